Source: an optimization exercise on an open RTL-to-GDS flow (aim: a short achievable clock period and few clock cycles). Production flows keep margins and buffers that such runs may drop. The RTL was checked by simulation tests, not by an equivalence proof against the original design. Order is by start time. A run may have started before the one above it ended, and the first run may already hold edits. The series may have gaps, and a smaller design here may also do less where the tests do not look. No activity file was given, so power comes from the tool's default toggle rates.

**config.mk**
```make
export PLATFORM = sky130hd
export DESIGN_NAME = rld_block
export DESIGN_NICKNAME = rld_block
export VERILOG_FILES = /design/flow/design.v
export SDC_FILE = /design/flow/constraint.sdc
export NUM_CORES = 4
export LEC_CHECK = 0
export CAP_MARGIN = 20
export CORE_MARGIN = 2
export CORE_UTILIZATION = 40
export SLEW_MARGIN = 20
```
**constraint.sdc**
```tcl
create_clock -name core_clock -period 11.0 [get_ports {clk}]
set_input_delay 2.2000 -clock core_clock [delete_from_list [all_inputs] [get_ports {clk}]]
set_output_delay 2.2000 -clock core_clock [all_outputs]
set_load 0.01 [all_outputs]
```
**design.v**
```verilog
module rld_block (
    input  wire        clk,
    input  wire        rst,
    input  wire        host_we,
    input  wire [4:0]  host_addr,
    input  wire [16:0] host_wdata,
    output reg  [16:0] host_rdata,
    output wire        busy,
    output reg         mem_req,
    output reg         mem_we,
    output reg  [15:0] mem_addr,
    output reg  [7:0]  mem_wdata,
    input  wire        mem_gnt,
    input  wire [7:0]  mem_rdata,
    output wire [7:0]  xlat_idx,
    input  wire [7:0]  xlat_data
);
    localparam [7:0] C_NOP = 8'h00, C_INIT = 8'h01, C_NEXT = 8'h02,
                     C_SKIP8 = 8'h03, C_SKIP16 = 8'h04, C_FILL = 8'h05,
                     C_FILLS = 8'h06, C_PROJECT = 8'h07, C_CLRERR = 8'h0F;
    localparam [7:0] E_EOS = 8'd1, E_OVF = 8'd2, E_NOINIT = 8'd5,
                     E_PARAM = 8'd6, E_BADCMD = 8'd7;
    localparam [4:0] S_IDLE     = 5'd0,
                     S_INIT_REQ = 5'd1,
                     S_INIT_DAT = 5'd2,
                     S_NB_START = 5'd3,
                     S_NB_CREQ  = 5'd4,
                     S_NB_CDAT  = 5'd5,
                     S_NB_LREQ  = 5'd6,
                     S_NB_LDAT  = 5'd7,
                     S_NB_DREQ  = 5'd8,
                     S_NB_DDAT  = 5'd9,
                     S_BYTE     = 5'd10,
                     S_FILL_WR  = 5'd11,
                     S_FCHK     = 5'd12,
                     S_PCHK     = 5'd13,
                     S_PR_RD    = 5'd14,
                     S_PR_DAT   = 5'd15,
                     S_PR_XLAT  = 5'd16,
                     S_PR_WR    = 5'd17;
    reg [16:0] src_r, send_r, dst_r, dcap_r, tmsrc_r, clsrc_r, cdst_r;
    reg [15:0] count_r;
    reg [7:0]  width_r, height_r, vpw_r, vph_r, dstride_r, drow_r;
    reg [1:0]  ctrl_r;
    reg [7:0]  data_r;
    reg [7:0]  dict_r [0:3];
    reg [5:0]  rem_r;
    reg        mode_r;
    reg [7:0]  latch_r;
    reg        inited_r;
    reg        err_r;
    reg [7:0]  errcode_r;
    reg [16:0] erraddr_r;
    reg [4:0]  state;
    reg [7:0]  cmd_r;        
    reg [1:0]  k_r;          
    reg [15:0] cnt_r;        
    reg [15:0] idx_r;        
    reg [7:0]  ctl_r;        
    reg [7:0]  byte_r;       
    reg        plane_r;      
    reg [7:0]  row_r, col_r;
    reg [16:0] srow_r;       
    reg [16:0] drow_a_r;     
    assign busy     = (state != S_IDLE);
    assign xlat_idx = byte_r;
    wire src_ok = (src_r < send_r) && !src_r[16];
    wire [15:0] fill_n   = (cmd_r == C_FILLS) ? (width_r * height_r) : count_r;
    wire [17:0] fill_end = {1'b0, dst_r} + {2'b00, fill_n};
    wire        fill_bad = ({1'b0, fill_n} > dcap_r) || (fill_end > 18'd65536);
    wire        geom_bad = (vpw_r > width_r) || (vph_r > height_r) || (vpw_r > dstride_r);
    wire        win_empty = (vpw_r == 8'd0) || (vph_r == 8'd0);
    wire [16:0] sext     = (vph_r - 8'd1) * width_r + vpw_r;
    wire [8:0]  last_row = {1'b0, drow_r} + {1'b0, vph_r} - 9'd1;
    wire [17:0] span     = last_row * dstride_r + vpw_r;
    wire        tm_bad   = ({1'b0, tmsrc_r} + {1'b0, sext}) > 18'd65536;
    wire        cl_bad   = ctrl_r[0] && (({1'b0, clsrc_r} + {1'b0, sext}) > 18'd65536);
    wire        dst_bad  = (span > {1'b0, dcap_r}) || (({1'b0, dst_r} + span) > 18'd65536);
    wire        cdst_bad = ctrl_r[0] && (({1'b0, cdst_r} + span) > 18'd65536);
    wire [15:0] drow_off = drow_r * dstride_r;
    always @(*) begin
        mem_req   = 1'b0;
        mem_we    = 1'b0;
        mem_addr  = src_r[15:0];
        mem_wdata = byte_r;
        case (state)
            S_INIT_REQ, S_NB_CREQ, S_NB_LREQ, S_NB_DREQ: begin
                mem_req  = src_ok;
                mem_addr = src_r[15:0];
            end
            S_FILL_WR: begin
                mem_req  = 1'b1;
                mem_we   = 1'b1;
                mem_addr = dst_r[15:0] + idx_r;
            end
            S_PR_RD: begin
                mem_req  = 1'b1;
                mem_addr = srow_r[15:0] + {8'd0, col_r};
            end
            S_PR_WR: begin
                mem_req  = 1'b1;
                mem_we   = 1'b1;
                mem_addr = drow_a_r[15:0] + {8'd0, col_r};
            end
            default: ;
        endcase
    end
    always @(*) begin
        case (host_addr)
            5'h01: host_rdata = {13'd0, mode_r, inited_r, err_r, busy};
            5'h02: host_rdata = {9'd0, errcode_r};
            5'h03: host_rdata = erraddr_r;
            5'h04: host_rdata = {15'd0, ctrl_r};
            5'h05: host_rdata = {9'd0, data_r};
            5'h06: host_rdata = src_r;
            5'h07: host_rdata = send_r;
            5'h08: host_rdata = dst_r;
            5'h09: host_rdata = dcap_r;
            5'h0A: host_rdata = {1'b0, count_r};
            5'h0B: host_rdata = {9'd0, width_r};
            5'h0C: host_rdata = {9'd0, height_r};
            5'h0D: host_rdata = tmsrc_r;
            5'h0E: host_rdata = clsrc_r;
            5'h0F: host_rdata = cdst_r;
            5'h10: host_rdata = {9'd0, vpw_r};
            5'h11: host_rdata = {9'd0, vph_r};
            5'h12: host_rdata = {9'd0, dstride_r};
            5'h13: host_rdata = {9'd0, drow_r};
            5'h18: host_rdata = {9'd0, dict_r[0]};
            5'h19: host_rdata = {9'd0, dict_r[1]};
            5'h1A: host_rdata = {9'd0, dict_r[2]};
            5'h1B: host_rdata = {9'd0, dict_r[3]};
            5'h1C: host_rdata = {11'd0, rem_r};
            5'h1D: host_rdata = {9'd0, latch_r};
            default: host_rdata = 17'd0;
        endcase
    end
    wire [7:0] cmd_in = host_wdata[7:0];
    always @(posedge clk) begin
        if (state == S_INIT_DAT)
            dict_r[k_r] <= mem_rdata;
        if (state == S_BYTE && cmd_r == C_NEXT)
            data_r <= byte_r;
    end
    always @(posedge clk) begin
        if (rst) begin
            src_r     <= 17'd0;
            send_r    <= 17'd0;
            dst_r     <= 17'd0;
            dcap_r    <= 17'd0;
            count_r   <= 16'd0;
            width_r   <= 8'd0;
            height_r  <= 8'd0;
            tmsrc_r   <= 17'd0;
            clsrc_r   <= 17'd0;
            cdst_r    <= 17'd0;
            vpw_r     <= 8'd0;
            vph_r     <= 8'd0;
            dstride_r <= 8'd0;
            drow_r    <= 8'd1;
            ctrl_r    <= 2'd0;
            rem_r     <= 6'd0;
            mode_r    <= 1'b0;
            inited_r  <= 1'b0;
            err_r     <= 1'b0;
            errcode_r <= 8'd0;
            erraddr_r <= 17'd0;
            byte_r    <= 8'd0;
            state     <= S_IDLE;
        end else begin
            case (state)
            S_IDLE: begin
                if (host_we && host_addr != 5'h00) begin
                    case (host_addr)
                        5'h04: ctrl_r    <= host_wdata[1:0];
                        5'h06: src_r     <= host_wdata;
                        5'h07: send_r    <= host_wdata;
                        5'h08: dst_r     <= host_wdata;
                        5'h09: dcap_r    <= host_wdata;
                        5'h0A: count_r   <= host_wdata[15:0];
                        5'h0B: width_r   <= host_wdata[7:0];
                        5'h0C: height_r  <= host_wdata[7:0];
                        5'h0D: tmsrc_r   <= host_wdata;
                        5'h0E: clsrc_r   <= host_wdata;
                        5'h0F: cdst_r    <= host_wdata;
                        5'h10: vpw_r     <= host_wdata[7:0];
                        5'h11: vph_r     <= host_wdata[7:0];
                        5'h12: dstride_r <= host_wdata[7:0];
                        5'h13: drow_r    <= host_wdata[7:0];
                        default: ;
                    endcase
                end else if (host_we) begin
                    cmd_r <= cmd_in;
                    if (cmd_in == C_CLRERR) begin
                        err_r     <= 1'b0;
                        errcode_r <= 8'd0;
                        erraddr_r <= 17'd0;
                        inited_r  <= 1'b0;
                        rem_r     <= 6'd0;
                        mode_r    <= 1'b0;
                    end else if (err_r) begin
                    end else if (cmd_in > C_PROJECT) begin
                        err_r     <= 1'b1;
                        errcode_r <= E_BADCMD;
                        erraddr_r <= 17'd0;
                    end else if (cmd_in == C_INIT) begin
                        inited_r <= 1'b0;
                        k_r      <= 2'd0;
                        state    <= S_INIT_REQ;
                    end else if (cmd_in == C_PROJECT) begin
                        state <= S_PCHK;
                    end else if (cmd_in != C_NOP) begin
                        if (!inited_r) begin
                            err_r     <= 1'b1;
                            errcode_r <= E_NOINIT;
                            erraddr_r <= 17'd0;
                        end else if (cmd_in == C_FILL || cmd_in == C_FILLS) begin
                            state <= S_FCHK;
                        end else if (cmd_in == C_NEXT) begin
                            cnt_r <= 16'd1;
                            state <= S_NB_START;
                        end else if (cmd_in == C_SKIP8) begin
                            cnt_r <= {8'd0, count_r[7:0]};
                            if (count_r[7:0] != 8'd0)
                                state <= S_NB_START;
                        end else begin
                            cnt_r <= count_r;
                            if (count_r != 16'd0)
                                state <= S_NB_START;
                        end
                    end
                end
            end
            S_INIT_REQ: begin
                if (!src_ok) begin
                    err_r     <= 1'b1;
                    errcode_r <= E_EOS;
                    erraddr_r <= src_r;
                    state     <= S_IDLE;
                end else if (mem_gnt) begin
                    src_r <= src_r + 17'd1;
                    state <= S_INIT_DAT;
                end
            end
            S_INIT_DAT: begin
                if (k_r == 2'd3) begin
                    rem_r    <= 6'd0;
                    mode_r   <= 1'b0;
                    inited_r <= 1'b1;
                    state    <= S_IDLE;
                end else begin
                    k_r   <= k_r + 2'd1;
                    state <= S_INIT_REQ;
                end
            end
            S_NB_START: begin
                if (rem_r != 6'd0) begin
                    rem_r <= rem_r - 6'd1;
                    if (mode_r) begin
                        byte_r <= latch_r;
                        state  <= S_BYTE;
                    end else begin
                        state <= S_NB_DREQ;
                    end
                end else begin
                    state <= S_NB_CREQ;
                end
            end
            S_NB_CREQ: begin
                if (!src_ok) begin
                    err_r     <= 1'b1;
                    errcode_r <= E_EOS;
                    erraddr_r <= src_r;
                    state     <= S_IDLE;
                end else if (mem_gnt) begin
                    src_r <= src_r + 17'd1;
                    state <= S_NB_CDAT;
                end
            end
            S_NB_CDAT: begin
                if (mem_rdata[7]) begin
                    rem_r   <= (mem_rdata[4:0] == 5'd0) ? 6'd31 : {1'b0, mem_rdata[4:0] - 5'd1};
                    latch_r <= dict_r[mem_rdata[6:5]];
                    mode_r  <= 1'b1;
                    byte_r  <= dict_r[mem_rdata[6:5]];
                    state   <= S_BYTE;
                end else if (mem_rdata[6]) begin
                    ctl_r <= mem_rdata;
                    state <= S_NB_LREQ;
                end else begin
                    rem_r  <= mem_rdata[5:0];
                    mode_r <= 1'b0;
                    state  <= S_NB_DREQ;
                end
            end
            S_NB_LREQ: begin
                if (!src_ok) begin
                    err_r     <= 1'b1;
                    errcode_r <= E_EOS;
                    erraddr_r <= src_r;
                    state     <= S_IDLE;
                end else if (mem_gnt) begin
                    src_r <= src_r + 17'd1;
                    state <= S_NB_LDAT;
                end
            end
            S_NB_LDAT: begin
                rem_r   <= ctl_r[5:0];
                latch_r <= mem_rdata;
                mode_r  <= 1'b1;
                byte_r  <= mem_rdata;
                state   <= S_BYTE;
            end
            S_NB_DREQ: begin
                if (!src_ok) begin
                    err_r     <= 1'b1;
                    errcode_r <= E_EOS;
                    erraddr_r <= src_r;
                    state     <= S_IDLE;
                end else if (mem_gnt) begin
                    src_r <= src_r + 17'd1;
                    state <= S_NB_DDAT;
                end
            end
            S_NB_DDAT: begin
                byte_r <= mem_rdata;
                state  <= S_BYTE;
            end
            S_BYTE: begin
                if (cmd_r == C_FILL || cmd_r == C_FILLS) begin
                    state <= S_FILL_WR;
                end else begin
                    cnt_r <= cnt_r - 16'd1;
                    state <= (cnt_r == 16'd1) ? S_IDLE : S_NB_START;
                end
            end
            S_FILL_WR: begin
                if (mem_gnt) begin
                    idx_r <= idx_r + 16'd1;
                    cnt_r <= cnt_r - 16'd1;
                    state <= (cnt_r == 16'd1) ? S_IDLE : S_NB_START;
                end
            end
            S_FCHK: begin
                if (fill_bad) begin
                    err_r     <= 1'b1;
                    errcode_r <= E_OVF;
                    erraddr_r <= dst_r;
                    state     <= S_IDLE;
                end else begin
                    cnt_r <= fill_n;
                    idx_r <= 16'd0;
                    state <= (fill_n == 16'd0) ? S_IDLE : S_NB_START;
                end
            end
            S_PCHK: begin
                state <= S_IDLE;
                if (geom_bad) begin
                    err_r     <= 1'b1;
                    errcode_r <= E_PARAM;
                    erraddr_r <= 17'd0;
                end else if (!win_empty) begin
                    if (tm_bad) begin
                        err_r     <= 1'b1;
                        errcode_r <= E_PARAM;
                        erraddr_r <= tmsrc_r;
                    end else if (cl_bad) begin
                        err_r     <= 1'b1;
                        errcode_r <= E_PARAM;
                        erraddr_r <= clsrc_r;
                    end else if (dst_bad) begin
                        err_r     <= 1'b1;
                        errcode_r <= E_OVF;
                        erraddr_r <= dst_r;
                    end else if (cdst_bad) begin
                        err_r     <= 1'b1;
                        errcode_r <= E_OVF;
                        erraddr_r <= cdst_r;
                    end else begin
                        plane_r  <= 1'b0;
                        row_r    <= 8'd0;
                        col_r    <= 8'd0;
                        srow_r   <= tmsrc_r;
                        drow_a_r <= dst_r + {1'b0, drow_off};
                        state    <= S_PR_RD;
                    end
                end
            end
            S_PR_RD: begin
                if (mem_gnt)
                    state <= S_PR_DAT;
            end
            S_PR_DAT: begin
                byte_r <= mem_rdata;
                state  <= (plane_r && ctrl_r[1]) ? S_PR_XLAT : S_PR_WR;
            end
            S_PR_XLAT: begin
                byte_r <= xlat_data;
                state  <= S_PR_WR;
            end
            S_PR_WR: begin
                if (mem_gnt) begin
                    state <= S_PR_RD;
                    if (col_r != vpw_r - 8'd1) begin
                        col_r <= col_r + 8'd1;
                    end else begin
                        col_r <= 8'd0;
                        if (row_r != vph_r - 8'd1) begin
                            row_r    <= row_r + 8'd1;
                            srow_r   <= srow_r + {9'd0, width_r};
                            drow_a_r <= drow_a_r + {9'd0, dstride_r};
                        end else if (!plane_r && ctrl_r[0]) begin
                            plane_r  <= 1'b1;
                            row_r    <= 8'd0;
                            srow_r   <= clsrc_r;
                            drow_a_r <= cdst_r + {1'b0, drow_off};
                        end else begin
                            state <= S_IDLE;
                        end
                    end
                end
            end
            default: state <= S_IDLE;
            endcase
        end
    end
endmodule
```
**run.sh**
```bash
#!/bin/bash
# synth_recipe.tcl (not shown) runs the flow's synth.tcl, then flattens the netlist and writes it again
# the make line also repeats each setting of config.mk as NAME=value (left out here)
make -C /OpenROAD-flow-scripts/flow DESIGN_CONFIG=/design/flow/config.mk WORK_HOME=/design/flow/orfs CLKGATE_MAP_FILE= SYNTH_SCRIPT=/design/flow/synth_recipe.tcl finish
```
==> metrics.cfg, run 1 <==
[status]
status = no timing/DRC/antenna violations

[critical_path]
r2r-end = erraddr_r[16]
reg2regPathDepth = 36
max_stage_delay_ns = 1.10
cp_top_family = adder cells
start_kind = register
cp-startpoint = drow_r[1]
crit_type = reg2reg
cp_max_fo = 17
crit_path_end_kind = register
slowest_stage = nor4_4
worstPathRequired_ns = 11.51
crit_arrival_ns = 10.99
r2r_slack_ns = 0.52
cp.depth = 36
r2r-start = drow_r[1]
endpoint = erraddr_r[16]
path_buf_inv = 6

[pwr]
p_leak_nw = 18.2
seq_power_share_pct = 43.8
combPwrFrac_pct = 9.7
power_density_nw_per_um2 = 77.0
intPower_w = 0.00240
p_sw_share_pct = 27.2
clock_power_share_pct = 46.5
power.switching_w = 0.000897
irDropWorstVdd_mv = 0.119

[placement]
place_area_um2 = 41300
port_buffers = 93
dp_hpwl_um = 124000
gp_congestion = 1.01
dp_cells = 6008

[layout]
final_cell_area_um2 = 42800
area_growth_pct = 10.9
nNetsFinal = 5432
multi_input_comb_area_um2 = 27300
final_common_cell = nand2_1
layout-drive-gt1-share_pct = 5.54
stdcell_count = 6090
register_area_um2 = 8900
final_cell_mix = 713 x nand2_1, 454 x inv_1, 400 x ha_1
nFillCells = 9531

[floorplan]
fp.dieW_um = 315
io_pins = 94
core_area_um2 = 95300
dieArea_um2 = 99100
initial_core_util_pct = 40.5
num_rows = 113
fp.dieH_um = 315

[sta]
hold_viol = 0
tightest_slew_ns = 1.21
maxSlewHeadroom_pct = 18.2
setup_viol = 0
skew_ns = 0.0557
fmax_mhz = 95.4
finalCritPeriodShare_pct = 95.3
period_minus_slack_ns = 10.48
drv_slew = 0

[logic_synthesis]
synth_top_area_share_pct = 13.0
synth_largest_area_cell = ha_1
syn_area_um2 = 38600
syn_inst = 4740
ys_seq_elements = 372
synth-main-ff-cell = dfxtp_1
synth_enable_flop_cells = 145
yosys_warnings = 1
syn_area_per_cell_um2 = 8.15
synth-async-reset-ratio_pct = 0
synth.area.top_cells = ha_1 13%, dfxtp_1 12%, edfxtp_1 11%
synth_seq_area_share_pct = 23.0
synth_cell_type_count = 90

[global_route]
grt_pass1_vias = 35494
grt_overflow = 0
track_usage_pct = 31.7
grt_pass1_wl_um = 235000
grt_max_degree = 92
grt_antenna_before_repair = 2

[detailed_routing]
vias_per_cell = 6.17
drt_iter0_markers = 4986
wl_per_cell_um = 26.3
drtPass1Iterations = 11
ant_nets = 0
dr_total_vias = 37566
drc_errors = 0
wirelength_um = 160000

[clock_tree]
cts_root_buffer = clkbuf_16
cts_tree = built
cts_sinks = 372
clk_latency_ns = 0.62
cts_buffer_depth = 3
clk_pin_slew_worst_paths_ns = 0.06
cts_buffers = 43
htreeDepth = 2

[min_path]
min_from = send_r[0]
hp-class = reg2reg
min_path_cells = 2

[flow_run]
maxCapViolCount = 0

## cell type report
class                      instances  area share, %
antenna                            2         0.0117
clock buffer                      60           2.97
clock inverter                    20          0.488
inverter                         456           3.99
multi-input combinational       3702           63.8
sequential                       372           20.8
tap                             1265           3.69
timing repair buffer             213           4.31
## sequential cells by signal (all words and copies together) (netlist names), 16 cells and up
register / flops
erraddr_r: 17
tmsrc_r: 17
dcap_r: 17
src_r: 17
drow_a_r: 16
dict_r: 32
dst_r: 17
srow_r: 16
clsrc_r: 17
send_r: 17
cdst_r: 17
idx_r: 16
count_r: 16
cnt_r: 16
## power groups by stage
stage	Combinational, W	Clock [W]	Sequential (W)
floorplan	0.000182	0	0.00146
global placement	0.000305	0	0.00147
detailed placement	0.000306	0	0.00147
CTS	0.000308	0.00153	0.00144
global route	0.000338	0.00158	0.00144
finish	0.000320	0.00153	0.00144
## worst min-delay path: cells and delay by family (launching register included)
family / cells / cell delay (ns)
compound gates: 1 / 0.05
flops: 1 / 0.32
simple gates: 1 / 0.06
## worst min-delay path by stage
stage / endpoint / slack, ns
6_report: send_r[0] / 0.48
2_1_floorplan: dcap_r[10] / 0.45
3_5_place_dp: send_r[14] / 0.47
4_1_cts: send_r[14] / 0.48
3_3_place_gp: send_r[8] / 0.46
5_1_grt: send_r[11] / 0.50
## what timing repair did
item                                    in CTS  in global routing
hold endpoints to repair                     0                  0
setup buffers                                0                  0
hold buffers                                 0                  0
resized for setup                            0                  5
endpoints found under the setup margin       0                 48
## metal layers
metal  up-vias  part of all wire (%)  global-route usage (%)
li1      16877                     -                       -
met1     18035                    40                    42.2
met2      2135                    42                    48.1
met4         4                   7.1                    18.3
met3       515                    10                    5.95
met5         -                0.0081                       0
## stage by stage
step | total power, W | util, % | hold WS [ns] | setup TNS [ns] | setup WS [ns]
2_1_floorplan | 0.00165 | - | 0.449 | 0 | 0.0445
3_3_place_gp | 0.00178 | 43.3 | 0.462 | 0 | 0.672
3_5_place_dp | 0.00178 | 43.3 | 0.468 | 0 | 0.538
4_1_cts | 0.00328 | 44.9 | 0.477 | 0 | 0.412
5_1_grt | 0.00336 | 45.0 | 0.501 | -0.238 | -0.0179
6_report | 0.00330 | 45.0 | 0.479 | 0 | 0.517
## cell families (layout without fill, tap and decap cells)
family | after synthesis | in the layout | share of synthesized area, %
multiplexers | 64 | 64 | 1.96
flip-flops | 372 | 372 | 23.0
other | 0 | 2 | 0
buffers and inverters | 666 | 749 | 6.65
adder cells (fa/ha/maj) | 602 | 602 | 23.4
AO/OA/AOI/OAI | 1220 | 1220 | 21.0
XOR/XNOR | 226 | 226 | 5.12
AND/OR/NAND/NOR | 1590 | 1590 | 18.9
## Yosys cell counts (86+ instances only)
| library cell | instances |
|---|---|
| clkbuf_1 | 177 |
| ha_1 | 400 |
| nor2_1 | 337 |
| nand3_1 | 86 |
| nand2_1 | 713 |
| o21ai_0 | 193 |
| a22oi_1 | 110 |
| fa_1 | 202 |
| xnor2_1 | 145 |
| edfxtp_1 | 145 |
| a21oi_1 | 364 |
| inv_1 | 454 |
| dfxtp_1 | 227 |
Testbench counts, summed over its fixed seeds: cycles 282,656.
==> inputs of run 2 (changes only) <==
==> design.v (replaced) <==
module rld_block (
    input  wire        clk,
    input  wire        rst,
    input  wire        host_we,
    input  wire [4:0]  host_addr,
    input  wire [16:0] host_wdata,
    output reg  [16:0] host_rdata,
    output wire        busy,
    output wire        mem_req,
    output wire        mem_we,
    output wire [15:0] mem_addr,
    output wire [7:0]  mem_wdata,
    input  wire        mem_gnt,
    input  wire [7:0]  mem_rdata,
    output wire [7:0]  xlat_idx,
    input  wire [7:0]  xlat_data
);
    localparam [7:0] C_NOP = 8'h00, C_INIT = 8'h01, C_NEXT = 8'h02,
                     C_SKIP8 = 8'h03, C_SKIP16 = 8'h04, C_FILL = 8'h05,
                     C_FILLS = 8'h06, C_PROJECT = 8'h07, C_CLRERR = 8'h0F;
    localparam [2:0] E_EOS = 3'd1, E_OVF = 3'd2, E_NOINIT = 3'd5,
                     E_PARAM = 3'd6, E_BADCMD = 3'd7;
    reg [16:0] src_r, send_r, dst_r, dcap_r, tmsrc_r, clsrc_r, cdst_r;
    reg [15:0] count_r;
    reg [7:0]  width_r, height_r, vpw_r, vph_r, dstride_r, drow_r;
    reg [1:0]  ctrl_r;
    reg [7:0]  data_r;
    reg [7:0]  dict0_r, dict1_r, dict2_r, dict3_r;
    reg [5:0]  rem_r;
    reg        mode_r;
    reg [7:0]  latch_r;
    reg        inited_r;
    reg        err_r;
    reg [2:0]  errcode_r;
    reg [16:0] erraddr_r;
    reg        busy_r;
    reg        st_dec;       
    reg        st_fchk;      
    reg        st_pchk1;     
    reg        st_pchk2;     
    reg        st_proj;      
    reg        k_init, k_fill, k_fills, k_next, k_skip;
    reg [1:0]  ki_r;         
    reg [15:0] cnt_r;        
    reg [1:0]  pend_r;       
    reg [5:0]  ctl_r;        
    reg [16:0] fptr_r;       
    reg        s_infl;       
    reg [7:0]  sf0, sf1, sf2, sf3;
    reg [1:0]  sf_wp, sf_rp;
    reg [2:0]  sf_cnt;
    reg [7:0]  of0, of1, of2, of3;
    reg [1:0]  of_wp, of_rp;
    reg [2:0]  of_cnt;
    reg [15:0] wptr_r;       
    reg [15:0] rptr_r, rbase_r, wbase_r;
    reg [7:0]  rcol_r, rrow_r, wcol_r, wrow_r;
    reg        rplane_r, wplane_r, rdone_r;
    reg        p_infl, p_infl_x;    
    reg [7:0]  x_r;                 
    reg        x_v;
    reg [15:0] whp_r;        
    reg [15:0] pm1_r;        
    reg [16:0] pm2_r;        
    reg [15:0] dro_r;        
    reg [16:0] sext_r;
    reg [17:0] span_r;
    reg [15:0] wb0_r, cwb0_r;
    assign busy     = busy_r;
    assign xlat_idx = x_r;
    wire p_act   = st_pchk1 | st_pchk2 | st_proj;
    wire s_act   = st_dec | st_fchk;
    wire wr_go   = (of_cnt != 3'd0) && (st_dec | st_proj);
    wire fptr_ok = (fptr_r < send_r) && !fptr_r[16];
    wire s_rd    = s_act && fptr_ok && (({1'b0, sf_cnt} + {3'd0, s_infl}) < 4'd4);
    wire p_rd    = p_act && !rdone_r &&
                   (({1'b0, of_cnt} + {3'd0, p_infl} + {3'd0, x_v}) < 4'd4);
    assign mem_req   = !busy_r | wr_go | s_rd | p_rd;
    assign mem_we    = wr_go;
    assign mem_addr  = wr_go ? wptr_r : p_act ? rptr_r : busy_r ? fptr_r[15:0] : src_r[15:0];
    assign mem_wdata = (of_rp == 2'd0) ? of0 : (of_rp == 2'd1) ? of1 :
                       (of_rp == 2'd2) ? of2 : of3;
    wire acc      = mem_gnt & ~rst;
    wire wr_acc   = wr_go & acc;
    wire s_acc    = ~wr_go & s_rd & acc;
    wire p_acc    = ~wr_go & p_rd & acc;
    wire idle_acc = ~busy_r & acc;
    wire [7:0] h   = (sf_rp == 2'd0) ? sf0 : (sf_rp == 2'd1) ? sf1 :
                     (sf_rp == 2'd2) ? sf2 : sf3;
    wire       h_v = (sf_cnt != 3'd0);
    wire src_ok    = (src_r < send_r) && !src_r[16];
    wire [7:0] dsel = (h[6:5] == 2'd0) ? dict0_r : (h[6:5] == 2'd1) ? dict1_r :
                      (h[6:5] == 2'd2) ? dict2_r : dict3_r;
    wire i_on    = st_dec & k_init;
    wire i_fault = i_on & ~src_ok;
    wire i_take  = i_on & src_ok & h_v;
    wire run_now = (pend_r == 2'd0) && (rem_r != 6'd0) && mode_r;
    wire is_ctl  = (pend_r == 2'd0) && (rem_r == 6'd0);
    wire lit0    = (pend_r == 2'd0) && (rem_r != 6'd0) && !mode_r;
    wire nb      = st_dec & ~k_init & (cnt_r != 16'd0) & (~k_fill | (of_cnt != 3'd4));
    wire nb_run  = nb & run_now;
    wire nb_need = nb & ~run_now;
    wire nb_fault = nb_need & ~src_ok & (~k_fill | (of_cnt == 3'd0));
    wire nb_take  = nb_need & src_ok & h_v;
    wire out_v    = nb_run | (nb_take & (~is_ctl | h[7]));
    wire [7:0] out_b = nb_run ? latch_r : (is_ctl ? dsel : h);
    wire skip_run   = nb_run & k_skip;
    wire skip_inrun = (cnt_r[15:6] == 10'd0) && (cnt_r[5:0] <= rem_r);
    wire pop = i_take | nb_take;
    wire [15:0] cnt_dec = cnt_r - 16'd1;
    wire nb_last = out_v & (skip_run ? skip_inrun : (cnt_r == 16'd1));
    wire fill_end = st_dec & k_fill & (cnt_r == 16'd0) &
                    ((of_cnt == 3'd0) | ((of_cnt == 3'd1) & wr_acc));
    wire [15:0] fill_n   = k_fills ? whp_r : count_r;
    wire [17:0] fill_e   = {1'b0, dst_r} + {2'b00, fill_n};
    wire        fill_bad = ({1'b0, fill_n} > dcap_r) || (fill_e > 18'd65536);
    wire        geom_bad  = (vpw_r > width_r) || (vph_r > height_r) || (vpw_r > dstride_r);
    wire        win_empty = (vpw_r == 8'd0) || (vph_r == 8'd0);
    wire        tm_bad    = ({1'b0, tmsrc_r} + {1'b0, sext_r}) > 18'd65536;
    wire        cl_bad    = ctrl_r[0] && (({1'b0, clsrc_r} + {1'b0, sext_r}) > 18'd65536);
    wire        dst_bad   = (span_r > {1'b0, dcap_r}) || (({1'b0, dst_r} + span_r) > 18'd65536);
    wire        cdst_bad  = ctrl_r[0] && (({1'b0, cdst_r} + span_r) > 18'd65536);
    wire w_lcol = (wcol_r == 8'd0);
    wire w_lrow = (wrow_r == 8'd0);
    wire r_lcol = (rcol_r == 8'd0);
    wire r_lrow = (rrow_r == 8'd0);
    wire [15:0] wbase_nx = wbase_r + {8'd0, dstride_r};
    wire [15:0] rbase_nx = rbase_r + {8'd0, width_r};
    wire p_wlast = w_lcol & w_lrow & (wplane_r | ~ctrl_r[0]);
    wire       push_v = (st_dec & k_fill & out_v) | (p_infl & ~p_infl_x) | x_v;
    wire [7:0] push_b = x_v ? xlat_data : p_infl ? mem_rdata : out_b;
    wire       of_pop = wr_acc;
    wire [7:0] cmd_in = host_wdata[7:0];
    wire       cmd_we = host_we & ~busy_r & (host_addr == 5'h00);
    wire       reg_we = host_we & ~busy_r & (host_addr != 5'h00);
    always @(*) begin
        case (host_addr)
            5'h01: host_rdata = {13'd0, mode_r, inited_r, err_r, busy_r};
            5'h02: host_rdata = {14'd0, errcode_r};
            5'h03: host_rdata = erraddr_r;
            5'h04: host_rdata = {15'd0, ctrl_r};
            5'h05: host_rdata = {9'd0, data_r};
            5'h06: host_rdata = src_r;
            5'h07: host_rdata = send_r;
            5'h08: host_rdata = dst_r;
            5'h09: host_rdata = dcap_r;
            5'h0A: host_rdata = {1'b0, count_r};
            5'h0B: host_rdata = {9'd0, width_r};
            5'h0C: host_rdata = {9'd0, height_r};
            5'h0D: host_rdata = tmsrc_r;
            5'h0E: host_rdata = clsrc_r;
            5'h0F: host_rdata = cdst_r;
            5'h10: host_rdata = {9'd0, vpw_r};
            5'h11: host_rdata = {9'd0, vph_r};
            5'h12: host_rdata = {9'd0, dstride_r};
            5'h13: host_rdata = {9'd0, drow_r};
            5'h18: host_rdata = {9'd0, dict0_r};
            5'h19: host_rdata = {9'd0, dict1_r};
            5'h1A: host_rdata = {9'd0, dict2_r};
            5'h1B: host_rdata = {9'd0, dict3_r};
            5'h1C: host_rdata = {11'd0, rem_r};
            5'h1D: host_rdata = {9'd0, latch_r};
            default: host_rdata = 17'd0;
        endcase
    end
    always @(posedge clk) begin
        whp_r  <= width_r * height_r;
        pm1_r  <= (vph_r - 8'd1) * width_r;
        pm2_r  <= ({1'b0, drow_r} + {1'b0, vph_r} - 9'd1) * dstride_r;
        dro_r  <= drow_r * dstride_r;
        sext_r <= {1'b0, pm1_r} + {9'd0, vpw_r};
        span_r <= {1'b0, pm2_r} + {10'd0, vpw_r};
        wb0_r  <= dst_r[15:0] + dro_r;
        cwb0_r <= cdst_r[15:0] + dro_r;
        if (i_take) begin
            case (ki_r)
                2'd0: dict0_r <= h;
                2'd1: dict1_r <= h;
                2'd2: dict2_r <= h;
                default: dict3_r <= h;
            endcase
        end
        if (cmd_we && cmd_in == C_NEXT && !err_r && inited_r && rem_r != 6'd0 && mode_r)
            data_r <= latch_r;
        else if (st_dec && k_next && out_v)
            data_r <= out_b;
        if (nb_take && is_ctl && h[7])
            latch_r <= dsel;
        else if (nb_take && pend_r == 2'd2)
            latch_r <= h;
        if (nb_take && is_ctl)
            ctl_r <= h[5:0];
        if (push_v) begin
            case (of_wp)
                2'd0: of0 <= push_b;
                2'd1: of1 <= push_b;
                2'd2: of2 <= push_b;
                default: of3 <= push_b;
            endcase
        end
        if (s_infl) begin
            case (sf_wp)
                2'd0: sf0 <= mem_rdata;
                2'd1: sf1 <= mem_rdata;
                2'd2: sf2 <= mem_rdata;
                default: sf3 <= mem_rdata;
            endcase
        end
        if (p_infl && p_infl_x)
            x_r <= mem_rdata;
    end
    always @(posedge clk) begin
        if (rst) begin
            src_r     <= 17'd0;
            send_r    <= 17'd0;
            dst_r     <= 17'd0;
            dcap_r    <= 17'd0;
            count_r   <= 16'd0;
            width_r   <= 8'd0;
            height_r  <= 8'd0;
            tmsrc_r   <= 17'd0;
            clsrc_r   <= 17'd0;
            cdst_r    <= 17'd0;
            vpw_r     <= 8'd0;
            vph_r     <= 8'd0;
            dstride_r <= 8'd0;
            drow_r    <= 8'd1;
            ctrl_r    <= 2'd0;
            rem_r     <= 6'd0;
            mode_r    <= 1'b0;
            inited_r  <= 1'b0;
            err_r     <= 1'b0;
            errcode_r <= 3'd0;
            erraddr_r <= 17'd0;
            busy_r    <= 1'b0;
            st_dec    <= 1'b0;
            st_fchk   <= 1'b0;
            st_pchk1  <= 1'b0;
            st_pchk2  <= 1'b0;
            st_proj   <= 1'b0;
            k_init    <= 1'b0;
            k_fill    <= 1'b0;
            k_fills   <= 1'b0;
            k_next    <= 1'b0;
            k_skip    <= 1'b0;
            ki_r      <= 2'd0;
            cnt_r     <= 16'd0;
            pend_r    <= 2'd0;
            fptr_r    <= 17'd0;
            s_infl    <= 1'b0;
            sf_wp     <= 2'd0;
            sf_rp     <= 2'd0;
            sf_cnt    <= 3'd0;
            of_wp     <= 2'd0;
            of_rp     <= 2'd0;
            of_cnt    <= 3'd0;
            wptr_r    <= 16'd0;
            rptr_r    <= 16'd0;
            rbase_r   <= 16'd0;
            wbase_r   <= 16'd0;
            rcol_r    <= 8'd0;
            rrow_r    <= 8'd0;
            wcol_r    <= 8'd0;
            wrow_r    <= 8'd0;
            rplane_r  <= 1'b0;
            wplane_r  <= 1'b0;
            rdone_r   <= 1'b0;
            p_infl    <= 1'b0;
            p_infl_x  <= 1'b0;
            x_v       <= 1'b0;
        end else begin
            s_infl <= s_acc;
            if (s_acc)
                fptr_r <= fptr_r + 17'd1;
            if (s_infl)
                sf_wp <= sf_wp + 2'd1;
            if (pop)
                sf_rp <= sf_rp + 2'd1;
            sf_cnt <= sf_cnt + {2'd0, s_infl} - {2'd0, pop};
            if (push_v)
                of_wp <= of_wp + 2'd1;
            if (of_pop)
                of_rp <= of_rp + 2'd1;
            of_cnt <= of_cnt + {2'd0, push_v} - {2'd0, of_pop};
            p_infl   <= p_acc;
            p_infl_x <= rplane_r & ctrl_r[1];
            x_v      <= p_infl & p_infl_x;
            if (i_take) begin
                src_r <= src_r + 17'd1;
                ki_r  <= ki_r + 2'd1;
                if (ki_r == 2'd3) begin
                    rem_r    <= 6'd0;
                    mode_r   <= 1'b0;
                    inited_r <= 1'b1;
                    busy_r   <= 1'b0;
                    st_dec   <= 1'b0;
                end
            end
            if (i_fault) begin
                err_r     <= 1'b1;
                errcode_r <= E_EOS;
                erraddr_r <= src_r;
                busy_r    <= 1'b0;
                st_dec    <= 1'b0;
            end
            if (nb_run) begin
                if (skip_run) begin
                    if (skip_inrun) begin
                        rem_r <= rem_r - cnt_r[5:0];
                        cnt_r <= 16'd0;
                    end else begin
                        rem_r <= 6'd0;
                        cnt_r <= cnt_r - {10'd0, rem_r};
                    end
                end else begin
                    rem_r <= rem_r - 6'd1;
                    cnt_r <= cnt_dec;
                end
            end
            if (nb_take) begin
                src_r <= src_r + 17'd1;
                if (is_ctl) begin
                    if (h[7]) begin
                        rem_r  <= (h[4:0] == 5'd0) ? 6'd31 : {1'b0, h[4:0] - 5'd1};
                        mode_r <= 1'b1;
                        cnt_r  <= cnt_dec;
                    end else if (h[6]) begin
                        pend_r <= 2'd2;
                    end else begin
                        rem_r  <= h[5:0];
                        mode_r <= 1'b0;
                        pend_r <= 2'd1;
                    end
                end else if (pend_r == 2'd2) begin
                    rem_r  <= ctl_r;
                    mode_r <= 1'b1;
                    pend_r <= 2'd0;
                    cnt_r  <= cnt_dec;
                end else begin
                    if (lit0)
                        rem_r <= rem_r - 6'd1;
                    pend_r <= 2'd0;
                    cnt_r  <= cnt_dec;
                end
            end
            if (nb_fault) begin
                if (lit0)
                    rem_r <= rem_r - 6'd1;
                pend_r    <= 2'd0;
                err_r     <= 1'b1;
                errcode_r <= E_EOS;
                erraddr_r <= src_r;
                busy_r    <= 1'b0;
                st_dec    <= 1'b0;
            end
            if (nb_last && !k_fill) begin
                busy_r <= 1'b0;
                st_dec <= 1'b0;
            end
            if (st_dec && k_fill && of_pop)
                wptr_r <= wptr_r + 16'd1;
            if (fill_end) begin
                busy_r <= 1'b0;
                st_dec <= 1'b0;
            end
            if (st_fchk) begin
                st_fchk <= 1'b0;
                if (fill_bad) begin
                    err_r     <= 1'b1;
                    errcode_r <= E_OVF;
                    erraddr_r <= dst_r;
                    busy_r    <= 1'b0;
                end else if (fill_n == 16'd0) begin
                    busy_r <= 1'b0;
                end else begin
                    cnt_r  <= fill_n;
                    wptr_r <= dst_r[15:0];
                    st_dec <= 1'b1;
                end
            end
            if (p_acc) begin
                if (!r_lcol) begin
                    rcol_r <= rcol_r - 8'd1;
                    rptr_r <= rptr_r + 16'd1;
                end else begin
                    rcol_r <= vpw_r - 8'd1;
                    if (!r_lrow) begin
                        rrow_r  <= rrow_r - 8'd1;
                        rbase_r <= rbase_nx;
                        rptr_r  <= rbase_nx;
                    end else if (!rplane_r && ctrl_r[0]) begin
                        rplane_r <= 1'b1;
                        rrow_r   <= vph_r - 8'd1;
                        rbase_r  <= clsrc_r[15:0];
                        rptr_r   <= clsrc_r[15:0];
                    end else begin
                        rdone_r <= 1'b1;
                    end
                end
            end
            if (st_proj && wr_acc) begin
                if (!w_lcol) begin
                    wcol_r <= wcol_r - 8'd1;
                    wptr_r <= wptr_r + 16'd1;
                end else begin
                    wcol_r <= vpw_r - 8'd1;
                    if (!w_lrow) begin
                        wrow_r  <= wrow_r - 8'd1;
                        wbase_r <= wbase_nx;
                        wptr_r  <= wbase_nx;
                    end else if (!wplane_r && ctrl_r[0]) begin
                        wplane_r <= 1'b1;
                        wrow_r   <= vph_r - 8'd1;
                        wbase_r  <= cwb0_r;
                        wptr_r   <= cwb0_r;
                    end else begin
                        st_proj <= 1'b0;
                        busy_r  <= 1'b0;
                    end
                end
            end
            if (st_pchk1) begin
                st_pchk1 <= 1'b0;
                if (geom_bad) begin
                    err_r     <= 1'b1;
                    errcode_r <= E_PARAM;
                    erraddr_r <= 17'd0;
                    busy_r    <= 1'b0;
                end else if (win_empty) begin
                    busy_r <= 1'b0;
                end else begin
                    st_pchk2 <= 1'b1;
                end
            end
            if (st_pchk2) begin
                st_pchk2 <= 1'b0;
                if (tm_bad) begin
                    err_r     <= 1'b1;
                    errcode_r <= E_PARAM;
                    erraddr_r <= tmsrc_r;
                    busy_r    <= 1'b0;
                end else if (cl_bad) begin
                    err_r     <= 1'b1;
                    errcode_r <= E_PARAM;
                    erraddr_r <= clsrc_r;
                    busy_r    <= 1'b0;
                end else if (dst_bad) begin
                    err_r     <= 1'b1;
                    errcode_r <= E_OVF;
                    erraddr_r <= dst_r;
                    busy_r    <= 1'b0;
                end else if (cdst_bad) begin
                    err_r     <= 1'b1;
                    errcode_r <= E_OVF;
                    erraddr_r <= cdst_r;
                    busy_r    <= 1'b0;
                end else begin
                    st_proj <= 1'b1;
                    wbase_r <= wb0_r;
                    wptr_r  <= wb0_r;
                end
            end
            if (reg_we) begin
                case (host_addr)
                    5'h04: ctrl_r    <= host_wdata[1:0];
                    5'h06: src_r     <= host_wdata;
                    5'h07: send_r    <= host_wdata;
                    5'h08: dst_r     <= host_wdata;
                    5'h09: dcap_r    <= host_wdata;
                    5'h0A: count_r   <= host_wdata[15:0];
                    5'h0B: width_r   <= host_wdata[7:0];
                    5'h0C: height_r  <= host_wdata[7:0];
                    5'h0D: tmsrc_r   <= host_wdata;
                    5'h0E: clsrc_r   <= host_wdata;
                    5'h0F: cdst_r    <= host_wdata;
                    5'h10: vpw_r     <= host_wdata[7:0];
                    5'h11: vph_r     <= host_wdata[7:0];
                    5'h12: dstride_r <= host_wdata[7:0];
                    5'h13: drow_r    <= host_wdata[7:0];
                    default: ;
                endcase
            end
            if (cmd_we) begin
                sf_wp    <= 2'd0;
                sf_rp    <= 2'd0;
                sf_cnt   <= 3'd0;
                of_wp    <= 2'd0;
                of_rp    <= 2'd0;
                of_cnt   <= 3'd0;
                p_infl   <= 1'b0;
                x_v      <= 1'b0;
                pend_r   <= 2'd0;
                s_infl   <= idle_acc;
                fptr_r   <= src_r + {16'd0, idle_acc};
                k_init   <= (cmd_in == C_INIT);
                k_fill   <= (cmd_in == C_FILL) || (cmd_in == C_FILLS);
                k_fills  <= (cmd_in == C_FILLS);
                k_next   <= (cmd_in == C_NEXT);
                k_skip   <= (cmd_in == C_SKIP8) || (cmd_in == C_SKIP16);
                ki_r     <= 2'd0;
                rptr_r   <= tmsrc_r[15:0];
                rbase_r  <= tmsrc_r[15:0];
                rcol_r   <= vpw_r - 8'd1;
                rrow_r   <= vph_r - 8'd1;
                rplane_r <= 1'b0;
                rdone_r  <= 1'b0;
                wcol_r   <= vpw_r - 8'd1;
                wrow_r   <= vph_r - 8'd1;
                wplane_r <= 1'b0;
                if (cmd_in == C_CLRERR) begin
                    err_r     <= 1'b0;
                    errcode_r <= 3'd0;
                    erraddr_r <= 17'd0;
                    inited_r  <= 1'b0;
                    rem_r     <= 6'd0;
                    mode_r    <= 1'b0;
                end else if (err_r) begin
                end else if (cmd_in > C_PROJECT) begin
                    err_r     <= 1'b1;
                    errcode_r <= E_BADCMD;
                    erraddr_r <= 17'd0;
                end else if (cmd_in == C_INIT) begin
                    inited_r <= 1'b0;
                    busy_r   <= 1'b1;
                    st_dec   <= 1'b1;
                end else if (cmd_in == C_PROJECT) begin
                    busy_r   <= 1'b1;
                    st_pchk1 <= 1'b1;
                end else if (cmd_in != C_NOP) begin
                    if (!inited_r) begin
                        err_r     <= 1'b1;
                        errcode_r <= E_NOINIT;
                        erraddr_r <= 17'd0;
                    end else if (cmd_in == C_FILL || cmd_in == C_FILLS) begin
                        busy_r  <= 1'b1;
                        st_fchk <= 1'b1;
                    end else if (cmd_in == C_NEXT) begin
                        if (rem_r != 6'd0 && mode_r) begin
                            rem_r <= rem_r - 6'd1;
                        end else begin
                            cnt_r  <= 16'd1;
                            busy_r <= 1'b1;
                            st_dec <= 1'b1;
                        end
                    end else if (cmd_in == C_SKIP8) begin
                        cnt_r <= {8'd0, count_r[7:0]};
                        if (count_r[7:0] != 8'd0) begin
                            busy_r <= 1'b1;
                            st_dec <= 1'b1;
                        end
                    end else begin
                        cnt_r <= count_r;
                        if (count_r != 16'd0) begin
                            busy_r <= 1'b1;
                            st_dec <= 1'b1;
                        end
                    end
                end
            end
        end
    end
endmodule
==> metrics.cfg, run 2 <==
[status]
status = no timing/DRC/antenna violations

[critical_path]
crit_type = in2out
worstPathRequired_ns = 8.80  ; -2.71 ns
cp_max_fo = 11  ; -6
crit_arrival_ns = 5.51  ; -5.48 ns
crit_path_end_kind = output port
r2r_slack_ns = 3.87  ; +3.35 ns
start_kind = input port

[clock_tree]
postCtsHoldBufs = 0  ; unchanged
cts_sinks = 637  ; +71%
clk_latency_ns = 0.68  ; +0.06 ns
cts_root_buffer = clkbuf_16
post_cts_buffers = 0  ; unchanged
clk_pin_slew_worst_paths_ns = 0.06  ; about the same
post_cts_resized = 0  ; unchanged
cts_buffer_depth = 3  ; unchanged
cts_tree = built
cts_buffers = 78  ; +81%
htreeDepth = 3  ; +1

[placement]
dp_cells = 7816  ; +30%
gp_congestion = 1.05  ; +4.0%
dp_hpwl_um = 175000  ; +41%
port_buffers = 93  ; unchanged
dpl_worst_slack_ns = 3.43  ; +2.89 ns

[logic_synthesis]
synth_cell_type_count = 93  ; +3.3%
synth.area.top_cells = dfxtp_1 20%, ha_1 11%, fa_1 8.2%
synth_simple_gate_area_share_pct = 19.5  ; +0.63 points
synth-async-reset-ratio_pct = 0  ; unchanged
synth-compound-area-share_pct = 20.3  ; -0.69 points
synthTopCellsByCount = 799 x nand2_1, 514 x inv_1, 511 x dfxtp_1
synth_enable_flop_cells = 126  ; -13%
synthAdderAreaFrac_pct = 18.8  ; -4.7 points
synth_top_area_share_pct = 20.2  ; +7.2 points
muxShareOfSynthArea_pct = 3.01  ; +1.1 points
synth_comb_area_leader = compound AO/OA/AOI/OAI gates
synth_largest_area_cell = dfxtp_1
syn_inst = 6219  ; +31%
syn_area_um2 = 50800  ; +31%
synth_xor_area_share_pct = 4.62  ; -0.50 points
syn_area_per_cell_um2 = 8.16  ; +0.16%
ys_seq_elements = 637  ; +71%
yosysMostFrequentCell = nand2_1
yosys_warnings = 1  ; unchanged
synth-main-ff-cell = dfxtp_1
synth_seq_area_share_pct = 27.6  ; +4.6 points

[layout]
stdcell_count = 7965  ; +31%
largest-register = span_r
multi_input_comb_area_um2 = 33700  ; +23%
final_cell_mix = 797 x nand2_1, 514 x inv_1, 511 x dfxtp_1
register_area_um2 = 14000  ; +57%
nFillCells = 12468  ; +31%
nNetsFinal = 6924  ; +27%
largest_reg_flops = 18  ; -44%
final_common_cell = nand2_1
layout-drive-gt1-share_pct = 6.04  ; +0.50 points
area_growth_pct = 11.4

[floorplan]
fp.dieH_um = 360  ; +14%
dieArea_um2 = 130000  ; +31%
fp.dieW_um = 360  ; +14%
core_area_um2 = 126000  ; +32%
initial_core_util_pct = 40.4  ; -0.16 points
num_rows = 130  ; +15%
io_pins = 94  ; unchanged

[global_route]
grt_overflow = 0  ; unchanged
grt_max_degree = 85  ; -7.6%
grt_antenna_before_repair = 16  ; +14
track_usage_pct = 34.2  ; +2.5 points
grt_pass1_wl_um = 325000  ; +39%
grt_pass1_vias = 45401  ; +28%

[detailed_routing]
wl_per_cell_um = 28.7  ; +9.3%
drtPass1Iterations = 7  ; -4
vias_per_cell = 6.22  ; +0.87%
topRoutingLayerUsed = met5
drt_iter0_markers = 6337  ; +27%
ant_nets = 0  ; unchanged
drc_errors = 0  ; unchanged
wirelength_um = 229000  ; +43%
wl_met1_um = 94500  ; +47%
wl_met3_um = 26200  ; +58%
wl_met2_um = 92900  ; +37%
dr_total_vias = 49557  ; +32%

[sta]
maxSlewHeadroom_pct = 17.3  ; -0.95 points
skew_ns = 0.0345  ; -0.0212 ns
setup_slack_ns = 3.29  ; +2.77 ns
tightest_slew_ns = 1.24  ; +0.0263 ns
rsz0062_at_grt = false
setup_tns_ns = 0  ; unchanged
hold_viol = 0  ; unchanged
fmax_mhz = 130  ; +36%
period_minus_slack_ns = 7.71  ; -2.77 ns
finalCritPeriodShare_pct = 70.1  ; -25 points
setup_viol = 0  ; unchanged
drv_slew = 0  ; unchanged

[pwr]
p_leak_nw = 22.4  ; +23%
irDropWorstVdd_mv = 0.0873  ; -27%
power_density_nw_per_um2 = 101  ; +31%

[min_path]
hp-class = reg2reg

[flow_run]
maxCapViolCount = 0  ; unchanged

run 2: worst max-delay path: stages:
cell and delay [ns]:
clkdlybuf4s50_1 0.69, or3b_1 0.44, nor2_1 0.61, buf_4 0.33
a22oi_1 0.12, nand3_1 0.20, nor2_1 0.07, nand4_1 0.23
clkdlybuf4s50_1 0.61
run 2: area by class of cell:
class / count / area share [%]
clock inverter: 36 / 0.728
sequential: 637 / 24.8
multi-input combinational: 4748 / 59.6
tap: 1650 / 3.65
inverter: 521 / 3.46
antenna: 4 / 0.0177
clock buffer: 109 / 3.95
timing repair buffer: 260 / 3.86
run 2: layer usage:
metal	vias to the layer above	global-route usage [%]
met5	-	0
met4	6	19.9
met3	584	8.50
met2	2839	49.0
met1	24082	46.5
li1	22046	-
run 2: path summary, 6_finish.rpt:
check | startpoint | end | cells after the start
worst min-delay path | pm1_r[0] | sext_r[0] | 1
worst max-delay path | host_addr[3] | host_rdata[1] | 9
worst max register to register | drow_r[1] | pm2_r[16] | 26
worst min register to register | pm1_r[0] | sext_r[0] | 1
run 2: report_power, final:
part           leakage (nW)  internal, W  switching [W]
Sequential             5.25      0.00239      0.0000326
Clock                  1.30      0.00159        0.00114
Combinational          15.9     0.000149       0.000385
run 2: cell families after synthesis:
logic type,after synthesis
XOR/XNOR,268
buffers and inverters,834
adder cells (fa/ha/maj),636
multiplexers,149
AO/OA/AOI/OAI,1567
flip-flops,637
AND/OR/NAND/NOR,2128
run 2: stage by stage:
stage | util, % | cell area (um2) | power, W | hold slack, ns
after floorplan | - | 50800 | 0.00275 | 0.420
after global placement | 42.9 | 53900 | 0.00298 | 0.434
after detailed placement | 42.9 | 53900 | 0.00299 | 0.429
after CTS | 45.0 | 56600 | 0.00568 | 0.446
after global routing | 45.0 | 56600 | 0.00582 | 0.464
final | 45.0 | 56600 | 0.00569 | 0.441
Testbench counts for the RTL of run 2, summed over its fixed seeds: cycles 120,424.
==> inputs of run 3 (changes only) <==
--- a/design.v
+++ b/design.v
@@ -62,2 +62,4 @@
     reg [15:0] whp_r;        
+    reg [7:0]  a1_r;         
+    reg [8:0]  a2_r;         
     reg [15:0] pm1_r;        
@@ -65,5 +67,7 @@
     reg [15:0] dro_r;        
-    reg [16:0] sext_r;
-    reg [17:0] span_r;
-    reg [15:0] wb0_r, cwb0_r;
+    reg [16:0] flim_r;       
+    reg        fneg_r;       
+    reg [16:0] tlim_r, clim_r, cdlim_r;    
+    reg        tneg_r, cneg_r, cdneg_r;    
+    reg        fptr_ok_r;    
     assign busy     = busy_r;
@@ -73,3 +77,3 @@
     wire wr_go   = (of_cnt != 3'd0) && (st_dec | st_proj);
-    wire fptr_ok = (fptr_r < send_r) && !fptr_r[16];
+    wire fptr_ok = fptr_ok_r;
     wire s_rd    = s_act && fptr_ok && (({1'b0, sf_cnt} + {3'd0, s_infl}) < 4'd4);
@@ -91,2 +95,6 @@
     wire src_ok    = (src_r < send_r) && !src_r[16];
+    wire [16:0] src_p1  = src_r + 17'd1;
+    wire [16:0] fptr_p1 = fptr_r + 17'd1;
+    wire src1_ok   = (src_p1 < send_r) && !src_p1[16];
+    wire fptr1_ok  = (fptr_p1 < send_r) && !fptr_p1[16];
     wire [7:0] dsel = (h[6:5] == 2'd0) ? dict0_r : (h[6:5] == 2'd1) ? dict1_r :
@@ -114,10 +122,25 @@
     wire [15:0] fill_n   = k_fills ? whp_r : count_r;
-    wire [17:0] fill_e   = {1'b0, dst_r} + {2'b00, fill_n};
-    wire        fill_bad = ({1'b0, fill_n} > dcap_r) || (fill_e > 18'd65536);
+    wire        fill_bad = fneg_r || ({1'b0, fill_n} > flim_r);
     wire        geom_bad  = (vpw_r > width_r) || (vph_r > height_r) || (vpw_r > dstride_r);
     wire        win_empty = (vpw_r == 8'd0) || (vph_r == 8'd0);
-    wire        tm_bad    = ({1'b0, tmsrc_r} + {1'b0, sext_r}) > 18'd65536;
-    wire        cl_bad    = ctrl_r[0] && (({1'b0, clsrc_r} + {1'b0, sext_r}) > 18'd65536);
-    wire        dst_bad   = (span_r > {1'b0, dcap_r}) || (({1'b0, dst_r} + span_r) > 18'd65536);
-    wire        cdst_bad  = ctrl_r[0] && (({1'b0, cdst_r} + span_r) > 18'd65536);
+    wire [16:0] sext      = {1'b0, pm1_r} + {9'd0, vpw_r};
+    wire [17:0] span      = {1'b0, pm2_r} + {10'd0, vpw_r};
+    wire        tm_bad    = tneg_r || ({1'b0, sext} > {1'b0, tlim_r});
+    wire        cl_bad    = ctrl_r[0] && (cneg_r || ({1'b0, sext} > {1'b0, clim_r}));
+    wire        dst_bad   = fneg_r || (span > {1'b0, flim_r});
+    wire        cdst_bad  = ctrl_r[0] && (cdneg_r || (span > {1'b0, cdlim_r}));
+    wire [15:0] wb0       = dst_r[15:0] + dro_r;
+    wire [15:0] cwb0      = cdst_r[15:0] + dro_r;
+    function [17:0] room;
+        input [16:0] base;
+        reg   [17:0] r;
+        begin
+            r    = 18'd65536 - {1'b0, base};
+            room = r;
+        end
+    endfunction
+    wire [17:0] f_room  = room(dst_r);
+    wire [17:0] t_room  = room(tmsrc_r);
+    wire [17:0] c_room  = room(clsrc_r);
+    wire [17:0] cd_room = room(cdst_r);
     wire w_lcol = (wcol_r == 8'd0);
@@ -167,9 +190,15 @@
         whp_r  <= width_r * height_r;
-        pm1_r  <= (vph_r - 8'd1) * width_r;
-        pm2_r  <= ({1'b0, drow_r} + {1'b0, vph_r} - 9'd1) * dstride_r;
+        a1_r   <= vph_r - 8'd1;
+        a2_r   <= {1'b0, drow_r} + {1'b0, vph_r} - 9'd1;
+        pm1_r  <= a1_r * width_r;
+        pm2_r  <= a2_r * dstride_r;
         dro_r  <= drow_r * dstride_r;
-        sext_r <= {1'b0, pm1_r} + {9'd0, vpw_r};
-        span_r <= {1'b0, pm2_r} + {10'd0, vpw_r};
-        wb0_r  <= dst_r[15:0] + dro_r;
-        cwb0_r <= cdst_r[15:0] + dro_r;
+        fneg_r <= f_room[17];
+        flim_r <= (!f_room[17] && f_room[16:0] < dcap_r) ? f_room[16:0] : dcap_r;
+        tneg_r <= t_room[17];
+        tlim_r <= t_room[16:0];
+        cneg_r <= c_room[17];
+        clim_r <= c_room[16:0];
+        cdneg_r <= cd_room[17];
+        cdlim_r <= cd_room[16:0];
         if (i_take) begin
@@ -249,2 +278,3 @@
             fptr_r    <= 17'd0;
+            fptr_ok_r <= 1'b0;
             s_infl    <= 1'b0;
@@ -272,4 +302,6 @@
             s_infl <= s_acc;
-            if (s_acc)
-                fptr_r <= fptr_r + 17'd1;
+            if (s_acc) begin
+                fptr_r    <= fptr_p1;
+                fptr_ok_r <= fptr1_ok;
+            end
             if (s_infl)
@@ -413,4 +445,4 @@
                         wrow_r   <= vph_r - 8'd1;
-                        wbase_r  <= cwb0_r;
-                        wptr_r   <= cwb0_r;
+                        wbase_r  <= cwb0;
+                        wptr_r   <= cwb0;
                     end else begin
@@ -458,4 +490,4 @@
                     st_proj <= 1'b1;
-                    wbase_r <= wb0_r;
-                    wptr_r  <= wb0_r;
+                    wbase_r <= wb0;
+                    wptr_r  <= wb0;
                 end
@@ -493,3 +525,4 @@
                 s_infl   <= idle_acc;
-                fptr_r   <= src_r + {16'd0, idle_acc};
+                fptr_r    <= idle_acc ? src_p1 : src_r;
+                fptr_ok_r <= idle_acc ? src1_ok : src_ok;
                 k_init   <= (cmd_in == C_INIT);
--- a/config.mk
+++ b/config.mk
@@ -7,2 +7,3 @@
 export LEC_CHECK = 0
+export ABC_CLOCK_PERIOD_IN_PS = 4000
 export CAP_MARGIN = 20
@@ -10,2 +11,3 @@
 export CORE_UTILIZATION = 40
+export SETUP_SLACK_MARGIN = 5
 export SLEW_MARGIN = 20
==> metrics.cfg, run 3 <==
[logic_synthesis]
syn_area_um2 = 49200  ; -3.0%
synth_largest_area_cell = dfxtp_1
syn_inst = 5972  ; -4.0%
synth_enable_flop_cells = 126  ; unchanged
synth_cell_type_count = 102  ; +9.7%
synth-main-ff-cell = dfxtp_1
synth_seq_area_share_pct = 29.4  ; +1.8 points
synth.area.top_cells = dfxtp_1 22%, ha_1 12%, edfxtp_1 7.7%
synthTopCellsByCount = 796 x nand2_1, 534 x dfxtp_1, 524 x nor2_1
syn_area_per_cell_um2 = 8.25  ; +1.0%
synth-async-reset-ratio_pct = 0  ; unchanged
synth_top_area_share_pct = 21.7  ; +1.6 points
yosys_warnings = 1  ; unchanged
ys_seq_elements = 660  ; +3.6%
yosysMostFrequentCell = nand2_1

[pwr]
irDropWorstVdd_mv = 0.129  ; +47%
p_sw_share_pct = 27.2  ; -0.18 points
power.switching_w = 0.00160  ; +2.5%
clock_power_share_pct = 47.3  ; -0.7 points
intPower_w = 0.00427  ; +3.4%
p_leak_nw = 23.5  ; +4.8%
combPwrFrac_pct = 9.7  ; +0.3 points
seq_power_share_pct = 43.1  ; +0.5 points
power_density_nw_per_um2 = 105  ; +4.4%

[clock_tree]
postCtsHoldBufs = 0  ; unchanged
cts_buffers = 79  ; +1.3%
cts_sinks = 660  ; +3.6%
clk_pin_slew_worst_paths_ns = 0.06  ; about the same
htreeDepth = 3  ; unchanged
clk_latency_ns = 0.70  ; +0.02 ns
cts_root_buffer = clkbuf_16
cts_buffer_depth = 3  ; unchanged
cts_tree = built

[floorplan]
core_area_um2 = 122000  ; -2.9%
dieArea_um2 = 126000  ; -3.0%
initial_core_util_pct = 40.4  ; about the same
fp.dieW_um = 355  ; -1.5%
fp.dieH_um = 355  ; -1.5%
num_rows = 128  ; -1.5%
io_pins = 94  ; unchanged

[sta]
finalCritPeriodShare_pct = 56.6  ; -13 points
setup_slack_ns = 4.77  ; +1.48 ns
skew_ns = 0.0297  ; -0.00482 ns
hold_viol = 0  ; unchanged
rsz0062_at_grt = true
whs_ns = 0.464  ; +0.0228 ns
period_minus_slack_ns = 6.23  ; -1.48 ns
setup_viol = 0  ; unchanged
setup_tns_ns = 0  ; unchanged
tightest_slew_ns = 1.29  ; +0.0520 ns
fmax_mhz = 161  ; +24%
maxSlewHeadroom_pct = 13.5  ; -3.8 points
drv_slew = 0  ; unchanged

[critical_path]
max_stage_delay_ns = 0.29  ; -0.40 ns
slowest_stage = or3b_4
crit_arrival_ns = 4.03  ; -1.48 ns
path_buf_inv = 4  ; +1
r2r-start = vpw_r[0]
crit_type = in2out
r2r-end = wbase_r[14]
cp_max_fo = 7  ; -4
worstPathRequired_ns = 8.80  ; about the same
reg2regPathDepth = 21  ; -19%
cp_top_family = simple AND/OR/NAND/NOR gates
cp.depth = 10  ; +1
r2r_slack_ns = 5.30  ; +1.43 ns
cpMostUsedCell = buf_12
crit_path_end_kind = output port
start_kind = input port
path_cells = buf_12, or3b_4, buf_6, nor2_4, buf_12, a32o_2, a221oi_2, and4_1, nand4_1, buf_2

[global_route]
use_met2_pct = 46.0  ; -3.0 points
grt_pass1_vias = 42784  ; -5.8%
grt_pass1_wl_um = 291000  ; -11%
use_met1_pct = 41.3  ; -5.1 points
grt_antenna_before_repair = 10  ; -6
grt_overflow = 0  ; unchanged
grt_max_degree = 157  ; +85%
track_usage_pct = 31.0  ; -3.2 points
grt_use_met3_pct = 7.17  ; -1.3 points
top_usage_layer = met2

[min_path]
min_path_cells = 2  ; +1
hp-class = reg2reg
min_from = ctrl_r[1]
holdPathEnd = p_infl_x

[detailed_routing]
wl_per_cell_um = 26.1  ; -9.3%
ant_nets = 0  ; unchanged
vias_per_cell = 5.99  ; -3.8%
drc_errors = 0  ; unchanged
drt_iter0_markers = 5511  ; -13%
dr_total_vias = 46243  ; -6.7%
drtPass1Iterations = 8  ; +1
wirelength_um = 201000  ; -12%

[layout]
area_growth_pct = 13.5
stdcell_count = 7722  ; -3.1%
nFillCells = 12024  ; -3.6%
final_common_cell = nand2_1
final_cell_mix = 793 x nand2_1, 532 x dfxtp_1, 501 x nor2_1
layout-drive-gt1-share_pct = 8.77  ; +2.7 points
postLayoutCoreUtil_pct = 45.8  ; +0.83 points
nNetsFinal = 6688  ; -3.4%

[placement]
port_buffers = 93  ; unchanged
dp_hpwl_um = 152000  ; -13%
gp_congestion = 1.04  ; -1.5%
dpl_worst_slack_ns = 3.26  ; -0.164 ns
dp_cells = 7498  ; -4.1%

[status]
status = no timing/DRC/antenna violations

[flow_run]
maxCapViolCount = 0  ; unchanged

run 3: cell types whose count changed after synthesis, moves of 33 or more:
cell	previous run	this run
xor2_1	83	125
nand3_1	207	163
a211oi_1	84	123
and2_1	96	140
o31ai_1	60	10
inv_1	514	481
or4_1	41	7
o21ai_0	280	220
nor2_1	473	524
fa_1	208	161
a21oi_1	460	403
run 3: final cells by class:
cell class              count  area [um2]  share of cell area, %
multi-input cells        4511       32200                   57.5
repair buffers            296        2680                   4.79
clock buffers              99        2180                   3.90
flip-flops and latches    660       14500                   25.9
diodes                      5        12.5                 0.0224
inverters                 483        1820                   3.25
well taps                1625        2030                   3.64
clock inverters            43         553                  0.989
run 3: routing by layer:
layer | part of all wire (%) | up-vias
met4 | 6.8 | 8
met5 | 0.028 | -
li1 | - | 20879
met2 | 42 | 2474
met1 | 41 | 22325
met3 | 11 | 557
run 3: worst reg2reg max path, delay by kind of cell (launching register included):
kind,cells,cell delay (ns)
and+or+nand+nor,8,2.27
AOI/OAI and AO/OA,8,1.26
adders and majority gates,3,1.07
DFF,1,0.50
buffers and inverters,1,0.31
xor gates and xnor gates,1,0.18
run 3: how the worst max path moves through the flow:
stage,from,end,slack (ns)
CTS,host_addr[2],host_rdata[2],4.80
global placement,host_addr[3],host_rdata[3],3.24
floorplan,host_addr[2],host_rdata[7],5.00
detailed placement,host_addr[3],host_rdata[3],3.26
finish,host_addr[2],host_rdata[2],4.77
global route,host_addr[2],host_rdata[2],4.75
run 3: repair_timing:
action                     in CTS  in global routing
gates cloned                    1                  1
setup endpoints to repair      43                 40
setup buffers                  46                 29
gates resized for setup       166                 52
pin swaps                      31                 41
run 3: per-stage QoR:
step / cell area [um2] / total power [W]
floorplan: 49300 / 0.00290
global placement: 52000 / 0.00310
detailed placement: 52000 / 0.00310
CTS: 55400 / 0.00587
global route: 55900 / 0.00603
finish: 55900 / 0.00587
run 3: logic make-up (layout without fill, tap and decap cells):
group	after synthesis	after routing	synth area share (%)
buf+inv	801	921	6.32
flops	660	660	29.4
xor+xnor	327	327	5.82
other cells	0	5	0
fa+ha+maj	615	615	18.1
compound gates	1323	1323	17.6
mux	152	152	3.20
simple gates	2094	2094	19.6
run 3: power by group through the flow:
stage               Combinational, W  Sequential (W)  Clock (W)
global placement            0.000518         0.00258          0
CTS                         0.000542         0.00253    0.00280
global route                0.000603         0.00253    0.00290
finish                      0.000568         0.00253    0.00278
detailed placement          0.000524         0.00258          0
floorplan                   0.000340         0.00256          0
Testbench counts for the RTL of run 3, summed over its fixed seeds: cycles 120,424.
==> inputs of run 4 (changes only) <==
--- a/design.v
+++ b/design.v
@@ -75,3 +75,3 @@
     wire p_act   = st_pchk1 | st_pchk2 | st_proj;
-    wire s_act   = st_dec | st_fchk;
+    wire s_act   = st_dec;
     wire wr_go   = (of_cnt != 3'd0) && (st_dec | st_proj);
@@ -91,5 +91,7 @@
     wire idle_acc = ~busy_r & acc;
-    wire [7:0] h   = (sf_rp == 2'd0) ? sf0 : (sf_rp == 2'd1) ? sf1 :
-                     (sf_rp == 2'd2) ? sf2 : sf3;
-    wire       h_v = (sf_cnt != 3'd0);
+    wire       sf_any = (sf_cnt != 3'd0);
+    wire [7:0] sf_h = (sf_rp == 2'd0) ? sf0 : (sf_rp == 2'd1) ? sf1 :
+                      (sf_rp == 2'd2) ? sf2 : sf3;
+    wire [7:0] h   = sf_any ? sf_h : mem_rdata;
+    wire       h_v = sf_any | s_infl;
     wire src_ok    = (src_r < send_r) && !src_r[16];
@@ -107,3 +109,5 @@
     wire lit0    = (pend_r == 2'd0) && (rem_r != 6'd0) && !mode_r;
-    wire nb      = st_dec & ~k_init & (cnt_r != 16'd0) & (~k_fill | (of_cnt != 3'd4));
+    wire [15:0] cnt_cur = st_fchk ? fill_n : cnt_r;
+    wire nb      = st_dec & ~k_init & (cnt_cur != 16'd0) & (~k_fill | (of_cnt != 3'd4)) &
+                   ~(st_fchk & fill_bad);
     wire nb_run  = nb & run_now;
@@ -117,5 +121,5 @@
     wire pop = i_take | nb_take;
-    wire [15:0] cnt_dec = cnt_r - 16'd1;
+    wire [15:0] cnt_dec = cnt_cur - 16'd1;
     wire nb_last = out_v & (skip_run ? skip_inrun : (cnt_r == 16'd1));
-    wire fill_end = st_dec & k_fill & (cnt_r == 16'd0) &
+    wire fill_end = st_dec & k_fill & ~st_fchk & (cnt_r == 16'd0) &
                     ((of_cnt == 3'd0) | ((of_cnt == 3'd1) & wr_acc));
@@ -337,2 +341,16 @@
             end
+            if (st_fchk) begin
+                st_fchk <= 1'b0;
+                cnt_r   <= fill_n;
+                if (fill_bad) begin
+                    err_r     <= 1'b1;
+                    errcode_r <= E_OVF;
+                    erraddr_r <= dst_r;
+                    busy_r    <= 1'b0;
+                    st_dec    <= 1'b0;
+                end else if (fill_n == 16'd0) begin
+                    busy_r <= 1'b0;
+                    st_dec <= 1'b0;
+                end
+            end
             if (nb_run) begin
@@ -397,17 +415,2 @@
             end
-            if (st_fchk) begin
-                st_fchk <= 1'b0;
-                if (fill_bad) begin
-                    err_r     <= 1'b1;
-                    errcode_r <= E_OVF;
-                    erraddr_r <= dst_r;
-                    busy_r    <= 1'b0;
-                end else if (fill_n == 16'd0) begin
-                    busy_r <= 1'b0;
-                end else begin
-                    cnt_r  <= fill_n;
-                    wptr_r <= dst_r[15:0];
-                    st_dec <= 1'b1;
-                end
-            end
             if (p_acc) begin
@@ -569,2 +572,4 @@
                         st_fchk <= 1'b1;
+                        st_dec  <= 1'b1;
+                        wptr_r  <= dst_r[15:0];
                     end else if (cmd_in == C_NEXT) begin
--- a/config.mk
+++ b/config.mk
@@ -10,3 +10,4 @@
 export CORE_MARGIN = 2
-export CORE_UTILIZATION = 40
+export CORE_UTILIZATION = 65
+export PLACE_DENSITY = 0.75
 export SETUP_SLACK_MARGIN = 5
==> metrics.cfg, run 4 <==
[status]
status = no timing/DRC/antenna violations

[layout]
layout-drive-gt1-share_pct = 7.96  ; -0.81 points
area_growth_pct = 10.9
final_cell_mix = 785 x nand2_1, 534 x dfxtp_1, 487 x nor2_1
final_cell_area_um2 = 54600  ; -2.4%
nNetsFinal = 6677  ; -0.16%
final_common_cell = nand2_1
postLayoutCoreUtil_pct = 73.1  ; +27 points

[pwr]
p_leak_nw = 23.1  ; -1.8%
irDropWorstVdd_mv = 0.110  ; -15%
power_density_nw_per_um2 = 104  ; -0.72%

[logic_synthesis]
synthTopCellsByCount = 791 x nand2_1, 534 x dfxtp_1, 506 x nor2_1
synth_seq_area_share_pct = 29.4  ; about the same
synth_cell_type_count = 106  ; +3.9%
synth_largest_area_cell = dfxtp_1
yosysMostFrequentCell = nand2_1
synth-async-reset-ratio_pct = 0  ; unchanged
synth_top_area_share_pct = 21.7  ; about the same
synth-main-ff-cell = dfxtp_1
syn_area_per_cell_um2 = 8.22  ; -0.38%
yosys_warnings = 1  ; unchanged
synth.area.top_cells = dfxtp_1 22%, ha_1 12%, edfxtp_1 7.7%
synth_enable_flop_cells = 126  ; unchanged
syn_inst = 5989  ; +0.28%
ys_seq_elements = 660  ; unchanged
syn_area_um2 = 49200  ; about the same

[sta]
drv_slew = 0  ; unchanged
setup_viol = 0  ; unchanged
hold_viol = 0  ; unchanged
fmax_mhz = 164  ; +2.5%
tightest_slew_ns = 1.16  ; -0.128 ns
maxSlewHeadroom_pct = 22.6  ; +9.2 points
setup_tns_ns = 0  ; unchanged
setup_slack_ns = 4.92  ; +0.150 ns
period_minus_slack_ns = 6.08  ; -0.150 ns
skew_ns = 0.0288  ; -0.000893 ns
finalCritPeriodShare_pct = 55.3  ; -1.4 points
rsz0062_at_grt = true

[critical_path]
start_kind = input port
cp_max_fo = 7  ; unchanged
crit_arrival_ns = 3.88  ; -0.15 ns
worstPathRequired_ns = 8.80  ; about the same
crit_type = in2out
crit_path_end_kind = output port
r2r_slack_ns = 5.19  ; -0.11 ns

[detailed_routing]
ant_nets = 0  ; unchanged
wl_per_cell_um = 26.7  ; +2.4%
dr_total_vias = 47408  ; +2.5%
vias_per_cell = 6.72  ; +12%
wirelength_um = 188000  ; -6.4%
drtPass1Iterations = 7  ; -1
drc_errors = 0  ; unchanged
drt_iter0_markers = 6508  ; +18%

[placement]
dp_hpwl_um = 140000  ; -7.6%
dpl_worst_slack_ns = 3.55  ; +0.283 ns
port_buffers = 93  ; unchanged
place_area_um2 = 51100  ; -1.8%
gp_congestion = 1.09  ; +5.4%

[floorplan]
num_rows = 100  ; -22%
initial_core_util_pct = 65.9  ; +26 points
io_pins = 94  ; unchanged
fp.dieH_um = 279  ; -21%
fp.dieW_um = 279  ; -21%
dieArea_um2 = 77900  ; -38%
core_area_um2 = 74700  ; -39%

[flow_run]
maxCapViolCount = 0  ; unchanged

[clock_tree]
htreeDepth = 3  ; unchanged
cts_buffer_depth = 3  ; unchanged
cts_tree = built
postCtsHoldBufs = 0  ; unchanged
cts_sinks = 660  ; unchanged
clk_latency_ns = 0.65  ; -0.05 ns
cts_root_buffer = clkbuf_16
clk_pin_slew_worst_paths_ns = 0.06  ; about the same
cts_buffers = 75  ; -5.1%

[global_route]
grt_antenna_before_repair = 14  ; +4
grt_max_degree = 90  ; -43%
grt_pass1_wl_um = 276000  ; -4.9%
track_usage_pct = 47.2  ; +16 points
grt_overflow = 0  ; unchanged
grt_pass1_vias = 44440  ; +3.9%

[min_path]
hp-class = reg2reg

==> run 4: final timing paths <==
kind                startpoint       endpoint  depth (start not counted)
setup / recovery  host_addr[2]  host_rdata[6]                         10
hold / removal    dstride_r[6]   dstride_r[6]                          2
setup reg to reg      vpw_r[2]  erraddr_r[10]                         22
hold reg to reg   dstride_r[6]   dstride_r[6]                          2
==> run 4: final cells by class <==
class,count,area [um2]
fill,5728,20100
clock inverter,30,364
sequential,660,14500
multi-input combinational,4540,32100
timing repair buffer,285,2550
clock buffer,106,2140
tap,969,1210
antenna,6,15.0
inverter,459,1720
==> run 4: cells by family after synthesis <==
logic type                 share of synthesized area [%]
and+or+nand+nor                                     19.3
AOI/OAI and AO/OA                                   18.3
buffers and inverters                               6.20
DFF                                                 29.4
adders and majority gates                           18.1
xor gates and xnor gates                            6.00
muxes                                               2.67
==> run 4: report_power, final <==
| group | total, W | leakage, nW | internal (W) | switching, W |
|---|---|---|---|---|
| clock | 0.00263 | 1.22 | 0.00151 | 0.00112 |
| combinational | 0.000537 | 16.4 | 0.000193 | 0.000343 |
| sequential | 0.00253 | 5.44 | 0.00249 | 0.0000390 |
| total | 0.00569 | 23.1 | 0.00419 | 0.00150 |
==> run 4: what timing repair did <==
action / 4_1_cts / 5_1_grt
cloned: 0 / 5
setup endpoints to repair: 43 / 69
hold endpoints to repair: 0 / 0
setup buffers: 37 / 26
pin swaps: 26 / 33
gates resized for setup: 147 / 52
==> run 4: metal layers <==
layer	vias to the layer above	global-route usage, %	part of all wire [%]
met4	10	34.6	8.8
met2	3298	68.0	41
li1	20925	-	-
met1	22344	59.6	37
met3	831	14.3	14
met5	-	0	0.033
==> run 4: metrics by stage <==
stage / hold WS (ns) / power (W) / std cells
3_3_place_gp: 0.443 / 0.00306 / 6845
5_1_grt: 0.474 / 0.00580 / 7049
4_1_cts: 0.455 / 0.00564 / 7018
2_1_floorplan: 0.412 / 0.00290 / 5989
6_report: 0.457 / 0.00569 / 7055
3_5_place_dp: 0.447 / 0.00307 / 6845
==> run 4: critical path: stages <==
cell and delay, ns:
buf_12 0.11, nand3b_1 0.19, nor2_4 0.08, buf_12 0.15
a22o_1 0.24, a221oi_2 0.22, nand3_1 0.11, nor2_1 0.12
nand4_1 0.23, buf_2 0.23
Testbench counts for the RTL of run 4, summed over its fixed seeds: cycles 120,272.
==> inputs of run 5 (changes only) <==
==> flow/run.sh (new file) <==
#!/bin/bash
# The standard layout, with every input and output port buffered by a
# sky130_fd_sc_hd__buf_6 instead of the default port buffer cell.
set -euo pipefail
bash standard.sh finish "BUFFER_PORTS_ARGS=-buffer_cell sky130_fd_sc_hd__buf_6" > make_finish.log 2>&1
test -f out/final.def
==> standard.sh (new file) <==
#!/bin/bash
# synth_recipe.tcl (not shown) runs the flow's synth.tcl, then flattens the netlist and writes it again
# the make line also repeats each setting of config.mk as NAME=value (left out here)
make -C /OpenROAD-flow-scripts/flow DESIGN_CONFIG=/design/flow/config.mk WORK_HOME=/design/flow/orfs CLKGATE_MAP_FILE= SYNTH_SCRIPT=/design/flow/synth_recipe.tcl "${@:-finish}"
removed: run.sh
==> metrics.cfg, run 5 <==
[status]
status = no timing/DRC/antenna violations

[critical_path]
r2r-end = wptr_r[13]
start_kind = input port
reg2regPathDepth = 25  ; +14%
cp-startpoint = host_addr[0]
cp_max_fo = 18  ; +11
max_stage_delay_ns = 0.56  ; +0.32 ns
crit_type = in2out
slowest_stage = a222oi_1
crit_arrival_ns = 3.89  ; about the same
endpoint = host_rdata[12]
cpMostUsedCell = buf_6
r2r-start = vpw_r[0]
path_cells = buf_6, nand2b_4, nor2_1, buf_6, a222oi_1, nand3_1, buf_6
r2r_slack_ns = 5.22  ; +0.03 ns
worstPathRequired_ns = 8.80  ; about the same
crit_path_end_kind = output port

[global_route]
grt_overflow = 0  ; unchanged
grt_pass1_vias = 44712  ; +0.61%
grt_antenna_before_repair = 9  ; -5
grt_max_degree = 89  ; -1.1%
grt_pass1_wl_um = 278000  ; +0.59%
track_usage_pct = 47.4  ; +0.19 points

[placement]
gp_congestion = 1.08  ; -0.95%
dpl_worst_slack_ns = 4.44  ; +0.896 ns
dp_hpwl_um = 141000  ; +0.85%
place_area_um2 = 51100  ; about the same
port_buffers = 93  ; unchanged
dp_cells = 6835  ; -0.15%

[layout]
area_growth_pct = 10.6
postLayoutCoreUtil_pct = 72.8  ; -0.22 points
final_cell_mix = 785 x nand2_1, 533 x dfxtp_1, 489 x nor2_1
register_area_um2 = 14500  ; about the same
final_common_cell = nand2_1
stdcell_count = 7008  ; -0.67%
nFillCells = 5722  ; -0.10%
final_cell_area_um2 = 54400  ; -0.30%
nNetsFinal = 6633  ; -0.66%
multi_input_comb_area_um2 = 32100  ; -0.12%
layout-drive-gt1-share_pct = 8.50  ; +0.54 points

[sta]
tightest_slew_ns = 1.14  ; -0.0206 ns
maxSlewHeadroom_pct = 23.7  ; +1.1 points
hold_viol = 0  ; unchanged
setup_tns_ns = 0  ; unchanged
period_minus_slack_ns = 6.09  ; +0.0109 ns
skew_ns = 0.0470  ; +0.0183 ns
drv_slew = 0  ; unchanged
rsz0062_at_grt = true
finalCritPeriodShare_pct = 55.4  ; +0.099 points
fmax_mhz = 164  ; -0.18%
setup_viol = 0  ; unchanged
setup_slack_ns = 4.91  ; -0.0109 ns

[flow_run]
maxCapViolCount = 0  ; unchanged

[detailed_routing]
vias_per_cell = 6.73  ; about the same
wl_per_cell_um = 26.9  ; +0.63%
drc_errors = 0  ; unchanged
drt_iter0_markers = 6300  ; -3.2%
drtPass1Iterations = 10  ; +3
ant_nets = 0  ; unchanged
dr_total_vias = 47138  ; -0.57%
wirelength_um = 188000  ; about the same

[logic_synthesis]
synth-async-reset-ratio_pct = 0  ; unchanged
yosys_warnings = 1  ; unchanged
synth_cell_type_count = 106  ; unchanged
synth_largest_area_cell = dfxtp_1
synth_seq_area_share_pct = 29.4  ; unchanged
synthTopCellsByCount = 791 x nand2_1, 534 x dfxtp_1, 506 x nor2_1
ys_seq_elements = 660  ; unchanged
syn_inst = 5989  ; unchanged
synth-main-ff-cell = dfxtp_1
yosysMostFrequentCell = nand2_1
syn_area_per_cell_um2 = 8.22  ; unchanged
synth.area.top_cells = dfxtp_1 22%, ha_1 12%, edfxtp_1 7.7%
syn_area_um2 = 49200  ; unchanged
synth_top_area_share_pct = 21.7  ; unchanged
synth_enable_flop_cells = 126  ; unchanged

[pwr]
irDropWorstVdd_mv = 0.123  ; +12%
p_leak_nw = 23.0  ; -0.19%
power_density_nw_per_um2 = 107  ; +2.1%

[floorplan]
num_rows = 100  ; unchanged
fp.dieW_um = 279  ; unchanged
io_pins = 94  ; unchanged
fp.dieH_um = 279  ; unchanged
initial_core_util_pct = 65.9  ; unchanged
dieArea_um2 = 77900  ; unchanged
core_area_um2 = 74700  ; unchanged

[clock_tree]
cts_tree = built
cts_buffer_depth = 3  ; unchanged
clk_latency_ns = 0.66  ; about the same
cts_root_buffer = clkbuf_16
cts_buffers = 76  ; +1.3%
cts_sinks = 660  ; unchanged
clk_pin_slew_worst_paths_ns = 0.06  ; about the same
htreeDepth = 3  ; unchanged

[min_path]
min_path_cells = 2  ; unchanged
hp-class = reg2reg

[run 5: cell types whose count changed in the layout (fill, tap and decap cells not counted), sizes merged]
cell           change
buf               +29
bufinv             +4
clkbuf            -13
clkdlybuf4s50     -70
clkinv             +3
clkinvlp           +4
diode              -4
[run 5: cell families (layout without fill, tap and decap cells)]
family	count (synthesis)	count (layout)	share of synthesized area (%)
adder cells (fa/ha/maj)	614	614	18.1
flip-flops	660	660	29.4
XOR/XNOR	337	337	6.00
multiplexers	124	124	2.67
AO/OA/AOI/OAI	1402	1402	18.3
buffers and inverters	789	837	6.20
other	0	2	0
AND/OR/NAND/NOR	2063	2063	19.3
[run 5: cell type report]
class / instances / share of cell area (%)
antenna: 2 / 0.00920
clock buffer: 97 / 3.75
clock inverter: 41 / 1.11
inverter: 459 / 3.17
multi-input combinational: 4540 / 58.9
sequential: 660 / 26.6
tap: 969 / 2.23
timing repair buffer: 240 / 4.21
[run 5: worst max-delay path, delay by kind of cell]
family,cells,cell delay [ns]
AOI/OAI and AO/OA,1,0.56
and+or+nand+nor,3,0.59
buffers and inverters,3,0.50
[run 5: worst min-delay path by stage]
| stage | endpoint | slack, ns | startpoint |
|---|---|---|---|
| 6_report | rbase_r[6] | 0.46 | rbase_r[6] |
| 5_1_grt | rbase_r[6] | 0.48 | rbase_r[6] |
| 4_1_cts | rbase_r[6] | 0.46 | rbase_r[6] |
| 3_5_place_dp | rbase_r[6] | 0.45 | rbase_r[6] |
| 3_3_place_gp | rbase_r[5] | 0.44 | rbase_r[5] |
| 2_1_floorplan | clim_r[0] | 0.41 | clsrc_r[0] |
[run 5: report_power, final]
group / switching (W) / internal [W] / total [W]
sequential: 0.0000381 / 0.00249 / 0.00253
clock: 0.00115 / 0.00158 / 0.00273
combinational: 0.000350 / 0.000191 / 0.000541
[run 5: metrics by stage]
step / total power, W / hold WS (ns)
2_1_floorplan: 0.00290 / 0.412
3_3_place_gp: 0.00307 / 0.443
3_5_place_dp: 0.00308 / 0.453
4_1_cts: 0.00575 / 0.460
5_1_grt: 0.00591 / 0.483
6_report: 0.00580 / 0.457
[run 5: routing by layer]
metal / track usage, % / vias to the layer above / routed length [um]
met3: 13.5 / 869 / 25800
met1: 60.0 / 22126 / 68900
li1: - / 20824 / -
met5: 0 / - / 71
met2: 69.2 / 3309 / 77000
met4: 33.8 / 10 / 16600
[run 5: repair_timing]
action,CTS,global route
setup buffers,15,17
resized for setup,46,39
hold buffers,0,0
gates cloned,0,1
pin swaps,15,20
hold endpoints to repair,0,0
endpoints found under the setup margin,38,65
==> inputs of run 6 (changes only) <==
--- a/design.v
+++ b/design.v
@@ -40,2 +40,3 @@
     reg        st_pchk2;     
+    reg        st_pchk3;     
     reg        st_proj;      
@@ -72,5 +73,7 @@
     reg        fptr_ok_r;    
+    reg        tm_bad_r, cl_bad_r, dst_bad_r, cdst_bad_r;
+    reg [15:0] wb0_r, cwb0_r;
     assign busy     = busy_r;
     assign xlat_idx = x_r;
-    wire p_act   = st_pchk1 | st_pchk2 | st_proj;
+    wire p_act   = st_pchk1 | st_pchk2 | st_pchk3 | st_proj;
     wire s_act   = st_dec;
@@ -162,32 +165,24 @@
     wire       reg_we = host_we & ~busy_r & (host_addr != 5'h00);
-    always @(*) begin
-        case (host_addr)
-            5'h01: host_rdata = {13'd0, mode_r, inited_r, err_r, busy_r};
-            5'h02: host_rdata = {14'd0, errcode_r};
-            5'h03: host_rdata = erraddr_r;
-            5'h04: host_rdata = {15'd0, ctrl_r};
-            5'h05: host_rdata = {9'd0, data_r};
-            5'h06: host_rdata = src_r;
-            5'h07: host_rdata = send_r;
-            5'h08: host_rdata = dst_r;
-            5'h09: host_rdata = dcap_r;
-            5'h0A: host_rdata = {1'b0, count_r};
-            5'h0B: host_rdata = {9'd0, width_r};
-            5'h0C: host_rdata = {9'd0, height_r};
-            5'h0D: host_rdata = tmsrc_r;
-            5'h0E: host_rdata = clsrc_r;
-            5'h0F: host_rdata = cdst_r;
-            5'h10: host_rdata = {9'd0, vpw_r};
-            5'h11: host_rdata = {9'd0, vph_r};
-            5'h12: host_rdata = {9'd0, dstride_r};
-            5'h13: host_rdata = {9'd0, drow_r};
-            5'h18: host_rdata = {9'd0, dict0_r};
-            5'h19: host_rdata = {9'd0, dict1_r};
-            5'h1A: host_rdata = {9'd0, dict2_r};
-            5'h1B: host_rdata = {9'd0, dict3_r};
-            5'h1C: host_rdata = {11'd0, rem_r};
-            5'h1D: host_rdata = {9'd0, latch_r};
-            default: host_rdata = 17'd0;
-        endcase
-    end
+    wire [3:0]  rd_lo;
+    wire [7:0]  rd_hi;
+    wire [16:0] g0, g1, g2, g3, g4, g6, g7, rdata_w;
+    rld_rdec  u_rdec (.a(host_addr), .lo(rd_lo), .hi(rd_hi));
+    rld_rsel4 u_g0 (.s(rd_lo), .y(g0), .d0(17'd0),
+                    .d1({13'd0, mode_r, inited_r, err_r, busy_r}),
+                    .d2({14'd0, errcode_r}), .d3(erraddr_r));
+    rld_rsel4 u_g1 (.s(rd_lo), .y(g1), .d0({15'd0, ctrl_r}),
+                    .d1({9'd0, data_r}), .d2(src_r), .d3(send_r));
+    rld_rsel4 u_g2 (.s(rd_lo), .y(g2), .d0(dst_r), .d1(dcap_r),
+                    .d2({1'b0, count_r}), .d3({9'd0, width_r}));
+    rld_rsel4 u_g3 (.s(rd_lo), .y(g3), .d0({9'd0, height_r}),
+                    .d1(tmsrc_r), .d2(clsrc_r), .d3(cdst_r));
+    rld_rsel4 u_g4 (.s(rd_lo), .y(g4), .d0({9'd0, vpw_r}),
+                    .d1({9'd0, vph_r}), .d2({9'd0, dstride_r}), .d3({9'd0, drow_r}));
+    rld_rsel4 u_g6 (.s(rd_lo), .y(g6), .d0({9'd0, dict0_r}),
+                    .d1({9'd0, dict1_r}), .d2({9'd0, dict2_r}), .d3({9'd0, dict3_r}));
+    rld_rsel4 u_g7 (.s(rd_lo), .y(g7), .d0({11'd0, rem_r}),
+                    .d1({9'd0, latch_r}), .d2(17'd0), .d3(17'd0));
+    rld_rsel8 u_rd (.s(rd_hi), .y(rdata_w), .d0(g0), .d1(g1), .d2(g2), .d3(g3),
+                    .d4(g4), .d6(g6), .d7(g7));
+    always @(*) host_rdata = rdata_w;
     always @(posedge clk) begin
@@ -207,2 +202,8 @@
         cdlim_r <= cd_room[16:0];
+        tm_bad_r   <= tm_bad;
+        cl_bad_r   <= cl_bad;
+        dst_bad_r  <= dst_bad;
+        cdst_bad_r <= cdst_bad;
+        wb0_r      <= wb0;
+        cwb0_r     <= cwb0;
         if (i_take) begin
@@ -272,2 +273,3 @@
             st_pchk2  <= 1'b0;
+            st_pchk3  <= 1'b0;
             st_proj   <= 1'b0;
@@ -448,4 +450,4 @@
                         wrow_r   <= vph_r - 8'd1;
-                        wbase_r  <= cwb0;
-                        wptr_r   <= cwb0;
+                        wbase_r  <= cwb0_r;
+                        wptr_r   <= cwb0_r;
                     end else begin
@@ -471,3 +473,7 @@
                 st_pchk2 <= 1'b0;
-                if (tm_bad) begin
+                st_pchk3 <= 1'b1;
+            end
+            if (st_pchk3) begin
+                st_pchk3 <= 1'b0;
+                if (tm_bad_r) begin
                     err_r     <= 1'b1;
@@ -476,3 +482,3 @@
                     busy_r    <= 1'b0;
-                end else if (cl_bad) begin
+                end else if (cl_bad_r) begin
                     err_r     <= 1'b1;
@@ -481,3 +487,3 @@
                     busy_r    <= 1'b0;
-                end else if (dst_bad) begin
+                end else if (dst_bad_r) begin
                     err_r     <= 1'b1;
@@ -486,3 +492,3 @@
                     busy_r    <= 1'b0;
-                end else if (cdst_bad) begin
+                end else if (cdst_bad_r) begin
                     err_r     <= 1'b1;
@@ -493,4 +499,4 @@
                     st_proj <= 1'b1;
-                    wbase_r <= wb0;
-                    wptr_r  <= wb0;
+                    wbase_r <= wb0_r;
+                    wptr_r  <= wb0_r;
                 end
@@ -600 +606,45 @@
 endmodule
+module rld_rdec (
+    input  wire [4:0] a,
+    output wire [3:0] lo,
+    output wire [7:0] hi
+);
+    assign lo[0] = (a[1:0] == 2'd0);
+    assign lo[1] = (a[1:0] == 2'd1);
+    assign lo[2] = (a[1:0] == 2'd2);
+    assign lo[3] = (a[1:0] == 2'd3);
+    assign hi[0] = (a[4:2] == 3'd0);
+    assign hi[1] = (a[4:2] == 3'd1);
+    assign hi[2] = (a[4:2] == 3'd2);
+    assign hi[3] = (a[4:2] == 3'd3);
+    assign hi[4] = (a[4:2] == 3'd4);
+    assign hi[5] = (a[4:2] == 3'd5);
+    assign hi[6] = (a[4:2] == 3'd6);
+    assign hi[7] = (a[4:2] == 3'd7);
+endmodule
+module rld_rsel4 (
+    input  wire [3:0]  s,
+    input  wire [16:0] d0,
+    input  wire [16:0] d1,
+    input  wire [16:0] d2,
+    input  wire [16:0] d3,
+    output wire [16:0] y
+);
+    assign y = ({17{s[0]}} & d0) | ({17{s[1]}} & d1) |
+               ({17{s[2]}} & d2) | ({17{s[3]}} & d3);
+endmodule
+module rld_rsel8 (
+    input  wire [7:0]  s,
+    input  wire [16:0] d0,
+    input  wire [16:0] d1,
+    input  wire [16:0] d2,
+    input  wire [16:0] d3,
+    input  wire [16:0] d4,
+    input  wire [16:0] d6,
+    input  wire [16:0] d7,
+    output wire [16:0] y
+);
+    assign y = ({17{s[0]}} & d0) | ({17{s[1]}} & d1) | ({17{s[2]}} & d2) |
+               ({17{s[3]}} & d3) | ({17{s[4]}} & d4) | ({17{s[6]}} & d6) |
+               ({17{s[7]}} & d7);
+endmodule
==> run.sh (new file) <==
#!/bin/bash
# synth_recipe.tcl (not shown) runs the flow's synth.tcl, then flattens the netlist and writes it again
# the make line also repeats each setting of config.mk as NAME=value (left out here)
make -C /OpenROAD-flow-scripts/flow DESIGN_CONFIG=/design/flow/config.mk WORK_HOME=/design/flow/orfs CLKGATE_MAP_FILE= SYNTH_SCRIPT=/design/flow/synth_recipe.tcl finish
--- a/config.mk
+++ b/config.mk
@@ -14 +14,3 @@
 export SLEW_MARGIN = 20
+export SYNTH_HIERARCHICAL = 1
+export SYNTH_MINIMUM_KEEP_SIZE = 0
removed: flow/run.sh
removed: standard.sh
==> metrics.cfg, run 6 <==
[critical_path]
max_stage_delay_ns = 0.48  ; -0.08 ns
r2r-start = k_fills
cp_top_family = compound AO/OA/AOI/OAI gates
cp-startpoint = host_addr[1]
crit_path_end_kind = output port
r2r-end = sf_cnt[2]
start_kind = input port
crit_arrival_ns = 3.97  ; +0.08 ns
slowest_stage = a222oi_1
worstPathRequired_ns = 8.80  ; about the same
r2r_slack_ns = 5.08  ; -0.14 ns
path_cells = buf_12, and2_4, buf_12, a22oi_2, nand2_1, a222oi_1, nand3_1, buf_2
cp_max_fo = 42  ; +24
crit_type = in2out
path_buf_inv = 3  ; unchanged
cpMostUsedCell = buf_12
reg2regPathDepth = 17  ; -32%

[logic_synthesis]
syn_area_per_cell_um2 = 8.43  ; +2.7%
syn_inst = 6226  ; +4.0%
syn_area_um2 = 52500  ; +6.7%
yosys_warnings = 7  ; +6

[sta]
maxSlewHeadroom_pct = 15.1  ; -8.6 points
fmax_mhz = 162  ; -1.4%
finalCritPeriodShare_pct = 56.1  ; +0.76 points
period_minus_slack_ns = 6.17  ; +0.0839 ns
setup_tns_ns = 0  ; unchanged
tightest_slew_ns = 1.26  ; +0.121 ns
skew_ns = 0.0506  ; +0.00361 ns
drv_slew = 0  ; unchanged
setup_viol = 0  ; unchanged
hold_viol = 0  ; unchanged
rsz0062_at_grt = true

[global_route]
use_met1_pct = 58.7  ; -1.2 points
grt_pass1_vias = 46681  ; +4.4%
grt_use_met3_pct = 14.3  ; +0.84 points
grt_pass1_wl_um = 294000  ; +5.8%
top_usage_layer = met2
track_usage_pct = 47.6  ; +0.26 points
use_met2_pct = 69.8  ; +0.53 points
grt_max_degree = 182  ; +100%
grt_overflow = 0  ; unchanged
grt_antenna_before_repair = 17  ; +8

[layout]
nNetsFinal = 7061  ; +6.5%
stdcell_count = 7535  ; +7.5%
layout-drive-gt1-share_pct = 8.30  ; -0.19 points
final_cell_area_um2 = 58200  ; +7.0%
area_growth_pct = 10.9
final_cell_mix = 810 x nand2_1, 571 x dfxtp_1, 503 x inv_1
final_common_cell = nand2_1
nFillCells = 6257  ; +9.3%
postLayoutCoreUtil_pct = 72.5  ; -0.31 points

[placement]
gp_congestion = 1.06  ; -1.9%
place_area_um2 = 54500  ; +6.7%
dp_cells = 7346  ; +7.5%
dp_hpwl_um = 148000  ; +4.6%
port_buffers = 93  ; unchanged

[floorplan]
fp.dieH_um = 288  ; +3.3%
dieArea_um2 = 83100  ; +6.6%
num_rows = 104  ; +4.0%
core_area_um2 = 80300  ; +7.5%
io_pins = 94  ; unchanged
initial_core_util_pct = 65.4  ; -0.46 points
fp.dieW_um = 288  ; +3.3%

[clock_tree]
cts_buffer_depth = 3  ; unchanged
cts_sinks = 697  ; +5.6%
cts_buffers = 78  ; +2.6%
clk_latency_ns = 0.67  ; about the same
postCtsHoldBufs = 0  ; unchanged
cts_tree = built
htreeDepth = 3  ; unchanged
cts_root_buffer = clkbuf_16
clk_pin_slew_worst_paths_ns = 0.06  ; about the same

[detailed_routing]
ant_nets = 0  ; unchanged
wl_per_cell_um = 26.8  ; -0.40%
drc_errors = 0  ; unchanged
vias_per_cell = 6.62  ; -1.6%
dr_total_vias = 49870  ; +5.8%
wirelength_um = 202000  ; +7.1%
drt_iter0_markers = 6772  ; +7.5%
drtPass1Iterations = 10  ; unchanged

[pwr]
irDropWorstVdd_mv = 0.119  ; -2.5%
power_density_nw_per_um2 = 108  ; +1.4%
p_leak_nw = 24.9  ; +8.2%

[min_path]
min_path_cells = 2  ; unchanged
holdPathEnd = rdone_r
min_from = rdone_r
hp-class = reg2reg

[flow_run]
maxCapViolCount = 0  ; unchanged

[status]
status = no timing/DRC/antenna violations

-- run 6: power by group --
part | internal, W | switching [W]
logic | 0.000243 | 0.000448
clock network | 0.00176 | 0.00117
registers | 0.00263 | 0.0000410
-- run 6: what timing repair did --
item                                    4_1_cts  5_1_grt
endpoints found under the setup margin       30       20
pin swaps                                    21       23
gates resized for setup                     115       33
setup buffers                                21        5
gates cloned                                 13        0
-- run 6: worst min-delay path: stages, from the launching register on --
cell,delay [ns]
dfxtp_1,0.33
a21oi_1,0.04
nor2_1,0.07
-- run 6: per-layer routing --
metal	vias up	wire, um
met1	23528	72600
met3	906	26600
met2	3485	83900
met5	-	46
li1	21945	-
met4	6	18500
-- run 6: final cells by class --
cell class / instances / area [um2] / area share (%)
timing repair buffer: 240 / 2370 / 4.07
clock buffer: 102 / 2220 / 3.81
multi-input combinational: 4882 / 34600 / 59.3
antenna: 9 / 22.5 / 0.0387
sequential: 697 / 15200 / 26.1
tap: 1060 / 1330 / 2.28
inverter: 506 / 1900 / 3.26
clock inverter: 39 / 623 / 1.07
-- run 6: worst max-delay path by stage --
stage | endpoint | slack [ns] | depth (start not counted)
3_3_place_gp | host_rdata[16] | 3.20 | 8
4_1_cts | host_rdata[5] | 4.95 | 9
3_5_place_dp | host_rdata[16] | 3.19 | 8
2_1_floorplan | host_rdata[6] | 5.38 | 7
6_report | host_rdata[5] | 4.83 | 8
5_1_grt | host_rdata[5] | 4.82 | 8
-- run 6: metrics by stage --
| stage | hold slack, ns | total power [W] | setup slack [ns] |
|---|---|---|---|
| after CTS | 0.468 | 0.00623 | 4.95 |
| after floorplan | 0.389 | 0.00315 | 5.38 |
| after global placement | 0.432 | 0.00333 | 3.20 |
| after detailed placement | 0.449 | 0.00334 | 3.19 |
| final | 0.470 | 0.00629 | 4.83 |
| after global routing | 0.477 | 0.00642 | 4.82 |
Testbench counts for the RTL of run 6, summed over its fixed seeds: cycles 120,284.
==> inputs of run 7 (changes only) <==
--- a/design.v
+++ b/design.v
@@ -165,20 +165,27 @@
     wire       reg_we = host_we & ~busy_r & (host_addr != 5'h00);
-    wire [3:0]  rd_lo;
+    wire [3:0]  lo0, lo1, lo2, lo3, lo4, lo6, lo7;
     wire [7:0]  rd_hi;
     wire [16:0] g0, g1, g2, g3, g4, g6, g7, rdata_w;
-    rld_rdec  u_rdec (.a(host_addr), .lo(rd_lo), .hi(rd_hi));
-    rld_rsel4 u_g0 (.s(rd_lo), .y(g0), .d0(17'd0),
+    rld_rdhi u_rdhi (.a(host_addr[4:2]), .hi(rd_hi));
+    rld_rdlo u_lo0 (.a(host_addr[1:0]), .lo(lo0));
+    rld_rdlo u_lo1 (.a(host_addr[1:0]), .lo(lo1));
+    rld_rdlo u_lo2 (.a(host_addr[1:0]), .lo(lo2));
+    rld_rdlo u_lo3 (.a(host_addr[1:0]), .lo(lo3));
+    rld_rdlo u_lo4 (.a(host_addr[1:0]), .lo(lo4));
+    rld_rdlo u_lo6 (.a(host_addr[1:0]), .lo(lo6));
+    rld_rdlo u_lo7 (.a(host_addr[1:0]), .lo(lo7));
+    rld_rsel4 u_g0 (.s(lo0), .y(g0), .d0(17'd0),
                     .d1({13'd0, mode_r, inited_r, err_r, busy_r}),
                     .d2({14'd0, errcode_r}), .d3(erraddr_r));
-    rld_rsel4 u_g1 (.s(rd_lo), .y(g1), .d0({15'd0, ctrl_r}),
+    rld_rsel4 u_g1 (.s(lo1), .y(g1), .d0({15'd0, ctrl_r}),
                     .d1({9'd0, data_r}), .d2(src_r), .d3(send_r));
-    rld_rsel4 u_g2 (.s(rd_lo), .y(g2), .d0(dst_r), .d1(dcap_r),
+    rld_rsel4 u_g2 (.s(lo2), .y(g2), .d0(dst_r), .d1(dcap_r),
                     .d2({1'b0, count_r}), .d3({9'd0, width_r}));
-    rld_rsel4 u_g3 (.s(rd_lo), .y(g3), .d0({9'd0, height_r}),
+    rld_rsel4 u_g3 (.s(lo3), .y(g3), .d0({9'd0, height_r}),
                     .d1(tmsrc_r), .d2(clsrc_r), .d3(cdst_r));
-    rld_rsel4 u_g4 (.s(rd_lo), .y(g4), .d0({9'd0, vpw_r}),
+    rld_rsel4 u_g4 (.s(lo4), .y(g4), .d0({9'd0, vpw_r}),
                     .d1({9'd0, vph_r}), .d2({9'd0, dstride_r}), .d3({9'd0, drow_r}));
-    rld_rsel4 u_g6 (.s(rd_lo), .y(g6), .d0({9'd0, dict0_r}),
+    rld_rsel4 u_g6 (.s(lo6), .y(g6), .d0({9'd0, dict0_r}),
                     .d1({9'd0, dict1_r}), .d2({9'd0, dict2_r}), .d3({9'd0, dict3_r}));
-    rld_rsel4 u_g7 (.s(rd_lo), .y(g7), .d0({11'd0, rem_r}),
+    rld_rsel4 u_g7 (.s(lo7), .y(g7), .d0({11'd0, rem_r}),
                     .d1({9'd0, latch_r}), .d2(17'd0), .d3(17'd0));
@@ -606,19 +613,23 @@
 endmodule
-module rld_rdec (
-    input  wire [4:0] a,
-    output wire [3:0] lo,
+module rld_rdlo (
+    input  wire [1:0] a,
+    output wire [3:0] lo
+);
+    assign lo[0] = (a == 2'd0);
+    assign lo[1] = (a == 2'd1);
+    assign lo[2] = (a == 2'd2);
+    assign lo[3] = (a == 2'd3);
+endmodule
+module rld_rdhi (
+    input  wire [2:0] a,
     output wire [7:0] hi
 );
-    assign lo[0] = (a[1:0] == 2'd0);
-    assign lo[1] = (a[1:0] == 2'd1);
-    assign lo[2] = (a[1:0] == 2'd2);
-    assign lo[3] = (a[1:0] == 2'd3);
-    assign hi[0] = (a[4:2] == 3'd0);
-    assign hi[1] = (a[4:2] == 3'd1);
-    assign hi[2] = (a[4:2] == 3'd2);
-    assign hi[3] = (a[4:2] == 3'd3);
-    assign hi[4] = (a[4:2] == 3'd4);
-    assign hi[5] = (a[4:2] == 3'd5);
-    assign hi[6] = (a[4:2] == 3'd6);
-    assign hi[7] = (a[4:2] == 3'd7);
+    assign hi[0] = (a == 3'd0);
+    assign hi[1] = (a == 3'd1);
+    assign hi[2] = (a == 3'd2);
+    assign hi[3] = (a == 3'd3);
+    assign hi[4] = (a == 3'd4);
+    assign hi[5] = (a == 3'd5);
+    assign hi[6] = (a == 3'd6);
+    assign hi[7] = (a == 3'd7);
 endmodule
==> metrics.cfg, run 7 <==
[status]
status = no timing/DRC/antenna violations

[clock_tree]
clk_pin_slew_worst_paths_ns = 0.07  ; about the same
cts_buffer_depth = 3  ; unchanged
htreeDepth = 3  ; unchanged
postCtsHoldBufs = 0  ; unchanged
cts_buffers = 78  ; unchanged
cts_tree = built
cts_sinks = 697  ; unchanged
cts_root_buffer = clkbuf_16
clk_latency_ns = 0.67  ; about the same

[flow_run]
maxCapViolCount = 0  ; unchanged

[critical_path]
crit_type = in2out
crit_arrival_ns = 3.92  ; -0.05 ns
max_stage_delay_ns = 0.45  ; -0.03 ns
cp_top_family = buffers and inverters
worstPathRequired_ns = 8.80  ; about the same
path_buf_inv = 4  ; +1
crit_path_end_kind = output port
path_cells = buf_12, buf_16, nor2b_4, buf_6, a22oi_2, nand2_1, a222oi_1, nand3_1, buf_2
start_kind = input port
cp_max_fo = 8  ; -81%
slowest_stage = a222oi_1

[detailed_routing]
wirelength_um = 200000  ; -0.96%
ant_nets = 0  ; unchanged
drt_iter0_markers = 6633  ; -2.1%
vias_per_cell = 6.60  ; -0.32%
wl_per_cell_um = 26.4  ; -1.5%
dr_total_vias = 49970  ; +0.20%
drtPass1Iterations = 8  ; -2
drc_errors = 0  ; unchanged

[logic_synthesis]
syn_area_per_cell_um2 = 8.43  ; about the same
syn_inst = 6250  ; +0.39%
yosys_warnings = 7  ; unchanged
syn_area_um2 = 52700  ; +0.31%

[sta]
hold_viol = 0  ; unchanged
setup_tns_ns = 0  ; unchanged
setup_viol = 0  ; unchanged
tightest_slew_ns = 1.28  ; +0.0223 ns
finalCritPeriodShare_pct = 55.7  ; -0.46 points
maxSlewHeadroom_pct = 13.6  ; -1.5 points
rsz0062_at_grt = true
fmax_mhz = 163  ; +0.82%
period_minus_slack_ns = 6.12  ; -0.0503 ns
skew_ns = 0.0433  ; -0.00737 ns
drv_slew = 0  ; unchanged

[global_route]
top_usage_layer = met2
grt_use_met3_pct = 12.8  ; -1.5 points
grt_pass1_wl_um = 292000  ; -0.87%
grt_overflow = 0  ; unchanged
use_met1_pct = 57.5  ; -1.2 points
grt_max_degree = 89  ; -51%
grt_pass1_vias = 47146  ; +1.0%
track_usage_pct = 47.0  ; -0.57 points
use_met2_pct = 70.2  ; +0.41 points
grt_antenna_before_repair = 10  ; -7

[pwr]
irDropWorstVdd_mv = 0.144  ; +20%
power_density_nw_per_um2 = 106  ; -1.9%
p_total_w = 0.00616  ; -2.1%
p_leak_nw = 24.9  ; about the same

[floorplan]
num_rows = 104  ; unchanged
fp.dieW_um = 289  ; +0.15%
fp.dieH_um = 289  ; +0.15%
dieArea_um2 = 83300  ; +0.30%
initial_core_util_pct = 65.5  ; +0.095 points
core_area_um2 = 80400  ; +0.16%
io_pins = 94  ; unchanged

[layout]
nNetsFinal = 7094  ; +0.47%
final_common_cell = nand2_1
register_area_um2 = 15200  ; about the same
layout-drive-gt1-share_pct = 8.60  ; +0.29 points
area_growth_pct = 10.4
final_cell_mix = 810 x nand2_1, 569 x dfxtp_1, 503 x inv_1
postLayoutCoreUtil_pct = 72.3  ; -0.22 points
multi_input_comb_area_um2 = 34700  ; +0.56%
nFillCells = 6342  ; +1.4%

[placement]
gp_congestion = 1.11  ; +4.7%
port_buffers = 93  ; unchanged
dp_hpwl_um = 147000  ; -0.51%

[min_path]
hp-class = reg2reg

-- run 7: cell count changes in the layout (fill, tap and decap cells not counted), moves of 4 or more --
cell and delta:
a22oi_1 +10, a22oi_2 -10, and2_4 +5, and2b_4 +6
buf_4 +16, bufbuf_16 -4, bufinv_16 -6, clkinvlp_4 +4
diode_2 +4, nor2_4 +4, nor2b_4 +4
-- run 7: per-stage QoR --
stage	setup WS [ns]	cells	cell area, um2	hold WS [ns]
3_3_place_gp	3.61	7367	54600	0.436
5_1_grt	4.90	7561	58100	0.478
4_1_cts	5.00	7556	58000	0.454
6_report	4.88	7574	58100	0.458
2_1_floorplan	5.47	6462	53500	0.389
3_5_place_dp	3.70	7367	54600	0.437
-- run 7: timing repair --
action / 4_1_cts / 5_1_grt
pin swaps: 26 / 19
resized for setup: 142 / 23
cloned: 11 / 1
setup endpoints to repair: 19 / 18
setup buffers: 35 / 3
-- run 7: worst min-delay path: cells and delay by family, from the launching register on --
kind / cells / cell delay [ns]
DFF: 1 / 0.31
and+or+nand+nor: 1 / 0.05
AOI/OAI and AO/OA: 1 / 0.05
-- run 7: worst paths after layout --
check | from | endpoint | slack, ns | depth (start not counted)
setup / recovery | host_addr[0] | host_rdata[6] | 4.88 | 9
setup reg to reg | st_fchk | of_cnt[2] | 5.38 | 20
hold reg to reg | k_next | k_next | 0.46 | 2
hold / removal | k_next | k_next | 0.46 | 2
-- run 7: final cells by class --
class | count | share of cell area (%)
repair buffers | 245 | 3.80
diodes | 13 | 0.0559
well taps | 1060 | 2.28
flip-flops and latches | 697 | 26.2
multi-input cells | 4910 | 59.8
clock buffers | 103 | 3.71
clock inverters | 40 | 0.955
inverters | 506 | 3.27
-- run 7: metal layers --
metal  vias to the layer above  part of all wire (%)
met5                         -                 0.019
met4                         6                   9.5
met3                       988                    13
met2                      3480                    42
met1                     23420                    36
li1                      22076                     -
-- run 7: power by group --
group	total (W)	internal (W)	switching (W)	leakage [nW]
logic	0.000699	0.000242	0.000457	17.9
clock network	0.00279	0.00160	0.00119	1.30
registers	0.00267	0.00263	0.0000406	5.74
Testbench counts for the RTL of run 7, summed over its fixed seeds: cycles 120,284.
==> inputs of run 8 (changes only) <==
--- a/design.v
+++ b/design.v
@@ -191,4 +191,8 @@
                     .d1({9'd0, latch_r}), .d2(17'd0), .d3(17'd0));
-    rld_rsel8 u_rd (.s(rd_hi), .y(rdata_w), .d0(g0), .d1(g1), .d2(g2), .d3(g3),
-                    .d4(g4), .d6(g6), .d7(g7));
+    wire [16:0] p01_n, p23_n, p46_n, p7_n;
+    rld_aoi2 u_p01 (.s0(rd_hi[0]), .d0(g0), .s1(rd_hi[1]), .d1(g1), .y_n(p01_n));
+    rld_aoi2 u_p23 (.s0(rd_hi[2]), .d0(g2), .s1(rd_hi[3]), .d1(g3), .y_n(p23_n));
+    rld_aoi2 u_p46 (.s0(rd_hi[4]), .d0(g4), .s1(rd_hi[6]), .d1(g6), .y_n(p46_n));
+    rld_nand1 u_p7 (.s(rd_hi[7]), .d(g7), .y_n(p7_n));
+    rld_nand4 u_rd (.a(p01_n), .b(p23_n), .c(p46_n), .d(p7_n), .y(rdata_w));
     always @(*) host_rdata = rdata_w;
@@ -646,16 +650,26 @@
 endmodule
-module rld_rsel8 (
-    input  wire [7:0]  s,
+module rld_aoi2 (
+    input  wire        s0,
     input  wire [16:0] d0,
+    input  wire        s1,
     input  wire [16:0] d1,
-    input  wire [16:0] d2,
-    input  wire [16:0] d3,
-    input  wire [16:0] d4,
-    input  wire [16:0] d6,
-    input  wire [16:0] d7,
+    output wire [16:0] y_n
+);
+    assign y_n = ~(({17{s0}} & d0) | ({17{s1}} & d1));
+endmodule
+module rld_nand1 (
+    input  wire        s,
+    input  wire [16:0] d,
+    output wire [16:0] y_n
+);
+    assign y_n = ~({17{s}} & d);
+endmodule
+module rld_nand4 (
+    input  wire [16:0] a,
+    input  wire [16:0] b,
+    input  wire [16:0] c,
+    input  wire [16:0] d,
     output wire [16:0] y
 );
-    assign y = ({17{s[0]}} & d0) | ({17{s[1]}} & d1) | ({17{s[2]}} & d2) |
-               ({17{s[3]}} & d3) | ({17{s[4]}} & d4) | ({17{s[6]}} & d6) |
-               ({17{s[7]}} & d7);
+    assign y = ~(a & b & c & d);
 endmodule
==> metrics.cfg, run 8 <==
[status]
status = no timing/DRC/antenna violations

[placement]
port_buffers = 93  ; unchanged
dp_cells = 7401  ; +0.46%
gp_congestion = 1.04  ; -6.1%
dp_hpwl_um = 147000  ; -0.41%

[clock_tree]
cts_buffers = 77  ; -1.3%
cts_buffer_depth = 3  ; unchanged
htreeDepth = 3  ; unchanged
clk_pin_slew_worst_paths_ns = 0.06  ; about the same
clk_latency_ns = 0.67  ; about the same
postCtsHoldBufs = 0  ; unchanged
cts_root_buffer = clkbuf_16
cts_tree = built
cts_sinks = 697  ; unchanged

[pwr]
power_density_nw_per_um2 = 107  ; +0.86%
irDropWorstVdd_mv = 0.120  ; -16%
p_leak_nw = 24.8  ; -0.48%
p_total_w = 0.00619  ; +0.43%

[detailed_routing]
vias_per_cell = 6.54  ; -0.82%
wl_per_cell_um = 25.9  ; -1.9%
dr_total_vias = 49553  ; -0.83%
wirelength_um = 196000  ; -1.9%
drc_errors = 0  ; unchanged
ant_nets = 0  ; unchanged
drtPass1Iterations = 7  ; -1
drt_iter0_markers = 6280  ; -5.3%

[layout]
final_common_cell = nand2_1
area_growth_pct = 9.90
layout-drive-gt1-share_pct = 8.43  ; -0.17 points
final_cell_mix = 841 x nand2_1, 570 x dfxtp_1, 512 x nor2_1
stdcell_count = 7573  ; -0.013%
nNetsFinal = 7098  ; +0.056%

[global_route]
grt_pass1_wl_um = 289000  ; -1.0%
grt_max_degree = 172  ; +93%
grt_overflow = 0  ; unchanged
grt_antenna_before_repair = 12  ; +2
grt_pass1_vias = 46750  ; -0.84%
track_usage_pct = 46.2  ; -0.84 points

[sta]
fmax_mhz = 167  ; +2.1%
setup_tns_ns = 0  ; unchanged
setup_viol = 0  ; unchanged
rsz0062_at_grt = false
tightest_slew_ns = 1.23  ; -0.0566 ns
skew_ns = 0.0263  ; -0.0170 ns
maxSlewHeadroom_pct = 17.6  ; +4.0 points
drv_slew = 0  ; unchanged
finalCritPeriodShare_pct = 54.5  ; -1.1 points
hold_viol = 0  ; unchanged
period_minus_slack_ns = 6.00  ; -0.125 ns

[floorplan]
fp.dieW_um = 289  ; about the same
io_pins = 94  ; unchanged
num_rows = 104  ; unchanged
initial_core_util_pct = 65.5  ; about the same
fp.dieH_um = 289  ; about the same
core_area_um2 = 80400  ; unchanged
dieArea_um2 = 83300  ; about the same

[critical_path]
path_buf_inv = 5  ; +1
path_cells = buf_16, buf_12, buf_4, nor2_4, buf_4, a22oi_2, nand2_1, a22oi_2, nand4_1, buf_2
crit_path_end_kind = output port
max_stage_delay_ns = 0.35  ; -0.10 ns
slowest_stage = a22oi_2
crit_arrival_ns = 3.80  ; -0.12 ns
crit_type = in2out
worstPathRequired_ns = 8.80  ; about the same
cp_top_family = buffers and inverters
cp_max_fo = 10  ; +2
start_kind = input port

[logic_synthesis]
syn_inst = 6280  ; +0.48%
yosys_warnings = 7  ; unchanged
syn_area_um2 = 52700  ; about the same
syn_area_per_cell_um2 = 8.39  ; -0.46%

[flow_run]
maxCapViolCount = 0  ; unchanged

[min_path]
hp-class = reg2reg

-- run 8: worst paths after layout --
kind,startpoint,to,slack [ns],cells past startpoint
worst max-delay path,host_addr[1],host_rdata[7],5.00,10
worst min-delay path,wrow_r[6],wrow_r[6],0.46,2
worst max register to register,k_fills,of_cnt[2],5.48,20
worst min register to register,wrow_r[6],wrow_r[6],0.46,2
-- run 8: layout make-up --
class,count,area [um2]
flip-flops and latches,697,15200
inverters,499,1870
repair buffers,220,1980
clock inverters,42,483
fillers,6285,22500
clock buffers,99,2250
multi-input cells,4947,34700
diodes,9,22.5
well taps,1060,1330
-- run 8: what timing repair did --
| item | in CTS | in global routing |
|---|---|---|
| gates resized for setup | 127 | 23 |
| pin swaps | 29 | 13 |
| endpoints found under the setup margin | 32 | 30 |
| cloned | 4 | 2 |
| setup buffers | 12 | 2 |
-- run 8: worst register-to-register path: stages (launching register included) --
cell and delay [ns]:
dfxtp_2 0.63, mux2i_1 0.63, a21o_1 0.30, ha_1 0.20, inv_1 0.10, a211oi_1 0.22, o21ai_0 0.25, nor4_2 0.58
nor2_1 0.23, nand4_1 0.15, buf_4 0.32, a21oi_2 0.26, or2_2 0.41, inv_1 0.08, ha_1 0.22, inv_1 0.05
ha_1 0.14, inv_1 0.06, fa_1 0.39, xnor2_1 0.17, nor2_1 0.06
-- run 8: power breakdown --
part           total [W]  internal (W)  switching (W)  leakage (nW)
registers        0.00267       0.00263      0.0000430          5.74
logic           0.000691      0.000234       0.000457          17.7
clock network    0.00283       0.00164        0.00118          1.34
total            0.00619       0.00451        0.00168          24.8
-- run 8: stage by stage --
stage,utilization (%),setup slack (ns),area [um2],hold slack (ns)
2_1_floorplan,-,5.60,53500,0.389
3_3_place_gp,68.0,3.15,54700,0.442
3_5_place_dp,68.0,3.10,54700,0.447
4_1_cts,71.7,4.84,57700,0.457
5_1_grt,72.0,5.01,57900,0.477
6_report,72.0,5.00,57900,0.459
-- run 8: per-layer routing --
layer / vias to the layer above / track usage (%) / wire, um
met3: 827 / 14.3 / 25900
met5: - / 0 / 110
li1: 22013 / - / -
met2: 3260 / 67.9 / 81800
met4: 10 / 27.5 / 13800
met1: 23443 / 59.7 / 74200
Testbench counts for the RTL of run 8, summed over its fixed seeds: cycles 120,284.

afterwards: timing with drivers on the ports:
The flow's constraints put no driver on any port. The routed layouts listed below were extracted and timed again, unchanged, in two steps. Step 1 assumes that a clkbuf_16 drives the clock port and a buf_2 every other input. Step 2 also shifts input and output timing later by t, the mid clock arrival at the registers, as if the neighbouring blocks saw the same clock. Three values: ideal, step 1, step 2; two values: the first two.
run | t, ns | setup slack, ns | latest minus earliest clock arrival (ns) | worst slew at a driven data input, ns
run 1 | 0.655 | 0.517 / 0.517 / 0.517 | 0.056 / 0.056 | 0.07
run 2 | 0.740 | 3.286 / 3.245 / 3.245 | 0.037 / 0.036 | 0.06
run 3 | 0.750 | 4.770 / 4.680 / 4.477 | 0.032 / 0.033 | 0.13
run 4 | 0.716 | 4.920 / 4.789 / 4.789 | 0.029 / 0.029 | 0.15
run 5 | 0.707 | 4.909 / 4.861 / 4.861 | 0.048 / 0.048 | 0.11
run 6 | 0.717 | 4.825 / 4.777 / 4.409 | 0.053 / 0.054 | 0.06
run 7 | 0.715 | 4.876 / 4.825 / 4.605 | 0.046 / 0.046 | 0.06
run 8 | 0.726 | 5.001 / 4.811 / 4.547 | 0.026 / 0.026 | 0.19
After both steps every run listed still meets setup and hold. The setup slack of run 8, which loses most, moves by -0.190 ns with the drivers and by -0.454 ns with both steps.
